What follows belongs to an exercise in optimizing a design on an open flow for small area, a short achievable clock period and few clock cycles; a production flow would make more cautious choices. In this exercise RTL edits were held to simulation tests only and were not proved equivalent to the original. Runs are listed by start time; runs that overlapped did not see each other's results, and the first one shown may already differ from the original design. Some runs may be left out. An edit can pass the tests and still lose a function that they never use. Power is estimated from default activity; no workload was simulated.

**flow/run.sh**
```bash
#!/bin/bash
# synth_recipe.tcl (not shown) runs the flow's synth.tcl, then flattens the netlist and writes it again
# the make line also repeats each setting of config.mk as NAME=value (left out here)
make -C /OpenROAD-flow-scripts/flow DESIGN_CONFIG=/design/flow/config.mk WORK_HOME=/design/flow/orfs CLKGATE_MAP_FILE= SYNTH_SCRIPT=/design/flow/synth_recipe.tcl finish
```
**flow/config.mk**
```make
export PLATFORM = sky130hd
export DESIGN_NAME = tinputer_core
export DESIGN_NICKNAME = tinputer_core
export VERILOG_FILES = /design/flow/design.v
export SDC_FILE = /design/flow/constraint.sdc
export NUM_CORES = 4
export LEC_CHECK = 0
export CAP_MARGIN = 20
export CORE_MARGIN = 2
export CORE_UTILIZATION = 25
export GPL_ROUTABILITY_DRIVEN = 1
export PLACE_DENSITY = 0.4
export SLEW_MARGIN = 20
```
**flow/constraint.sdc**
```tcl
create_clock -name core_clock -period 11.0 [get_ports {clk}]
set_input_delay 2.2000 -clock core_clock [delete_from_list [all_inputs] [get_ports {clk}]]
set_output_delay 2.2000 -clock core_clock [all_outputs]
set_load 0.01 [all_outputs]
```
**flow/design.v**
```verilog
module tinputer_core (
    input  wire         clk,
    input  wire         rst,         
    input  wire         cmd_valid,
    output wire         cmd_ready,
    input  wire [1:0]   cmd_op,
    input  wire [15:0]  cmd_addr,
    input  wire [7:0]   cmd_wdata,
    output reg          rsp_valid,
    output reg          rsp_fault,
    output reg          rsp_kind,    
    output reg  [2:0]   rsp_phase,
    output reg          rsp_width,   
    output reg  [15:0]  rsp_addr,
    output reg  [7:0]   rsp_rdata,
    output wire [127:0] regs         
);
    localparam [16:0] MAX_OFFSET = 17'd255;
    localparam [7:0] OP_ADD     = 8'h10;
    localparam [7:0] OP_AND     = 8'h11;
    localparam [7:0] OP_OR      = 8'h12;
    localparam [7:0] OP_MOV_LIT = 8'h13;
    localparam [7:0] OP_MOV_MEM = 8'h14;
    localparam [7:0] OP_MOV_R2M = 8'h15;
    localparam [7:0] OP_MOV_REG = 8'h16;
    localparam [2:0] PH_OPCODE  = 3'd0;
    localparam [2:0] PH_OPERAND = 3'd1;
    localparam [2:0] PH_LOAD    = 3'd2;
    localparam [2:0] PH_STORE   = 3'd3;
    localparam [2:0] PH_EXEC    = 3'd4;
    localparam [2:0] PH_HOST    = 3'd5;
    localparam [2:0] S_IDLE     = 3'd0;
    localparam [2:0] S_FETCH    = 3'd1;
    localparam [2:0] S_EXEC     = 3'd2;
    localparam [2:0] S_LOAD_HI  = 3'd3;
    localparam [2:0] S_LOAD_LO  = 3'd4;
    localparam [2:0] S_STORE_HI = 3'd5;
    localparam [2:0] S_STORE_LO = 3'd6;
    reg [7:0]  mem [0:255];
    reg [15:0] x   [0:7];
    reg [2:0]  state;
    reg [1:0]  fidx;         
    reg [7:0]  ib [0:3];     
    reg [7:0]  ld_hi;        
    assign cmd_ready = (state == S_IDLE);
    assign regs = {x[7], x[6], x[5], x[4], x[3], x[2], x[1], x[0]};
    wire [15:0] ip = x[0];
    wire [7:0] op = ib[0];
    wire is_rr  = (op == OP_ADD) || (op == OP_AND) || (op == OP_OR) || (op == OP_MOV_REG);
    wire is_wr  = (op == OP_MOV_LIT) || (op == OP_MOV_MEM);
    wire is_rw  = (op == OP_MOV_R2M);
    wire [1:0] last_idx = is_rr ? 2'd2 : (is_wr || is_rw) ? 2'd3 : 2'd0;
    wire word_start  = (is_wr && fidx == 2'd1) || (is_rw && fidx == 2'd2);
    wire word_second = (is_wr && fidx == 2'd2) || (is_rw && fidx == 2'd3);
    wire [7:0]  f_r1   = ib[1];                 
    wire [7:0]  f_r2   = ib[2];                 
    wire [15:0] f_wr16 = {ib[1], ib[2]};        
    wire [7:0]  f_wrd  = ib[3];                 
    wire [15:0] f_rw16 = {ib[2], ib[3]};        
    reg  [15:0] rd_addr;
    always @(*) begin
        case (state)
            S_FETCH:   rd_addr = word_second ? ip + 16'd1 : ip;
            S_LOAD_HI: rd_addr = f_wr16;
            S_LOAD_LO: rd_addr = f_wr16 + 16'd1;
            default:   rd_addr = cmd_addr;
        endcase
    end
    wire [7:0] rd_data = mem[rd_addr[7:0]];
    function in_range1(input [15:0] a);
        in_range1 = ({1'b0, a} <= MAX_OFFSET);
    endfunction
    function in_range2(input [15:0] a);
        in_range2 = ({1'b0, a} + 17'd1 <= MAX_OFFSET);
    endfunction
    wire [15:0] v1 = x[f_r1[2:0]];
    wire [15:0] v2 = x[f_r2[2:0]];
    reg  [15:0] alu;
    always @(*) begin
        case (op)
            OP_ADD:  alu = v1 + v2;
            OP_AND:  alu = v1 & v2;
            default: alu = v1 | v2;
        endcase
    end
    integer i;
    task respond_ok;
        begin
            rsp_valid <= 1'b1;
            rsp_fault <= 1'b0;
        end
    endtask
    task respond_fault(input kind, input [2:0] phase, input width, input [15:0] addr);
        begin
            rsp_valid <= 1'b1;
            rsp_fault <= 1'b1;
            rsp_kind  <= kind;
            rsp_phase <= phase;
            rsp_width <= width;
            rsp_addr  <= addr;
        end
    endtask
    always @(posedge clk) begin
        if (rst) begin
            state     <= S_IDLE;
            fidx      <= 2'd0;
            rsp_valid <= 1'b0;
            rsp_fault <= 1'b0;
            rsp_kind  <= 1'b0;
            rsp_phase <= 3'd0;
            rsp_width <= 1'b0;
            rsp_addr  <= 16'd0;
            rsp_rdata <= 8'd0;
            for (i = 0; i < 8; i = i + 1)
                x[i] <= 16'd0;
        end else begin
            rsp_valid <= 1'b0;
            case (state)
                S_IDLE: begin
                    if (cmd_valid) begin
                        case (cmd_op)
                            2'b00: begin
                                fidx  <= 2'd0;
                                state <= S_FETCH;
                            end
                            2'b01: begin
                                if (in_range1(cmd_addr)) begin
                                    mem[cmd_addr[7:0]] <= cmd_wdata;
                                    respond_ok;
                                end else
                                    respond_fault(1'b0, PH_HOST, 1'b0, cmd_addr);
                            end
                            default: begin
                                if (in_range1(cmd_addr)) begin
                                    rsp_rdata <= rd_data;
                                    respond_ok;
                                end else
                                    respond_fault(1'b0, PH_HOST, 1'b0, cmd_addr);
                            end
                        endcase
                    end
                end
                S_FETCH: begin
                    if (fidx == 2'd0) begin
                        if (!in_range1(ip)) begin
                            respond_fault(1'b0, PH_OPCODE, 1'b0, ip);
                            state <= S_IDLE;
                        end else begin
                            ib[0] <= rd_data;
                            x[0]  <= ip + 16'd1;
                            fidx  <= 2'd1;
                        end
                    end else if (word_second) begin
                        ib[fidx] <= rd_data;
                        x[0]     <= ip + 16'd2;
                        fidx     <= fidx + 2'd1;
                        if (fidx == last_idx)
                            state <= S_EXEC;
                    end else if (word_start) begin
                        if (!in_range2(ip)) begin
                            respond_fault(1'b0, PH_OPERAND, 1'b1, ip);
                            state <= S_IDLE;
                        end else begin
                            ib[fidx] <= rd_data;
                            fidx     <= fidx + 2'd1;
                        end
                    end else begin
                        if (!in_range1(ip)) begin
                            respond_fault(1'b0, PH_OPERAND, 1'b0, ip);
                            state <= S_IDLE;
                        end else begin
                            ib[fidx] <= rd_data;
                            x[0]     <= ip + 16'd1;
                            fidx     <= fidx + 2'd1;
                            if (fidx == last_idx)
                                state <= S_EXEC;
                        end
                    end
                    if (fidx == 2'd0 && in_range1(ip) &&
                        !(rd_data >= OP_ADD && rd_data <= OP_MOV_REG)) begin
                        respond_ok;
                        state <= S_IDLE;
                    end
                end
                S_EXEC: begin
                    state <= S_IDLE;
                    if (is_rr) begin
                        if (f_r1 > 8'd7)
                            respond_fault(1'b1, PH_EXEC, 1'b0, {8'd0, f_r1});
                        else if (f_r2 > 8'd7)
                            respond_fault(1'b1, PH_EXEC, 1'b0, {8'd0, f_r2});
                        else begin
                            if (op == OP_MOV_REG)
                                x[f_r2[2:0]] <= v1;
                            else
                                x[1] <= alu;
                            respond_ok;
                        end
                    end else if (is_wr) begin
                        if (f_wrd > 8'd7)
                            respond_fault(1'b1, PH_EXEC, 1'b0, {8'd0, f_wrd});
                        else if (op == OP_MOV_LIT) begin
                            x[f_wrd[2:0]] <= f_wr16;
                            respond_ok;
                        end else if (!in_range2(f_wr16))
                            respond_fault(1'b0, PH_LOAD, 1'b1, f_wr16);
                        else
                            state <= S_LOAD_HI;
                    end else begin
                        if (f_r1 > 8'd7)
                            respond_fault(1'b1, PH_EXEC, 1'b0, {8'd0, f_r1});
                        else if (!in_range2(f_rw16))
                            respond_fault(1'b0, PH_STORE, 1'b1, f_rw16);
                        else
                            state <= S_STORE_HI;
                    end
                end
                S_LOAD_HI: begin
                    ld_hi <= rd_data;
                    state       <= S_LOAD_LO;
                end
                S_LOAD_LO: begin
                    x[f_wrd[2:0]] <= {ld_hi, rd_data};
                    respond_ok;
                    state <= S_IDLE;
                end
                S_STORE_HI: begin
                    mem[f_rw16[7:0]] <= v1[15:8];
                    state <= S_STORE_LO;
                end
                S_STORE_LO: begin
                    mem[f_rw16[7:0] + 8'd1] <= v1[7:0];
                    respond_ok;
                    state <= S_IDLE;
                end
                default: state <= S_IDLE;
            endcase
        end
    end
endmodule
```
==> results of run 1 <==
[metal layers]
metal	up-vias	routed length [um]	GRT usage (%)
li1	28055	-	-
met2	3272	178000	30.8
met3	607	31400	3.47
met1	35162	181000	28.9
met4	4	15100	6.78
met5	-	14	0
[through the flow]
step           instance area, sq um  TNS (ps)  total power, W  hold WS [ps]  worst slack, ps
6_report                     113000         0          0.0200           493             2440
5_1_grt                      113000         0          0.0205           516             2480
4_1_cts                      113000         0          0.0201           500             2740
3_5_place_dp                 105000         0          0.0116           487             1810
3_3_place_gp                 104000         0          0.0116           474             1380
2_1_floorplan                 96000   -867090          0.0106           494             -485
[cells in the mapped netlist (all sizes together), types with 8 or more instances]
cell / number / area share (%)
a31o: 26 / 0.24
nor2: 496 / 2.0
nand2: 1521 / 6.0
o31ai: 15 / 0.12
o21ai: 125 / 0.65
inv: 64 / 0.25
a21o: 9 / 0.070
o21bai: 14 / 0.11
mux2: 8 / 0.094
nor3: 49 / 0.26
o22ai: 63 / 0.43
or3: 12 / 0.078
buf: 260 / 1.5
a31oi: 179 / 1.2
a211oi: 174 / 1.4
nor2b: 15 / 0.098
a21oi: 177 / 0.93
or4: 12 / 0.094
ha: 43 / 0.56
o221ai: 23 / 0.21
dfxtp: 36 / 0.75
edfxtp: 2216 / 69
a22oi: 43 / 0.34
a32oi: 52 / 0.47
a222oi: 11 / 0.11
xnor2: 20 / 0.18
a32o: 8 / 0.083
nand3: 417 / 2.2
nor4: 28 / 0.20
clkbuf: 254 / 0.99
o211ai: 18 / 0.14
and3: 244 / 1.6
a311oi: 89 / 0.81
mux2i: 168 / 1.8
a221oi: 32 / 0.29
and2: 45 / 0.29
mux4: 110 / 2.6
a221o: 10 / 0.10
nand4: 49 / 0.32
xor2: 13 / 0.12
[layout make-up]
type                            count  area, sq um
Sequential cell                  2252        67300
Tap cell                         5038         6300
Antenna cell                       10         25.0
Timing Repair Buffer              446         4260
Multi-Input combinational cell   4445        26500
Clock buffer                      351         7180
Fill cell                       38638       269000
Inverter                           65          244
Clock inverter                    118         1050
[cells by family (layout without fill, tap and decap cells)]
| family | count (synthesis) | after routing | share of synthesized area, % |
|---|---|---|---|
| AOI/OAI and AO/OA | 1152 | 1152 | 8.45 |
| xor gates and xnor gates | 33 | 33 | 0.301 |
| adders and majority gates | 44 | 44 | 0.582 |
| buffers and inverters | 579 | 980 | 2.78 |
| DFF | 2252 | 2252 | 70.1 |
| muxes | 286 | 286 | 4.43 |
| other | 0 | 10 | 0 |
| and+or+nand+nor | 2930 | 2930 | 13.4 |
[registers in the layout, indices dropped and copies added, names as in the netlist, 3 cells and up]
signal and flops:
mem 2048, x 128, ib 32, rsp_addr 16, ld_hi 8, rsp_rdata 8, rsp_phase 3, state 3
[how the worst max path moves through the flow]
stage / from / end / slack (ps)
2_1_floorplan: rst / mem[0][2] / -480
3_3_place_gp: cmd_addr[0] / rsp_valid / 1380
3_5_place_dp: cmd_addr[0] / x[1][1] / 1810
4_1_cts: cmd_addr[0] / x[1][7] / 2740
5_1_grt: cmd_addr[0] / x[1][7] / 2480
6_report: cmd_addr[0] / x[0][2] / 2440
[power groups by stage]
stage	combinational, W	clock (W)	sequential [W]
floorplan	0.000918	0	0.00973
detailed placement	0.00191	0	0.00966
global route	0.00201	0.00900	0.00948
CTS	0.00191	0.00870	0.00948
global placement	0.00191	0	0.00966
finish	0.00193	0.00858	0.00949
[critical path: stages]
cell and delay [ps]:
clkdlybuf4s50_1 560, o21ai_0 140, o211ai_1 110, a222oi_1 510
buf_12 290, and2_4 590, buf_12 450, buf_4 400
a311oi_1 150, nor4_1 800, o31ai_1 360, a31oi_1 1040
or4b_1 500, a21oi_2 140, o22ai_2 400, o22ai_1 140
==> run_results.csv, run 1 <==
group,metric,value,unit
global_routing,grt-ovfl-total,0,
timing,fmaxAchievable,0.117,GHz
global_routing,first_global_vias,63517,
floorplan,dieHeight,624,um
power_and_ir_drop,power.share.sequential,47.4,%
finish,finalNetCount,7553,
clock_network,clk_transition_reported_paths,50,ps
clock_network,cts_tree,"built",
global_routing,grt_first_pass_wirelength,554000,um
synth,ys.flop_type,"edfxtp_1",
global_routing,grt_max_degree,191,
clock_network,clock_tree.htree_level_count,5,
timing,report.final.setup_viol,0,
power_and_ir_drop,power_density,177,mW/mm^2
floorplan,core_area,0.382,sq mm
setup_path,worstSetupEndpointType,"flip-flop",
drt,detail_route.drc_violations,0,
power_and_ir_drop,power.share.switching,26.1,%
timing,max-slew-margin-rel,8.96,%
setup_path,criticalPathCategory,"primary input to flip-flop",
timing,finalHoldViolCount,0,
drt,vias_per_cell,5.27,
placed_design,io_buffer_count,188,
drt,first_iter_violations,8113,
timing,worst_margin_slew,1370,ps
drt,num_vias,67100,
finish,final_util,29.5,%
setup_path,regToRegEndpoint,"x[1][7]",
setup_path,crit_path_start_kind,"primary input",
clock_network,cts-buffers-inserted,270,
min_path,worstHoldStart,"rsp_addr[4]",
timing,clock-skew-final,54.7,ps
clock_network,clock_latency,930,ps
clock_network,cts_sink_count,2252,
power_and_ir_drop,power.combinational.fraction,9.7,%
drt,wl_per_cell,31.9,um
finish,mostFrequentLayoutCell,"edfxtp_1",
clock_network,cts_setup_buffers,0,
setup_path,worst-endpoint-arrival,9150,ps
global_routing,grt_antenna_before_repair,27,
floorplan,initial_core_util,25.1,%
setup_path,crit_path_max_fanout,90,
setup_path,worstRegToRegCells,16,
synth,post_synth.cell_area_avg,13.2,sq um
power_and_ir_drop,switchingPower,0.00521,W
floorplan,fp.dieW,624,um
power_and_ir_drop,p_leak,36.9,nW
finish,final_layout_size_suffix_gt1_share,10.8,%
synth,syn_area,0.0960,sq mm
synth,synthDistinctLibCells,93,
timing,final_max_slew_viol_count,0,
finish,area_growth,17.6,%
finish,leading_cell_types_in_the_layout_fill_and_taps_excluded,"edfxtp_1 (2216), nand2_1 (1516), nor2_1 (461), nand3_1 (414), clkbuf_16 (275)",
drt,postRouteWirelength,405000,um
synth,ys_async_sr_fraction,0,%
clock_network,cts-root-buf,"clkbuf_16",
placed_design,dpl.cell_count,12241,
setup_path,setup.reg_to_reg.worst_slack,2840,ps
min_path,min_to,"rsp_addr[4]",
setup_path,worst_r2r_startpoint,"ib[2][1]",
min_path,min_delay_path_depth,2,
global_routing,combined_global_route_utilization_of_all_metal_layers,20.2,%
synth,yosysWarnings,1,
finish,final-instance-count-excl-fill,12725,
power_and_ir_drop,pwr-share-clk,42.9,%
flow_run,timing.max_cap.violations,0,
placed_design,dp.final_hpwl,262000,um
floorplan,std_cell_rows,227,
floorplan,ioPinCount,189,
placed_design,place_congestion,0.888,
run_status,run_status,"complete, no violations",
min_path,min-delay-path-class,"flip-flop to flip-flop",
synth,synth_seq_area_share,70.1,%
timing,grt_setup_unrepaired,"false",
clock_network,clock_tree.buffer_depth,4,
drt,post_drt_antenna_nets,0,
floorplan,die_area,0.389,sq mm
synth,number_of_synthesized_register_bits,2252,
setup_path,critical_path_required,11590,ps
clock_network,cts_hold_buffers,0,
timing,min_period,8560,ps
power_and_ir_drop,internal_power,0.0148,W
synth,synth_enable_flop_cells,2216,
clock_network,post_cts_resize_count,0,
drt,detail_route.first_pass.iterations,8,
timing,post-route-period-util,77.8,%
synth,synthesis.instances,7276,
synth,synth_fp_nets,7349,
power_and_ir_drop,worst_ir_drop_vdd,0.119,mV
Testbench counts, summed over its fixed seeds: cycles 44,958.
==> run 2, diff against run 1 <==
==> flow/design.v (replaced) <==
module tinputer_core (
    input  wire         clk,
    input  wire         rst,         
    input  wire         cmd_valid,
    output wire         cmd_ready,
    input  wire [1:0]   cmd_op,
    input  wire [15:0]  cmd_addr,
    input  wire [7:0]   cmd_wdata,
    output reg          rsp_valid,
    output reg          rsp_fault,
    output reg          rsp_kind,    
    output reg  [2:0]   rsp_phase,
    output reg          rsp_width,   
    output reg  [15:0]  rsp_addr,
    output reg  [7:0]   rsp_rdata,
    output wire [127:0] regs         
);
    localparam [2:0] PH_OPCODE  = 3'd0;
    localparam [2:0] PH_OPERAND = 3'd1;
    localparam [2:0] PH_LOAD    = 3'd2;
    localparam [2:0] PH_STORE   = 3'd3;
    localparam [2:0] PH_EXEC    = 3'd4;
    localparam [2:0] PH_HOST    = 3'd5;
    reg [15:0] x [0:7];
    reg [7:0] bank0 [0:63];
    reg [7:0] bank1 [0:63];
    reg [7:0] bank2 [0:63];
    reg [7:0] bank3 [0:63];
    reg [7:0] ib0, ib1, ib2, ib3;
    reg       ir_v;
    reg       rd_pend;
    reg [7:0] rd_addr;
    assign cmd_ready = ir_v & ~rd_pend;
    assign regs = {x[7], x[6], x[5], x[4], x[3], x[2], x[1], x[0]};
    wire [15:0] ip = x[0];
    wire [7:0]  ipl = ip[7:0];
    wire        ip_hi0 = (ip[15:8] == 8'd0);
    wire acc_cmd  = cmd_valid & cmd_ready;
    wire exec     = acc_cmd & (cmd_op == 2'b00);
    wire host_wr  = acc_cmd & (cmd_op == 2'b01);
    wire host_rd  = acc_cmd & cmd_op[1];
    wire host_in  = (cmd_addr[15:8] == 8'd0);
    wire op_add = (ib0 == 8'h10);
    wire op_and = (ib0 == 8'h11);
    wire op_or  = (ib0 == 8'h12);
    wire op_lit = (ib0 == 8'h13);
    wire op_ld  = (ib0 == 8'h14);
    wire op_st  = (ib0 == 8'h15);
    wire op_mov = (ib0 == 8'h16);
    wire op_alu = op_add | op_and | op_or;
    wire op_rr  = op_alu | op_mov;
    wire op_wr  = op_lit | op_ld;           
    wire op_4   = op_wr | op_st;
    wire [15:0] ip1 = {8'd0, ipl} + 16'd1;
    wire [15:0] ip2 = {8'd0, ipl} + 16'd2;
    wire [15:0] ip3 = {8'd0, ipl} + 16'd3;
    wire [15:0] ip4 = {8'd0, ipl} + 16'd4;
    wire [15:0] ipn = op_4 ? ip4 : op_rr ? ip3 : ip1;
    reg        ff;           
    reg        ff_w;
    reg [2:0]  ff_ph;
    reg [15:0] ff_addr;      
    always @(*) begin
        ff = 1'b0; ff_w = 1'b0; ff_ph = PH_OPERAND; ff_addr = ip1;
        if (!ip_hi0) begin
            ff = 1'b1; ff_ph = PH_OPCODE; ff_addr = ip;
        end else if (op_rr) begin
            if (ipl == 8'd255) begin
                ff = 1'b1; ff_addr = ip1;
            end else if (ipl == 8'd254) begin
                ff = 1'b1; ff_addr = ip2;
            end
        end else if (op_wr) begin
            if (ipl >= 8'd254) begin
                ff = 1'b1; ff_w = 1'b1; ff_addr = ip1;
            end else if (ipl == 8'd253) begin
                ff = 1'b1; ff_addr = ip3;
            end
        end else if (op_st) begin
            if (ipl == 8'd255) begin
                ff = 1'b1; ff_addr = ip1;
            end else if (ipl >= 8'd253) begin
                ff = 1'b1; ff_w = 1'b1; ff_addr = ip2;
            end
        end
    end
    wire       bad1 = (ib1[7:3] != 5'd0);
    wire       bad2 = (ib2[7:3] != 5'd0);
    wire       bad3 = (ib3[7:3] != 5'd0);
    reg        bf;
    reg [7:0]  bf_id;
    always @(*) begin
        bf = 1'b0; bf_id = ib1;
        if (op_rr) begin
            if (bad1) begin bf = 1'b1; bf_id = ib1; end
            else if (bad2) begin bf = 1'b1; bf_id = ib2; end
        end else if (op_wr) begin
            if (bad3) begin bf = 1'b1; bf_id = ib3; end
        end else if (op_st) begin
            if (bad1) begin bf = 1'b1; bf_id = ib1; end
        end
    end
    wire [15:0] ld_a  = {ib1, ib2};
    wire [15:0] st_a  = {ib2, ib3};
    wire        ld_oob = (ib1 != 8'd0) || (ib2 == 8'd255);
    wire        st_oob = (ib2 != 8'd0) || (ib3 == 8'd255);
    wire        df = (op_ld & ld_oob) | (op_st & st_oob);
    wire ok = ~ff & ~bf & ~df;
    wire [15:0] v1 = (ib1[2:0] == 3'd0) ? ipn : x[ib1[2:0]];
    wire [15:0] v2 = (ib2[2:0] == 3'd0) ? ipn : x[ib2[2:0]];
    reg [7:0] port_a;
    always @(*) begin
        if (rd_pend)
            port_a = rd_addr;
        else if (!ir_v)
            port_a = ipl;
        else if (op_ld || (op_lit && ib3 == 8'd0))
            port_a = ib2;
        else
            port_a = ipn[7:0];
    end
    wire [1:0] pa_lo = port_a[1:0];
    wire [5:0] row0 = port_a[7:2];
    wire [5:0] row1 = port_a[7:2] + 6'd1;
    wire [7:0] bo0 = bank0[(pa_lo > 2'd0) ? row1 : row0];
    wire [7:0] bo1 = bank1[(pa_lo > 2'd1) ? row1 : row0];
    wire [7:0] bo2 = bank2[(pa_lo > 2'd2) ? row1 : row0];
    wire [7:0] bo3 = bank3[row0];
    reg  [7:0] w0, w1, w2, w3;
    always @(*) begin
        case (pa_lo)
            2'd0: begin w0 = bo0; w1 = bo1; w2 = bo2; w3 = bo3; end
            2'd1: begin w0 = bo1; w1 = bo2; w2 = bo3; w3 = bo0; end
            2'd2: begin w0 = bo2; w1 = bo3; w2 = bo0; w3 = bo1; end
            default: begin w0 = bo3; w1 = bo0; w2 = bo1; w3 = bo2; end
        endcase
    end
    reg  [2:0]  wd;
    reg  [15:0] wv;
    always @(*) begin
        if (op_alu) begin
            wd = 3'd1;
            wv = op_add ? v1 + v2 : op_and ? (v1 & v2) : (v1 | v2);
        end else if (op_mov) begin
            wd = ib2[2:0];
            wv = v1;
        end else if (op_lit) begin
            wd = ib3[2:0];
            wv = ld_a;
        end else begin
            wd = ib3[2:0];
            wv = {w0, w1};
        end
    end
    wire wr_reg = ok & (op_rr | op_wr);
    wire [15:0] ip_next = (wr_reg && wd == 3'd0) ? wv : ff ? ff_addr : ipn;
    wire        st_we = exec & op_st & ok;
    wire        hw_we = host_wr & host_in;
    wire [7:0]  st_a1 = ib3 + 8'd1;
    wire [7:0]  hw_a  = cmd_addr[7:0];
    reg  [3:0]  m_we;
    reg  [5:0]  m_row [0:3];
    reg  [7:0]  m_d   [0:3];
    integer b;
    always @(*) begin
        for (b = 0; b < 4; b = b + 1) begin
            if (cmd_op == 2'b00) begin
                m_we[b]  = st_we & ((ib3[1:0] == b) | (st_a1[1:0] == b));
                m_row[b] = (ib3[1:0] == b) ? ib3[7:2] : st_a1[7:2];
                m_d[b]   = (ib3[1:0] == b) ? v1[15:8] : v1[7:0];
            end else begin
                m_we[b]  = hw_we & (hw_a[1:0] == b);
                m_row[b] = hw_a[7:2];
                m_d[b]   = cmd_wdata;
            end
        end
    end
    always @(posedge clk) begin
        if (m_we[0]) bank0[m_row[0]] <= m_d[0];
        if (m_we[1]) bank1[m_row[1]] <= m_d[1];
        if (m_we[2]) bank2[m_row[2]] <= m_d[2];
        if (m_we[3]) bank3[m_row[3]] <= m_d[3];
    end
    wire [7:0] st_d = ib3 - ipn[7:0];
    wire       st_hits_fetch = (st_d <= 8'd3) || (st_d == 8'd255);
    integer i;
    always @(posedge clk) begin
        if (rst) begin
            for (i = 0; i < 8; i = i + 1)
                x[i] <= 16'd0;
            ir_v      <= 1'b0;
            rd_pend   <= 1'b0;
            rsp_valid <= 1'b0;
        end else begin
            rsp_valid <= 1'b0;
            if (!rd_pend && (!ir_v || exec)) begin
                ib0 <= w0; ib1 <= w1; ib2 <= w2; ib3 <= w3;
            end
            if (!rd_pend && !ir_v)
                ir_v <= 1'b1;
            else if (exec)
                ir_v <= ~(ff | op_ld | (op_mov & ib2[2:0] == 3'd0) |
                          (op_st & st_hits_fetch));
            else if (host_wr)
                ir_v <= 1'b0;
            if (exec) begin
                x[0] <= ip_next;
                if (wr_reg && wd != 3'd0)
                    x[wd] <= wv;
                rsp_valid <= 1'b1;
                rsp_fault <= ~ok;
                rsp_width <= 1'b0;
                rsp_kind  <= 1'b0;
                if (ff) begin
                    rsp_phase <= ff_ph;
                    rsp_width <= ff_w;
                    rsp_addr  <= ff_addr;
                end else if (bf) begin
                    rsp_kind  <= 1'b1;
                    rsp_phase <= PH_EXEC;
                    rsp_addr  <= {8'd0, bf_id};
                end else begin
                    rsp_phase <= op_ld ? PH_LOAD : PH_STORE;
                    rsp_width <= 1'b1;
                    rsp_addr  <= op_ld ? ld_a : st_a;
                end
            end
            if (host_wr || host_rd) begin
                rsp_kind  <= 1'b0;
                rsp_phase <= PH_HOST;
                rsp_width <= 1'b0;
                rsp_addr  <= cmd_addr;
                rsp_fault <= ~host_in;
                if (host_wr || !host_in)
                    rsp_valid <= 1'b1;
            end
            if (host_rd && host_in) begin
                rd_pend <= 1'b1;
                rd_addr <= cmd_addr[7:0];
            end
            if (rd_pend) begin
                rd_pend   <= 1'b0;
                rsp_valid <= 1'b1;
                rsp_fault <= 1'b0;
                rsp_rdata <= w0;
            end
        end
    end
endmodule
==> run 2 against run 1 <==
  * Power is 12% higher
  * Clock power is 0.6% higher
  * Register-to-register slack worse by 1100 ps
  * Highest routed layer unchanged
  * Still clean
==> run_results.csv, run 2 <==
group,metric,value,unit
run_status,run_status,"complete, no violations",
synth,syn_area,0.100,sq mm
clock_network,clock_tree.buffer_depth,4,
floorplan,initial_core_util,25.1,%
setup_path,criticalPathCategory,"flip-flop to flip-flop",
power_and_ir_drop,p_leak,37.7,nW
synth,synth_top_cell_area_share,67.3,%
synth,synth-xor-area-share,0.574,%
synth,synth_area_leaders,"edfxtp_1 (67%), mux4_2 (7.1%), nand2_1 (3.4%), mux2i_1 (2.2%), nor2_1 (1.9%)",
power_and_ir_drop,power_density,191,mW/mm^2
drt,postRouteWirelength,379000,um
synth,synthDistinctLibCells,122,
setup_path,critical_path_depth,21,
finish,leading_cell_types_in_the_layout_fill_and_taps_excluded,"edfxtp_1 (2246), nand2_1 (905), nor2_1 (484), nand3_1 (341), mux4_2 (318)",
setup_path,worstRegToRegCells,21,
power_and_ir_drop,worst_ir_drop_vdd,0.108,mV
finish,final-instance-count-excl-fill,12678,
synth,synthesis.instances,6976,
floorplan,ioPinCount,189,
setup_path,worstSetupEndpointType,"flip-flop",
floorplan,dieHeight,637,um
synth,yosys.area_share.adder,0.714,%
floorplan,fp.dieW,637,um
placed_design,dp.final_hpwl,250000,um
floorplan,die_area,0.406,sq mm
finish,final_layout_size_suffix_gt1_share,15.4,%
global_routing,combined_global_route_utilization_of_all_metal_layers,18.1,%
synth,yosysWarnings,3,
finish,finalNetCount,7303,
synth,post_synth.cell_area_avg,14.4,sq um
setup_path,crit_path_start_kind,"flip-flop",
drt,first_iter_violations,6599,
drt,vias_per_cell,5.15,
setup_path,setup.reg_to_reg.worst_slack,1760,ps
synth,main_combinational_cell_family_by_area_after_synthesis,"simple AND/OR/NAND/NOR gates",
synth,ys_async_sr_fraction,0,%
timing,report.final.setup_viol,0,
setup_path,crit_path_max_fanout,59,
timing,fmaxAchievable,0.108,GHz
clock_network,cts_hold_buffers,0,
global_routing,grt_max_degree,128,
synth,muxShareOfSynthArea,9.94,%
setup_path,path_cells,"inv_1, ha_1, nand2b_1, o41a_4, nor2_4, o311a_2, nor2_4, inv_8, ha_1, inv_1, o41a_1, nand2_1, nand2_4, mux4_2, nand2_1, nand3_1, a31oi_1, o31ai_1, o311ai_1, a21boi_2, nor3_1",
synth,number_of_synthesized_register_bits,2255,
drt,num_vias,65254,
setup_path,critical_path_required,11590,ps
finish,mostFrequentLayoutCell,"edfxtp_1",
timing,grt_setup_unrepaired,"false",
timing,clock-skew-final,79.0,ps
drt,detail_route.first_pass.iterations,8,
timing,finalHoldViolCount,0,
timing,fin_tns_setup,0,ps
synth,synth_commonest_cells,"edfxtp_1 (2246), nand2_1 (907), nor2_1 (502)",
synth,synth_enable_flop_cells,2246,
setup_path,cp_slowest_cell,"a31oi_1",
clock_network,post_cts_resize_count,0,
global_routing,first_global_vias,64312,
synth,synthMostInstantiatedCell,"edfxtp_1",
floorplan,std_cell_rows,232,
drt,post_drt_antenna_nets,0,
clock_network,cts_tree,"built",
floorplan,core_area,0.399,sq mm
synth,synth_seq_area_share,67.5,%
drt,wl_per_cell,29.9,um
timing,worst_margin_slew,1250,ps
finish,area_growth,17.4,%
placed_design,dpl.cell_count,12215,
global_routing,grt_antenna_before_repair,26,
global_routing,grt-ovfl-total,0,
min_path,min-delay-path-class,"flip-flop to flip-flop",
timing,max-slew-margin-rel,15.8,%
setup_path,crit_buf_inv,3,
setup_path,cpPeakStageDelay,880,ps
placed_design,place_congestion,0.902,
synth,synth_fp_nets,7061,
synth,post_synth_and_or_nand_nor_area_fraction,10.3,%
timing,final_max_slew_viol_count,0,
synth,compound_gate_portion_of_the_synthesized_area,8.50,%
placed_design,io_buffer_count,188,
clock_network,clock_latency,930,ps
global_routing,grt_first_pass_wirelength,526000,um
synth,ys.flop_type,"edfxtp_1",
min_path,min_delay_path_depth,2,
synth,synth.largest_area_cell,"edfxtp_1",
clock_network,cts-buffers-inserted,262,
clock_network,clk_transition_reported_paths,70,ps
setup_path,cpLargestDelayFamily,"compound AO/OA/AOI/OAI gates",
timing,min_period,9240,ps
timing,final.hold.worst_slack,707,ps
clock_network,cts_sink_count,2255,
clock_network,cts-root-buf,"clkbuf_16",
timing,post-route-period-util,84.0,%
clock_network,cts_setup_buffers,0,
clock_network,clock_tree.htree_level_count,5,
flow_run,timing.max_cap.violations,0,
setup_path,worst-endpoint-arrival,9830,ps
drt,detail_route.drc_violations,0,
-- run 2: cell types whose count changed in the layout (fill, tap and decap cells not counted), moves of 31 or more --
cell,before,now
a21oi_4,0,33
mux2_2,8,53
o21ai_0,109,176
a211oi_1,173,98
and3_1,243,126
mux2i_1,168,216
nand3_1,414,341
a31oi_1,176,51
and2_1,42,87
nand4_1,49,81
mux4_2,110,318
nand2_1,1516,905
clkbuf_1,75,44
a21oi_1,174,220
-- run 2: final cells by class --
type | instances | area (sq um)
antenna | 4 | 10.0
clock buffer | 318 | 7020
clock inverter | 137 | 1270
fill | 39640 | 282000
inverter | 94 | 362
multi-input combinational | 4176 | 30900
sequential | 2255 | 67600
tap | 5265 | 6590
timing repair buffer | 429 | 3860
-- run 2: logic make-up after synthesis --
group,count (synthesis)
compound gates,1197
xor+xnor,64
fa+ha+maj,56
buf+inv,545
flops,2255
mux,590
simple gates,2269
-- run 2: final timing paths --
kind                              from   endpoint
worst max-delay path            ib3[1]    x[5][6]
worst min-delay path            ib2[2]  flip-flop
worst min register to register  ib2[2]  flip-flop
worst max register to register  ib3[1]    x[5][6]
-- run 2: per-stage QoR --
stage	setup WS (ps)	power, W	utilization [%]	cell area, sq um
2_1_floorplan	4030	0.0122	-	100000
3_3_place_gp	2180	0.0139	27.3	109000
3_5_place_dp	1990	0.0140	27.4	109000
4_1_cts	1960	0.0226	29.4	118000
5_1_grt	1550	0.0231	29.5	118000
6_report	1760	0.0224	29.5	118000
-- run 2: power by group --
group | leakage [nW] | internal [W] | switching (W)
Sequential | 20.4 | 0.00972 | 0.0000702
Combinational | 13.2 | 0.00122 | 0.00279
Clock | 4.02 | 0.00500 | 0.00363
Total | 37.7 | 0.0159 | 0.00648
-- run 2: layer usage --
metal	vias to the layer above	share of wire, %	global-route usage, %
met5	-	0.0092	0
met4	6	3.3	5.61
met3	542	6.4	2.86
met2	2628	46	29.1
met1	34280	44	25.0
li1	27798	-	-
-- run 2: tightest hold or removal path: stages, from the launching register on --
cell,delay (ps)
edfxtp_1,520
nand2_1,80
o31ai_1,80
Testbench counts for the RTL of run 2, summed over its fixed seeds: cycles 9,328.
==> run 3, diff against run 2 <==
--- a/flow/design.v
+++ b/flow/design.v
@@ -120,12 +120,22 @@
             port_a = ipn[7:0];
     end
     wire [1:0] pa_lo = port_a[1:0];
-    wire [5:0] row0 = port_a[7:2];
-    wire [5:0] row1 = port_a[7:2] + 6'd1;
-    wire [7:0] bo0 = bank0[(pa_lo > 2'd0) ? row1 : row0];
-    wire [7:0] bo1 = bank1[(pa_lo > 2'd1) ? row1 : row0];
-    wire [7:0] bo2 = bank2[(pa_lo > 2'd2) ? row1 : row0];
-    wire [7:0] bo3 = bank3[row0];
+    wire [63:0] hot0 = 64'd1 << port_a[7:2];
+    wire [63:0] hot1 = {hot0[62:0], hot0[63]};
+    wire [63:0] hs0 = (pa_lo > 2'd0) ? hot1 : hot0;
+    wire [63:0] hs1 = (pa_lo > 2'd1) ? hot1 : hot0;
+    wire [63:0] hs2 = (pa_lo > 2'd2) ? hot1 : hot0;
+    reg  [7:0] bo0, bo1, bo2, bo3;
+    integer r;
+    always @(*) begin
+        bo0 = 8'd0; bo1 = 8'd0; bo2 = 8'd0; bo3 = 8'd0;
+        for (r = 0; r < 64; r = r + 1) begin
+            bo0 = bo0 | (bank0[r] & {8{hs0[r]}});
+            bo1 = bo1 | (bank1[r] & {8{hs1[r]}});
+            bo2 = bo2 | (bank2[r] & {8{hs2[r]}});
+            bo3 = bo3 | (bank3[r] & {8{hot0[r]}});
+        end
+    end
     reg  [7:0] w0, w1, w2, w3;
     always @(*) begin
         case (pa_lo)
--- a/flow/config.mk
+++ b/flow/config.mk
@@ -5,9 +5,12 @@
 export SDC_FILE = /design/flow/constraint.sdc
 export NUM_CORES = 4
 export LEC_CHECK = 0
+export ABC_CLOCK_PERIOD_IN_PS = 4000
 export CAP_MARGIN = 20
 export CORE_MARGIN = 2
-export CORE_UTILIZATION = 25
+export CORE_UTILIZATION = 45
 export GPL_ROUTABILITY_DRIVEN = 1
-export PLACE_DENSITY = 0.4
+export GPL_TIMING_DRIVEN = 1
+export PLACE_DENSITY = 0.6
+export SETUP_SLACK_MARGIN = 5
 export SLEW_MARGIN = 20
==> run 3 against run 2 <==
  * Sequential share of layout area shrank 0.78 points
  * Combinational power grew 7.5%
  * Non-clock buffer count grew 481
  * Critical path type is now primary input to flip-flop
  * Critical endpoint is now bank3[45][4]
  * Largest power group unchanged
==> run_results.csv, run 3 <==
group,metric,value,unit
synth,synth_fp_nets,7120,
clock_network,cts-buffers-inserted,230,
floorplan,ioPinCount,189,
synth,synth_seq_area_share,69.7,%
timing,grt_setup_unrepaired,"true",
synth,synth_area_leaders,"edfxtp_1 (70%), nand2_1 (2.4%), a22oi_1 (2.4%), nor2_1 (2.4%), a21oi_1 (2.1%)",
setup_path,criticalPathCategory,"primary input to flip-flop",
setup_path,worst-endpoint-arrival,6880,ps
setup_path,crit_path_max_fanout,52,
synth,synth.largest_area_cell,"edfxtp_1",
drt,first_iter_violations,16841,
timing,max-slew-margin-rel,16.2,%
setup_path,worstSetupEndpointType,"flip-flop",
placed_design,dp.final_hpwl,329000,um
finish,mostFrequentLayoutCell,"edfxtp_1",
floorplan,core_area,0.214,sq mm
drt,vias_per_cell,7.43,
finish,fin_area,0.119,sq mm
finish,leading_cell_types_in_the_layout_fill_and_taps_excluded,"edfxtp_1 (2246), nand2_1 (587), buf_4 (555), nor2_1 (456), a21oi_1 (341)",
setup_path,critical_path_required,11550,ps
synth,ys.flop_type,"edfxtp_1",
clock_network,clock_latency,960,ps
finish,area_growth,22.9,%
floorplan,dieHeight,468,um
setup_path,worstRegToRegCells,22,
synth,synth_enable_flop_cells,2246,
global_routing,grt_antenna_before_repair,47,
clock_network,cts_sink_count,2255,
floorplan,fp.dieW,468,um
timing,post-route-period-util,57.5,%
timing,fin_tns_setup,0,ps
clock_network,cts-root-buf,"clkbuf_16",
min_path,min_delay_path_depth,1,
timing,worst_margin_slew,1250,ps
clock_network,clock_tree.htree_level_count,4,
synth,ys_async_sr_fraction,0,%
global_routing,grt-ovfl-total,0,
drt,wl_per_cell,47.2,um
finish,final_layout_size_suffix_gt1_share,22.4,%
power_and_ir_drop,finalPower,0.0221,W
synth,synthesis.instances,7038,
setup_path,worst_r2r_startpoint,"x[0][1]",
timing,min_period,6320,ps
clock_network,cts_tree,"built",
synth,synthDistinctLibCells,101,
setup_path,cpLargestDelayFamily,"simple AND/OR/NAND/NOR gates",
clock_network,cts_hold_buffers,0,
drt,detail_route.drc_violations,0,
placed_design,placedInstanceArea,0.105,sq mm
drt,num_vias,80409,
setup_path,regToRegEndpoint,"x[0][1]",
timing,final_max_slew_viol_count,0,
synth,yosysWarnings,3,
timing,final.hold.worst_slack,715,ps
placed_design,dpl.cell_count,10056,
global_routing,grt_first_pass_wirelength,662000,um
power_and_ir_drop,power_density,185,mW/mm^2
floorplan,initial_core_util,45.2,%
placed_design,place_congestion,1.04,
setup_path,cpPeakStageDelay,1070,ps
min_path,min-delay-path-class,"flip-flop to flip-flop",
global_routing,grt_max_degree,65,
drt,postRouteWirelength,510000,um
floorplan,std_cell_rows,170,
global_routing,first_global_vias,72394,
floorplan,die_area,0.219,sq mm
run_status,run_status,"complete, no violations",
global_routing,combined_global_route_utilization_of_all_metal_layers,45.1,%
flow_run,timing.max_cap.violations,0,
finish,final-instance-count-excl-fill,10818,
setup_path,path_cells,"clkdlybuf4s50_1, nor2_4, buf_4, nor2_1, a21oi_1, nand3_1, nor2_2",
power_and_ir_drop,p_leak,38.5,nW
setup_path,setup.reg_to_reg.worst_slack,4800,ps
timing,clock-skew-final,60.3,ps
synth,post_synth.cell_area_avg,13.8,sq um
min_path,worstHoldStart,"ib1[0]",
setup_path,cp_slowest_cell,"nor2_2",
placed_design,io_buffer_count,188,
setup_path,crit_buf_inv,2,
drt,post_drt_antenna_nets,0,
setup_path,crit_path_start_kind,"primary input",
synth,number_of_synthesized_register_bits,2255,
timing,report.final.setup_viol,0,
synth,synthMostInstantiatedCell,"edfxtp_1",
timing,finalHoldViolCount,0,
synth,synth_top_cell_area_share,69.5,%
clock_network,clk_transition_reported_paths,60,ps
clock_network,clock_tree.buffer_depth,3,
synth,syn_area,0.0970,sq mm
finish,finalNetCount,7817,
timing,fmaxAchievable,0.158,GHz
synth,synth_commonest_cells,"edfxtp_1 (2246), nand2_1 (631), nor2_1 (615)",
power_and_ir_drop,worst_ir_drop_vdd,0.199,mV
drt,detail_route.first_pass.iterations,10,
run 3: cell types whose count changed after synthesis, sizes merged, moves of 59 or more:
cell    delta
nand2    -280
a22oi    +263
a311oi    -78
and2      -64
a22o      +76
nor2     +112
mux2i     -59
mux4     -253
a21oi    +145
run 3: stage by stage:
| stage | util [%] | worst slack, ps |
|---|---|---|
| after floorplan | - | 5120 |
| after global placement | 48.9 | 2190 |
| after detailed placement | 49.0 | 2070 |
| after CTS | 54.4 | 4910 |
| after global routing | 55.6 | 4840 |
| final | 55.6 | 4680 |
run 3: cell type report:
class / instances / area (sq um)
Antenna cell: 52 / 130
Clock buffer: 278 / 6020
Clock inverter: 147 / 1480
Fill cell: 17403 / 95200
Inverter: 74 / 289
Multi-Input combinational cell: 4264 / 31100
Sequential cell: 2255 / 67600
Tap cell: 2838 / 3550
Timing Repair Buffer: 910 / 9010
run 3: metal layers:
layer  share of wire [%]  GRT usage, %  up-vias
met3                  17          20.8     2297
met2                  40          62.0     8529
met4                 8.8          29.4       32
li1                    -             -    29507
met1                  34          56.8    40044
met5                0.11          1.32        -
run 3: worst max path at each step:
stage	end	slack (ps)	cells after the start	from
floorplan	bank3[0][6]	5120	6	cmd_op[1]
global placement	x[0][2]	2190	19	x[0][1]
detailed placement	x[0][2]	2070	19	x[0][1]
CTS	bank2[42][0]	4910	16	ib0[2]
global route	x[1][13]	4840	24	ib0[5]
finish	bank3[45][4]	4680	7	cmd_op[1]
run 3: cell families after synthesis:
group                    after synthesis  share of synthesized area (%)
XOR/XNOR                              47                          0.452
buffers and inverters                521                           2.27
flip-flops                          2255                           69.7
adder cells (fa/ha/maj)               57                          0.741
AO/OA/AOI/OAI                       1825                           13.4
multiplexers                         269                           3.67
AND/OR/NAND/NOR                     2064                           9.77
run 3: power breakdown:
part | switching (W) | internal, W
sequential | 0.0000719 | 0.00975
clock | 0.00357 | 0.00441
combinational | 0.00308 | 0.00122
run 3: worst reg2reg max path, stage by stage, from the launching register on:
cell	delay, ps
edfxtp_1	430
buf_12	170
clkinvlp_4	130
ha_4	170
nand2_2	50
o41a_1	440
a311o_4	480
xnor2_4	310
buf_12	160
a21oi_4	60
buf_4	170
buf_4	160
buf_4	190
nor2_2	570
nand4_1	600
o2111ai_1	340
nor4_1	110
o2111a_1	240
nand2_1	240
o21ai_4	130
o211ai_1	390
nand2_1	230
a211oi_1	260
run 3: timing repair:
action	4_1_cts	5_1_grt
setup endpoints to repair	999	951
gates cloned	15	11
setup buffers	161	90
resized for setup	448	301
pin swaps	85	100
Testbench counts for the RTL of run 3, summed over its fixed seeds: cycles 9,328.
==> run 4, diff against run 3 <==
==> flow/config.mk (replaced) <==
export PLATFORM = sky130hd
export DESIGN_NAME = tinputer_core
export DESIGN_NICKNAME = tinputer_core
export VERILOG_FILES = /design/flow/design.v
export SDC_FILE = /design/flow/constraint.sdc
export NUM_CORES = 4
export LEC_CHECK = 0
export ABC_AREA = 1
export CAP_MARGIN = 20
export CORE_MARGIN = 2
export CORE_UTILIZATION = 25
export GPL_ROUTABILITY_DRIVEN = 1
export PLACE_DENSITY = 0.4
export SETUP_SLACK_MARGIN = 5
export SLEW_MARGIN = 20
==> run 4 against run 3 <==
  * Critical path depth increased by 26
  * Register-to-register slack improved by 240 ps
  * Core utilization decreased by 25 points
  * Largest cell class unchanged
  * Flip-flop and latch count unchanged
  * Count of clock-buffer cells in the layout increased by 45
  * Clock skew increased by 6.0 ps
  * Still clean
  * Worst hold slack got worse by 180 ps
  * Non-clock buffer count decreased by 365
  * Final area increased by 2.2%
  * Sequential share of layout area decreased by 1.2 points
  * Largest power group unchanged
  * Global-route usage decreased by 23 points
  * Critical path type is now flip-flop to flip-flop
  * Via count decreased by 3.2%
==> run_results.csv, run 4 <==
group,metric,value,unit
flow_run,timing.max_cap.violations,0,
timing,final_critical_path_setup_slack,5040,ps
floorplan,std_cell_rows,231,
run_status,run_status,"complete, no violations",
synth,synth_top_cell_area_share,68.0,%
finish,sequential_cell_area,0.0676,sq mm
timing,clock-skew-final,66.2,ps
timing,worst_margin_slew,1240,ps
drt,first_iter_violations,9338,
setup_path,critical_path_required,11660,ps
clock_network,cts_sink_count,2255,
finish,fin_area,0.122,sq mm
timing,finalHoldViolCount,0,
timing,post-route-period-util,54.2,%
synth,yosysWarnings,3,
synth,synth_fp_nets,9430,
drt,wl_per_cell,30.0,um
clock_network,clock_latency,920,ps
synth,ys.flop_type,"edfxtp_1",
min_path,min-delay-path-class,"flip-flop to flip-flop",
setup_path,criticalPathCategory,"flip-flop to flip-flop",
synth,synthDistinctLibCells,67,
timing,fin_tns_setup,0,ps
clock_network,clock_tree.buffer_depth,4,
floorplan,fp.dieW,634,um
placed_design,place_ws,2390,ps
placed_design,placedInstanceArea,0.108,sq mm
power_and_ir_drop,worst_ir_drop_vdd,0.102,mV
setup_path,setup.reg_to_reg.worst_slack,5040,ps
synth,ys_async_sr_fraction,0,%
drt,detail_route.first_pass.iterations,9,
min_path,min_delay_path_depth,2,
synth,synth_commonest_cells,"nand2_1 (2722), edfxtp_1 (2246), nand3_1 (1464)",
timing,fmaxAchievable,0.168,GHz
synth,number_of_synthesized_register_bits,2255,
global_routing,grt_first_pass_wirelength,622000,um
timing,max-slew-margin-rel,17.1,%
power_and_ir_drop,p_leak,45.0,nW
floorplan,ioPinCount,189,
synth,synth_enable_flop_cells,2246,
clock_network,cts-root-buf,"clkbuf_16",
drt,post_drt_antenna_nets,0,
setup_path,worstRegToRegCells,33,
global_routing,grt_max_degree,72,
timing,min_period,5960,ps
setup_path,cp_slowest_cell,"nor2_1",
synth,synthesis.instances,9348,
drt,postRouteWirelength,462000,um
setup_path,worst_path_most_repeated_cell,"nand2_1",
drt,vias_per_cell,5.05,
setup_path,crit_path_max_fanout,37,
timing,report.final.setup_viol,0,
clock_network,clock_tree.htree_level_count,5,
setup_path,cpPeakStageDelay,370,ps
placed_design,dpl.cell_count,14739,
synth,post_synth.cell_area_avg,10.6,sq um
global_routing,first_global_vias,73811,
floorplan,initial_core_util,25.1,%
finish,filler_cell_count,40474,
global_routing,grt-ovfl-total,0,
floorplan,dieHeight,634,um
placed_design,io_buffer_count,188,
synth,synth.largest_area_cell,"edfxtp_1",
setup_path,worst_r2r_startpoint,"ib0[7]",
clock_network,clk_transition_reported_paths,60,ps
setup_path,worst-endpoint-arrival,6620,ps
clock_network,cts_tree,"built",
timing,final_max_slew_viol_count,0,
global_routing,grt_antenna_before_repair,24,
floorplan,die_area,0.402,sq mm
drt,detail_route.drc_violations,0,
timing,grt_setup_unrepaired,"true",
setup_path,regToRegEndpoint,"x[0][7]",
finish,final-instance-count-excl-fill,15412,
synth,syn_area,0.0992,sq mm
synth,synth_area_leaders,"edfxtp_1 (68%), nand2_1 (10%), nand3_1 (7.4%), nor2_1 (4.4%), o21ai_0 (1.9%)",
min_path,min_to,"ir_v",
finish,area_growth,22.9,%
floorplan,core_area,0.395,sq mm
placed_design,place_congestion,0.930,
finish,finalNetCount,10052,
clock_network,cts-buffers-inserted,262,
power_and_ir_drop,finalPower,0.0217,W
setup_path,crit_path_start_kind,"flip-flop",
power_and_ir_drop,power_density,178,mW/mm^2
synth,synthMostInstantiatedCell,"nand2_1",
finish,leading_cell_types_in_the_layout_fill_and_taps_excluded,"nand2_1 (2578), edfxtp_1 (2246), nand3_1 (1420), nor2_1 (866), o21ai_0 (354)",
drt,num_vias,77835,
placed_design,dp.final_hpwl,326000,um
setup_path,worstSetupEndpointType,"flip-flop",
finish,mostFrequentLayoutCell,"nand2_1",
finish,area_taken_by_multi_input_logic_gates,0.0323,sq mm
synth,synth_seq_area_share,68.2,%
min_path,worstHoldStart,"ir_v",
global_routing,combined_global_route_utilization_of_all_metal_layers,22.3,%
finish,final_layout_size_suffix_gt1_share,13.6,%
==> run 4: changes by cell type after synthesis, moves of 212 or more <==
cell / change
nand3_1: +1176
o21ai_0: +212
inv_1: +301
a22oi_1: -301
nor2_1: +557
nand2_1: +2091
==> run 4: stage by stage <==
step | utilization (%) | hold slack (ps)
2_1_floorplan | - | 488
3_3_place_gp | 27.4 | 504
3_5_place_dp | 27.4 | 518
4_1_cts | 30.5 | 528
5_1_grt | 30.8 | 567
6_report | 30.8 | 537
==> run 4: how the worst max path moves through the flow <==
stage,slack (ps),end,depth (start not counted),startpoint
after floorplan,5640,bank0[0][0],6,cmd_op[1]
final,5040,x[0][7],33,ib0[7]
after global routing,4910,x[0][7],35,ib0[7]
after global placement,2510,x[0][5],30,ib0[6]
after CTS,4870,bank0[58][1],18,x[0][7]
after detailed placement,2390,x[0][1],28,ib0[7]
==> run 4: report_power, final <==
group	leakage, nW	switching, W	internal, W	total [W]
combinational	20.6	0.00266	0.000760	0.00343
sequential	20.5	0.0000631	0.00968	0.00975
clock	3.92	0.00370	0.00484	0.00854
==> run 4: cells by family after synthesis <==
| family | share of synthesized area (%) |
|---|---|
| muxes | 0.0442 |
| DFF | 68.2 |
| adders and majority gates | 0.684 |
| buffers and inverters | 2.38 |
| AOI/OAI and AO/OA | 4.64 |
| xor gates and xnor gates | 0.230 |
| and+or+nand+nor | 23.8 |
==> run 4: area by class of cell <==
| type | instances | area share (%) |
|---|---|---|
| Antenna cell | 15 | 0.0308 |
| Clock buffer | 323 | 5.69 |
| Clock inverter | 126 | 0.920 |
| Inverter | 410 | 1.40 |
| Multi-Input combinational cell | 6495 | 26.5 |
| Sequential cell | 2255 | 55.5 |
| Tap cell | 5242 | 5.38 |
| Timing Repair Buffer | 545 | 4.57 |
| Timing Repair inverter | 1 | 0.00616 |
==> run 4: per-layer routing <==
layer	share of wire, %	track usage [%]	routed length (um)
met5	0.0061	0	28
met4	4.4	8.81	20500
met3	7.2	3.13	33400
met2	46	35.5	210000
met1	43	30.5	198000
==> run 4: what timing repair did <==
item | CTS | global route
hold buffers | 0 | 0
pin swaps | 56 | 29
setup endpoints to repair | 2238 | 2110
setup buffers | 153 | 49
resized for setup | 717 | 141
gates cloned | 5 | 2
endpoints found under the hold margin | 0 | 0
==> run 4: worst max-delay path, delay by kind of cell (launching register included) <==
kind          cells  cell delay [ps]
buf+inv           7             1090
flops             1              360
simple gates     26             4140
==> run 5, diff against run 4 <==
--- a/flow/config.mk
+++ b/flow/config.mk
@@ -9,6 +9,9 @@
 export CAP_MARGIN = 20
 export CORE_MARGIN = 2
 export CORE_UTILIZATION = 25
+export CTS_BUF_LIST = sky130_fd_sc_hd__clkbuf_8
+export CTS_CLUSTER_DIAMETER = 60
+export CTS_CLUSTER_SIZE = 14
 export GPL_ROUTABILITY_DRIVEN = 1
 export PLACE_DENSITY = 0.4
 export SETUP_SLACK_MARGIN = 5
==> run 5 against run 4 <==
  * Setup slack improved by 30 ps
  * Sequential power about the same
  * First-iteration DRC count decreased by 0.37%
==> run_results.csv, run 5 <==
group,metric,value,unit
synth,ys_async_sr_fraction,0,%
setup_path,cpPeakStageDelay,330,ps
global_routing,grt_antenna_before_repair,29,
synth,yosysWarnings,3,
clock_network,cts-root-buf,"clkbuf_8",
timing,max-slew-margin-rel,16.7,%
timing,min_period,5930,ps
timing,final_max_slew_viol_count,0,
flow_run,timing.max_cap.violations,0,
clock_network,cts-buffers-inserted,208,
power_and_ir_drop,worst_ir_drop_vdd,0.107,mV
synth,synth_top_cell_area_share,68.0,%
finish,filler_cell_count,40858,
drt,vias_per_cell,5.06,
timing,report.final.setup_viol,0,
clock_network,clock_tree.buffer_depth,4,
power_and_ir_drop,power_density,156,mW/mm^2
placed_design,dp.final_hpwl,326000,um
finish,finalNetCount,10009,
power_and_ir_drop,internal_power,0.0124,W
global_routing,grt_first_pass_wirelength,619000,um
power_and_ir_drop,finalPower,0.0183,W
timing,final.hold.worst_slack,540,ps
finish,leading_cell_types_in_the_layout_fill_and_taps_excluded,"nand2_1 (2590), edfxtp_1 (2246), nand3_1 (1422), nor2_1 (880), o21ai_0 (356)",
synth,synthesis.instances,9348,
min_path,min-delay-path-class,"flip-flop to flip-flop",
timing,final_critical_path_setup_slack,5070,ps
floorplan,ioPinCount,189,
power_and_ir_drop,switchingPower,0.00590,W
clock_network,cts_hold_buffers,0,
global_routing,grt-ovfl-total,0,
placed_design,place_congestion,0.930,
drt,route.layer.met1.wl,197000,um
power_and_ir_drop,pwr-share-clk,28.2,%
drt,detailroute.wirelength.met2,209000,um
synth,synth_fp_nets,9430,
drt,wl_per_cell,30.2,um
timing,finalHoldViolCount,0,
setup_path,worstRegToRegCells,33,
finish,sequential_cell_area,0.0676,sq mm
power_and_ir_drop,power.share.switching,32.2,%
setup_path,cp_slowest_cell,"edfxtp_1",
drt,first_iter_violations,9303,
placed_design,place_ws,2390,ps
floorplan,initial_core_util,25.1,%
timing,grt_setup_unrepaired,"true",
floorplan,core_area,0.395,sq mm
finish,mostFrequentLayoutCell,"nand2_1",
clock_network,cts_tree,"built",
setup_path,worst-endpoint-arrival,6750,ps
setup_path,crit_path_max_fanout,23,
setup_path,criticalPathCategory,"flip-flop to flip-flop",
power_and_ir_drop,p_leak,43.0,nW
synth,number_of_synthesized_register_bits,2255,
placed_design,dpl.cell_count,14739,
setup_path,crit_path_start_kind,"flip-flop",
timing,worst_margin_slew,1250,ps
synth,synth.largest_area_cell,"edfxtp_1",
power_and_ir_drop,power.combinational.fraction,18.6,%
drt,postRouteWirelength,461000,um
drt,met3_layer_wire_length_in_the_routed_design,33900,um
placed_design,io_buffer_count,188,
clock_network,clock_tree.htree_level_count,4,
drt,detail_route.drc_violations,0,
setup_path,worst_path_most_repeated_cell,"nand2_1",
synth,synthMostInstantiatedCell,"nand2_1",
timing,fin_tns_setup,0,ps
timing,post-route-period-util,53.9,%
global_routing,grt_max_degree,72,
drt,num_vias,77275,
floorplan,die_area,0.402,sq mm
drt,post_drt_antenna_nets,0,
global_routing,combined_global_route_utilization_of_all_metal_layers,22.2,%
finish,area_taken_by_multi_input_logic_gates,0.0322,sq mm
finish,final_layout_size_suffix_gt1_share,12.9,%
clock_network,clk_transition_reported_paths,100,ps
min_path,min_delay_path_depth,2,
drt,detail_route.first_pass.iterations,7,
synth,synth_enable_flop_cells,2246,
synth,post_synth.cell_area_avg,10.6,sq um
finish,final-instance-count-excl-fill,15276,
floorplan,dieHeight,634,um
setup_path,critical_path_required,11820,ps
power_and_ir_drop,power.share.sequential,53.1,%
drt,top_routing_layer_in_use,"met5",
synth,ys.flop_type,"edfxtp_1",
clock_network,clock_latency,1130,ps
synth,synth_seq_area_share,68.2,%
synth,synth_commonest_cells,"nand2_1 (2722), edfxtp_1 (2246), nand3_1 (1464)",
timing,clock-skew-final,105,ps
floorplan,std_cell_rows,231,
synth,synthDistinctLibCells,67,
finish,area_growth,18.4,%
floorplan,fp.dieW,634,um
run_status,run_status,"complete, no violations",
setup_path,worstSetupEndpointType,"flip-flop",
global_routing,first_global_vias,72891,
synth,synth_area_leaders,"edfxtp_1 (68%), nand2_1 (10%), nand3_1 (7.4%), nor2_1 (4.4%), o21ai_0 (1.9%)",
synth,syn_area,0.0992,sq mm
clock_network,cts_sink_count,2255,
timing,fmaxAchievable,0.169,GHz
[run 5: critical path: cells and delay by family, from the launching register on]
kind                       cells  cell delay, ps
and+or+nand+nor               23            3330
buffers and inverters          7            1280
DFF                            1             330
AOI/OAI and AO/OA              1             280
adders and majority gates      1             230
xor gates and xnor gates       1             150
[run 5: cell families (layout without fill, tap and decap cells)]
| group | count (synthesis) | in the layout | synth area share, % |
|---|---|---|---|
| other | 0 | 10 | 0 |
| flip-flops | 2255 | 2255 | 68.2 |
| XOR/XNOR | 26 | 26 | 0.230 |
| adder cells (fa/ha/maj) | 53 | 53 | 0.684 |
| AO/OA/AOI/OAI | 818 | 819 | 4.64 |
| AND/OR/NAND/NOR | 5590 | 5593 | 23.8 |
| multiplexers | 4 | 4 | 0.0442 |
| buffers and inverters | 602 | 1274 | 2.38 |
[run 5: final timing paths]
check,slack (ps),startpoint,endpoint
min,540,ir_v,ir_v
min reg2reg,540,ir_v,ir_v
max,5070,x[0][1],x[5][13]
max reg2reg,5070,x[0][1],x[5][13]
[run 5: power by group through the flow]
| stage | Combinational, W | Sequential (W) | Clock [W] |
|---|---|---|---|
| after floorplan | 0.00161 | 0.00991 | 0 |
| after global placement | 0.00314 | 0.00993 | 0 |
| after detailed placement | 0.00314 | 0.00993 | 0 |
| after CTS | 0.00332 | 0.00973 | 0.00527 |
| after global routing | 0.00361 | 0.00973 | 0.00554 |
| final | 0.00341 | 0.00973 | 0.00517 |
[run 5: metrics by stage]
step,area (sq um),utilization [%]
5_1_grt,117000,29.7
3_3_place_gp,108000,27.4
2_1_floorplan,99200,-
3_5_place_dp,108000,27.4
6_report,117000,29.7
4_1_cts,116000,29.4
[run 5: area by class of cell]
| cell class | instances | area share (%) |
|---|---|---|
| flip-flops and latches | 2255 | 57.6 |
| multi-input cells | 6495 | 27.4 |
| well taps | 5242 | 5.59 |
| repair buffers | 556 | 4.74 |
| clock buffers | 212 | 2.49 |
| inverters | 410 | 1.46 |
| clock inverters | 95 | 0.661 |
| diodes | 10 | 0.0213 |
| repair inverters | 1 | 0.00639 |
[run 5: what timing repair did]
action                     in CTS  in global routing
gates resized for setup       686                141
pin swaps                      52                 22
setup buffers                 145                 67
gates cloned                    5                  3
setup endpoints to repair    2238               1797
[run 5: metal layers]
metal / GRT usage [%] / vias to the layer above
li1: - / 33989
met1: 30.4 / 39202
met2: 35.4 / 3485
met3: 3.16 / 591
met4: 8.50 / 8
met5: 0 / -
==> run 6, diff against run 5 <==
--- a/flow/config.mk
+++ b/flow/config.mk
@@ -8,11 +8,11 @@
 export ABC_AREA = 1
 export CAP_MARGIN = 20
 export CORE_MARGIN = 2
-export CORE_UTILIZATION = 25
+export CORE_UTILIZATION = 40
 export CTS_BUF_LIST = sky130_fd_sc_hd__clkbuf_8
 export CTS_CLUSTER_DIAMETER = 60
 export CTS_CLUSTER_SIZE = 14
 export GPL_ROUTABILITY_DRIVEN = 1
-export PLACE_DENSITY = 0.4
+export PLACE_DENSITY = 0.55
 export SETUP_SLACK_MARGIN = 5
 export SLEW_MARGIN = 20
==> run 6 against run 5 <==
  * Still clean on timing, DRC and antenna
  * Core utilization rose by 17 points
  * Critical endpoint is now bank1[12][6]
  * Combinational power fell by 1%
  * Largest power group unchanged
  * Sequential share of layout area rose by 1.6 points
  * Power fell by 2.8%
  * Setup slack got worse by 280 ps
  * Maximum frequency fell by 4.4%
==> run_results.csv, run 6 <==
group,metric,value,unit
synth,synth_seq_area_share,68.2,%
setup_path,critical_path_required,11670,ps
finish,fin_area,0.114,sq mm
min_path,worstHoldStart,"ir_v",
timing,fin_tns_setup,0,ps
run_status,run_status,"complete, no violations",
clock_network,cts_sink_count,2255,
setup_path,worst-endpoint-arrival,6870,ps
finish,final_layout_size_suffix_gt1_share,12.6,%
placed_design,dp.final_hpwl,290000,um
synth,yosysWarnings,3,
drt,detail_route.first_pass.iterations,9,
global_routing,first_global_vias,72338,
synth,synthDistinctLibCells,67,
synth,synth_top_cell_area_share,68.0,%
setup_path,cp_slowest_cell,"nand3_1",
synth,synth.largest_area_cell,"edfxtp_1",
timing,grt_setup_unrepaired,"true",
synth,synth_area_leaders,"edfxtp_1 (68%), nand2_1 (10%), nand3_1 (7.4%), nor2_1 (4.4%), o21ai_0 (1.9%)",
drt,first_iter_violations,12386,
synth,synthMostInstantiatedCell,"nand2_1",
setup_path,worstSetupEndpointType,"flip-flop",
clock_network,cts-buffers-inserted,197,
setup_path,setup.reg_to_reg.worst_slack,4800,ps
placed_design,placedInstanceArea,0.106,sq mm
floorplan,die_area,0.252,sq mm
setup_path,cpPeakStageDelay,860,ps
global_routing,grt-ovfl-total,0,
clock_network,clock_tree.buffer_depth,3,
timing,worst_margin_slew,1250,ps
floorplan,dieHeight,502,um
global_routing,groute.layer.met1.usage,44.4,%
global_routing,grt_util_met2,48.4,%
drt,post_drt_antenna_nets,0,
clock_network,cts_tree,"built",
setup_path,setup.worst_path.start,"x[0][7]",
power_and_ir_drop,power_density,156,mW/mm^2
clock_network,clock_tree.htree_level_count,4,
floorplan,fp.dieW,502,um
finish,leading_cell_types_in_the_layout_fill_and_taps_excluded,"nand2_1 (2564), edfxtp_1 (2246), nand3_1 (1427), nor2_1 (872), inv_1 (361)",
clock_network,clock_latency,1070,ps
setup_path,worst_r2r_startpoint,"x[0][7]",
synth,synthesis.instances,9348,
setup_path,crit_path_max_fanout,11,
placed_design,io_buffer_count,188,
clock_network,cts-root-buf,"clkbuf_8",
drt,num_vias,78433,
synth,number_of_synthesized_register_bits,2255,
synth,synth_enable_flop_cells,2246,
synth,synth_fp_nets,9430,
min_path,min_delay_path_depth,2,
setup_path,criticalPathCategory,"flip-flop to flip-flop",
synth,syn_area,0.0992,sq mm
synth,ys.flop_type,"edfxtp_1",
global_routing,grt_max_degree,65,
timing,report.final.setup_viol,0,
flow_run,timing.max_cap.violations,0,
synth,post_synth.cell_area_avg,10.6,sq um
power_and_ir_drop,p_leak,42.7,nW
min_path,min_to,"ir_v",
floorplan,initial_core_util,40.3,%
setup_path,path_cells,"clkinvlp_4, nor3_1, nand2_1, inv_1, nand2_1, inv_1, nor2_1, a21oi_1, o21ai_0, nand2_1, nor2_1, buf_4, clkinv_1, nor2_1, buf_4, nand3_1, nor3_2, o21ai_0, o21ai_0, buf_4, nand3_1, nor2_2",
min_path,min-delay-path-class,"flip-flop to flip-flop",
floorplan,core_area,0.246,sq mm
timing,final_max_slew_viol_count,0,
drt,detail_route.drc_violations,0,
power_and_ir_drop,worst_ir_drop_vdd,0.124,mV
timing,finalHoldViolCount,0,
timing,post-route-period-util,56.4,%
finish,final-instance-count-excl-fill,13250,
drt,wl_per_cell,31.6,um
timing,fmaxAchievable,0.161,GHz
global_routing,grt_first_pass_wirelength,571000,um
power_and_ir_drop,finalPower,0.0178,W
finish,area_growth,15.2,%
global_routing,busiest_layer,"met2",
placed_design,dpl.cell_count,12783,
finish,finalNetCount,9949,
timing,min_period,6200,ps
global_routing,groute.layer.met3.usage,6.63,%
floorplan,ioPinCount,189,
drt,vias_per_cell,5.92,
finish,filler_cell_count,22872,
floorplan,std_cell_rows,182,
synth,ys_async_sr_fraction,0,%
placed_design,place_congestion,0.995,
clock_network,clk_transition_reported_paths,100,ps
global_routing,grt_antenna_before_repair,16,
setup_path,worstRegToRegCells,22,
drt,postRouteWirelength,419000,um
setup_path,crit_path_start_kind,"flip-flop",
finish,mostFrequentLayoutCell,"nand2_1",
global_routing,combined_global_route_utilization_of_all_metal_layers,32.4,%
synth,synth_commonest_cells,"nand2_1 (2722), edfxtp_1 (2246), nand3_1 (1464)",
timing,clock-skew-final,67.7,ps
timing,max-slew-margin-rel,16.1,%
setup_path,regToRegEndpoint,"bank1[12][6]",
-- run 6: cell counts after synthesis --
No cell type changed its count.
-- run 6: worst max-delay path by stage --
| stage | slack, ps | end |
|---|---|---|
| 2_1_floorplan | 5640 | bank0[0][0] |
| 3_3_place_gp | 2750 | x[0][7] |
| 3_5_place_dp | 2930 | x[5][15] |
| 4_1_cts | 4740 | bank0[26][5] |
| 5_1_grt | 4680 | bank1[50][2] |
| 6_report | 4800 | bank1[12][6] |
-- run 6: power breakdown --
part	internal, W	switching [W]
Sequential	0.00967	0.0000625
Clock	0.00175	0.00297
Combinational	0.000761	0.00260
-- run 6: repair_timing --
item | in CTS | in global routing
gates cloned | 4 | 6
pin swaps | 44 | 48
setup endpoints to repair | 2253 | 2107
hold buffers | 0 | 0
resized for setup | 435 | 381
setup buffers | 114 | 72
-- run 6: routing by layer --
layer	wire length, um	share of wire, %	vias up
met5	94	0.022	-
met4	27600	6.6	12
met3	46900	11	905
met2	181000	43	5052
met1	163000	39	38593
li1	-	-	33871
-- run 6: stage by stage --
step	hold WS (ps)	setup slack [ps]	utilization, %
global route	548	4680	46.4
global placement	527	2750	42.9
finish	528	4800	46.4
detailed placement	507	2930	42.9
CTS	522	4740	45.5
floorplan	488	5640	-
-- run 6: cell type report --
class | count | area (sq um) | share of cell area, %
Sequential cell | 2255 | 67600 | 59.2
Multi-Input combinational cell | 6495 | 32200 | 28.2
Timing Repair Buffer | 507 | 5290 | 4.63
Tap cell | 3312 | 4140 | 3.63
Clock buffer | 200 | 2750 | 2.41
Inverter | 410 | 1700 | 1.49
Clock inverter | 66 | 546 | 0.477
Antenna cell | 4 | 10.0 | 0.00876
Timing Repair inverter | 1 | 5.00 | 0.00438
-- run 6: critical path, delay by kind of cell, from the launching register on --
kind	cells	cell delay (ps)
and+or+nand+nor	11	3170
buffers and inverters	7	1400
AOI/OAI and AO/OA	4	610
DFF	1	590
-- run 6: kinds of logic after synthesis --
kind of cell / synth area share, %
AO/OA/AOI/OAI: 4.64
XOR/XNOR: 0.230
adder cells (fa/ha/maj): 0.684
buffers and inverters: 2.38
flip-flops: 68.2
multiplexers: 0.0442
AND/OR/NAND/NOR: 23.8
==> run 7, diff against run 6 <==
--- a/flow/design.v
+++ b/flow/design.v
@@ -28,6 +28,8 @@
     reg [7:0] bank3 [0:63];
     reg [7:0] ib0, ib1, ib2, ib3;
     reg       ir_v;
+    reg       ld_wb;
+    reg [2:0] ld_rd;
     reg       rd_pend;
     reg [7:0] rd_addr;
     assign cmd_ready = ir_v & ~rd_pend;
@@ -51,11 +53,11 @@
     wire op_rr  = op_alu | op_mov;
     wire op_wr  = op_lit | op_ld;           
     wire op_4   = op_wr | op_st;
-    wire [15:0] ip1 = {8'd0, ipl} + 16'd1;
+    reg  [8:0]  nx1, nx3, nx4;
+    wire [15:0] ip1 = {7'd0, nx1};
     wire [15:0] ip2 = {8'd0, ipl} + 16'd2;
-    wire [15:0] ip3 = {8'd0, ipl} + 16'd3;
-    wire [15:0] ip4 = {8'd0, ipl} + 16'd4;
-    wire [15:0] ipn = op_4 ? ip4 : op_rr ? ip3 : ip1;
+    wire [15:0] ip3 = {7'd0, nx3};
+    wire [15:0] ipn = {7'd0, op_4 ? nx4 : op_rr ? nx3 : nx1};
     reg        ff;           
     reg        ff_w;
     reg [2:0]  ff_ph;
@@ -113,11 +115,18 @@
         if (rd_pend)
             port_a = rd_addr;
         else if (!ir_v)
-            port_a = ipl;
+            port_a = (ld_wb && ld_rd == 3'd0) ? ib1 : ipl;
         else if (op_ld || (op_lit && ib3 == 8'd0))
             port_a = ib2;
         else
             port_a = ipn[7:0];
+    end
+    always @(posedge clk) begin
+        if (!rd_pend && (!ir_v || exec)) begin
+            nx1 <= {1'b0, port_a} + 9'd1;
+            nx3 <= {1'b0, port_a} + 9'd3;
+            nx4 <= {1'b0, port_a} + 9'd4;
+        end
     end
     wire [1:0] pa_lo = port_a[1:0];
     wire [63:0] hot0 = 64'd1 << port_a[7:2];
@@ -154,15 +163,12 @@
         end else if (op_mov) begin
             wd = ib2[2:0];
             wv = v1;
-        end else if (op_lit) begin
+        end else begin
             wd = ib3[2:0];
             wv = ld_a;
-        end else begin
-            wd = ib3[2:0];
-            wv = {w0, w1};
-        end
-    end
-    wire wr_reg = ok & (op_rr | op_wr);
+        end
+    end
+    wire wr_reg = ok & (op_rr | op_lit);
     wire [15:0] ip_next = (wr_reg && wd == 3'd0) ? wv : ff ? ff_addr : ipn;
     wire        st_we = exec & op_st & ok;
     wire        hw_we = host_wr & host_in;
@@ -199,6 +205,7 @@
             for (i = 0; i < 8; i = i + 1)
                 x[i] <= 16'd0;
             ir_v      <= 1'b0;
+            ld_wb     <= 1'b0;
             rd_pend   <= 1'b0;
             rsp_valid <= 1'b0;
         end else begin
@@ -217,8 +224,10 @@
                 x[0] <= ip_next;
                 if (wr_reg && wd != 3'd0)
                     x[wd] <= wv;
-                rsp_valid <= 1'b1;
+                rsp_valid <= ~(op_ld & ok);
                 rsp_fault <= ~ok;
+                ld_wb     <= op_ld & ok;
+                ld_rd     <= ib3[2:0];
                 rsp_width <= 1'b0;
                 rsp_kind  <= 1'b0;
                 if (ff) begin
@@ -235,6 +244,11 @@
                     rsp_addr  <= op_ld ? ld_a : st_a;
                 end
             end
+            if (ld_wb) begin
+                ld_wb     <= 1'b0;
+                x[ld_rd]  <= {ib0, ib1};
+                rsp_valid <= 1'b1;
+            end
             if (host_wr || host_rd) begin
                 rsp_kind  <= 1'b0;
                 rsp_phase <= PH_HOST;
--- a/flow/config.mk
+++ b/flow/config.mk
@@ -8,11 +8,11 @@
 export ABC_AREA = 1
 export CAP_MARGIN = 20
 export CORE_MARGIN = 2
-export CORE_UTILIZATION = 40
+export CORE_UTILIZATION = 25
 export CTS_BUF_LIST = sky130_fd_sc_hd__clkbuf_8
 export CTS_CLUSTER_DIAMETER = 60
 export CTS_CLUSTER_SIZE = 14
 export GPL_ROUTABILITY_DRIVEN = 1
-export PLACE_DENSITY = 0.55
+export PLACE_DENSITY = 0.4
 export SETUP_SLACK_MARGIN = 5
 export SLEW_MARGIN = 20
==> run 7 against run 6 <==
  * Clock skew increased by 66 ps
  * Still clean
  * Critical path depth decreased by 11
  * Via count decreased by 3.2%
  * Combinational power increased by 17%
  * Critical path type is now primary input to flip-flop
==> run_results.csv, run 7 <==
group,metric,value,unit
synth,number_of_synthesized_register_bits,2285,
synth,synth-xor-area-share,0.149,%
global_routing,first_global_vias,71659,
timing,fmaxAchievable,0.164,GHz
synth,synth_top_cell_area_share,68.3,%
power_and_ir_drop,switchingPower,0.00661,W
setup_path,worstSetupEndpointType,"flip-flop",
power_and_ir_drop,internal_power,0.0132,W
drt,wl_per_cell,29.8,um
power_and_ir_drop,power.share.sequential,50.2,%
clock_network,cts_tree,"built",
finish,final-instance-count-excl-fill,15152,
floorplan,ioPinCount,189,
finish,fin_area,0.116,sq mm
setup_path,critical_path_required,11770,ps
run_status,run_status,"complete, no violations",
clock_network,cts-buffers-inserted,231,
synth,synthesis.instances,9313,
placed_design,place_ws,3180,ps
placed_design,placedInstanceArea,0.109,sq mm
synth,syn_area,0.100,sq mm
floorplan,std_cell_rows,232,
synth,synth_seq_area_share,68.5,%
setup_path,crit_path_max_fanout,47,
timing,clock-skew-final,134,ps
synth,yosys.area_share.adder,0.653,%
timing,final_max_slew_viol_count,0,
global_routing,grt_max_degree,85,
drt,route.layer.met1.wl,196000,um
drt,detailroute.wirelength.met2,200000,um
synth,post_synth_and_or_nand_nor_area_fraction,22.7,%
synth,yosysWarnings,3,
clock_network,cts-root-buf,"clkbuf_8",
global_routing,combined_global_route_utilization_of_all_metal_layers,21.4,%
synth,ys_async_sr_fraction,0,%
clock_network,clock_latency,1150,ps
finish,final_layout_size_suffix_gt1_share,11.4,%
synth,compound_gate_portion_of_the_synthesized_area,5.01,%
synth,ys.flop_type,"edfxtp_1",
timing,worst_margin_slew,1190,ps
finish,area_growth,16.1,%
synth,synth_fp_nets,9393,
power_and_ir_drop,worst_ir_drop_vdd,0.102,mV
floorplan,initial_core_util,25.1,%
setup_path,worstRegToRegCells,19,
global_routing,grt_antenna_before_repair,30,
timing,fin_tns_setup,0,ps
drt,detail_route.drc_violations,0,
clock_network,clock_tree.buffer_depth,4,
synth,synth.largest_area_cell,"edfxtp_1",
synth,post_synth.cell_area_avg,10.7,sq um
timing,final.hold.worst_slack,589,ps
timing,max-slew-margin-rel,19.5,%
timing,min_period,6100,ps
clock_network,cts_hold_buffers,0,
drt,met3_layer_wire_length_in_the_routed_design,33600,um
placed_design,place_congestion,0.967,
synth,synthDistinctLibCells,72,
drt,postRouteWirelength,451000,um
timing,finalHoldViolCount,0,
drt,vias_per_cell,5.01,
synth,muxShareOfSynthArea,0.0425,%
power_and_ir_drop,power.combinational.fraction,19.9,%
setup_path,crit_path_start_kind,"primary input",
finish,finalNetCount,9807,
timing,final_critical_path_setup_slack,4900,ps
power_and_ir_drop,p_leak,41.9,nW
floorplan,fp.dieW,637,um
finish,mostFrequentLayoutCell,"nand2_1",
placed_design,dp.final_hpwl,320000,um
floorplan,core_area,0.399,sq mm
floorplan,dieHeight,637,um
global_routing,grt-ovfl-total,0,
finish,leading_cell_types_in_the_layout_fill_and_taps_excluded,"nand2_1 (3027), edfxtp_1 (2275), nand3_1 (842), nor2_1 (719), inv_1 (472)",
setup_path,criticalPathCategory,"primary input to flip-flop",
placed_design,io_buffer_count,188,
drt,post_drt_antenna_nets,0,
power_and_ir_drop,power.share.switching,33.4,%
drt,num_vias,75955,
synth,synth_area_leaders,"edfxtp_1 (68%), nand2_1 (12%), nand3_1 (4.4%), nor2_1 (3.5%), inv_1 (1.7%)",
synth,synth_enable_flop_cells,2275,
drt,first_iter_violations,9498,
timing,grt_setup_unrepaired,"true",
synth,main_combinational_cell_family_by_area_after_synthesis,"simple AND/OR/NAND/NOR gates",
clock_network,cts_sink_count,2285,
timing,report.final.setup_viol,0,
drt,top_routing_layer_in_use,"met5",
clock_network,clk_transition_reported_paths,90,ps
synth,synth_commonest_cells,"nand2_1 (3098), edfxtp_1 (2275), nor2_1 (932)",
floorplan,die_area,0.405,sq mm
min_path,min-delay-path-class,"flip-flop to flip-flop",
power_and_ir_drop,power_density,171,mW/mm^2
timing,post-route-period-util,55.4,%
global_routing,grt_first_pass_wirelength,608000,um
setup_path,worst-endpoint-arrival,6870,ps
placed_design,dpl.cell_count,14687,
flow_run,timing.max_cap.violations,0,
clock_network,clock_tree.htree_level_count,4,
min_path,min_delay_path_depth,1,
synth,synthMostInstantiatedCell,"nand2_1",
power_and_ir_drop,pwr-share-clk,29.9,%
drt,detail_route.first_pass.iterations,6,
[run 7: cell count changes after synthesis, moves of 21 or more]
cell and delta:
and2_1 +29, edfxtp_1 +29, inv_1 +85, inv_2 +25
nand2_1 +376, nand2_2 +22, nand3_1 -581, nand4_1 +100
nand4_2 -21, nor2_1 -240, nor3_1 +27, o21ai_0 -81
o22ai_1 +115
[run 7: path summary, 6_finish.rpt]
kind | from | endpoint | slack, ps
setup / recovery | cmd_op[0] | bank3[40][1] | 4900
hold / removal | ld_wb | ld_wb | 590
setup reg to reg | ib1[2] | ib1[6] | 4950
hold reg to reg | ld_wb | ld_wb | 590
[run 7: what timing repair did]
| action | CTS | global route |
|---|---|---|
| pin swaps | 10 | 16 |
| setup buffers | 33 | 33 |
| gates resized for setup | 250 | 247 |
| setup endpoints to repair | 1850 | 1888 |
| gates cloned | 1 | 5 |
[run 7: cell type report]
type / count / area, sq um
diodes: 15 / 37.5
clock buffers: 232 / 3190
clock inverters: 146 / 1540
fillers: 41434 / 283000
inverters: 529 / 2070
multi-input cells: 6286 / 30500
flip-flops and latches: 2285 / 68500
well taps: 5265 / 6590
repair buffers: 392 / 3690
repair inverters: 2 / 10.0
[run 7: kinds of logic after synthesis]
family | count (synthesis)
buffers and inverters | 746
adders and majority gates | 51
muxes | 3
DFF | 2285
and+or+nand+nor | 5363
xor gates and xnor gates | 17
AOI/OAI and AO/OA | 848
[run 7: worst max-delay path: stages]
cell and delay, ps:
clkdlybuf4s50_1 630, nor2_4 160, buf_4 440, clkinvlp_4 470
nor2_1 200, inv_1 160, nor3_1 350, o21ai_0 230
nand2_2 420, nand4_1 580, nor2_1 950
[run 7: through the flow]
| stage | utilization (%) | total power [W] |
|---|---|---|
| finish | 29.1 | 0.0198 |
| global route | 29.1 | 0.0205 |
| CTS | 28.8 | 0.0198 |
| detailed placement | 27.3 | 0.0139 |
| global placement | 27.3 | 0.0139 |
| floorplan | - | 0.0121 |
[run 7: layer usage]
metal	up-vias	track usage [%]
li1	33343	-
met1	38375	29.7
met2	3558	33.1
met3	663	3.55
met4	16	8.77
met5	-	0
[run 7: power groups by stage]
stage / sequential [W] / clock, W / combinational [W]
floorplan: 0.0101 / 0 / 0.00194
finish: 0.00995 / 0.00592 / 0.00394
detailed placement: 0.0101 / 0 / 0.00373
global route: 0.00995 / 0.00632 / 0.00418
CTS: 0.00994 / 0.00605 / 0.00383
global placement: 0.0101 / 0 / 0.00375
Testbench counts for the RTL of run 7, summed over its fixed seeds: cycles 9,337.
==> run 8, diff against run 7 <==
==> flow/design.v: back to that of run 3 <==
--- a/flow/config.mk
+++ b/flow/config.mk
@@ -13,6 +13,7 @@
 export CTS_CLUSTER_DIAMETER = 60
 export CTS_CLUSTER_SIZE = 14
 export GPL_ROUTABILITY_DRIVEN = 1
+export GPL_TIMING_DRIVEN = 1
 export PLACE_DENSITY = 0.4
 export SETUP_SLACK_MARGIN = 5
 export SLEW_MARGIN = 20
==> run 8 against run 7 <==
  * Still clean
  * Sequential share of layout area is 1.4 points lower
  * Synthesized cell count increased by 0.38%
  * Critical path depth is 22 higher
  * Final area grew 1.1%
  * Register-to-register slack gained 120 ps
  * First-iteration DRC count decreased by 2.1%
  * Area after synthesis fell by 0.88%
  * Combinational power is 13% lower
  * Non-clock buffer count up 164
  * Clock skew shrank 29 ps
  * Critical endpoint is now x[5][13]
  * Largest cell class unchanged
  * Highest routed layer unchanged
==> run_results.csv, run 8 <==
group,metric,value,unit
floorplan,core_area,0.395,sq mm
floorplan,ioPinCount,189,
setup_path,critical_path_depth,33,
timing,worst_margin_slew,1250,ps
clock_network,clock_tree.htree_level_count,4,
drt,detail_route.first_pass.iterations,7,
timing,report.final.setup_viol,0,
setup_path,worst_path_most_repeated_cell,"nand2_1",
timing,post-route-period-util,53.9,%
synth,ys_async_sr_fraction,0,%
drt,postRouteWirelength,461000,um
synth,number_of_synthesized_register_bits,2255,
setup_path,regToRegEndpoint,"x[5][13]",
setup_path,endpoint,"x[5][13]",
min_path,min-delay-path-class,"flip-flop to flip-flop",
synth,synth_area_leaders,"edfxtp_1 (68%), nand2_1 (10%), nand3_1 (7.4%), nor2_1 (4.4%), o21ai_0 (1.9%)",
placed_design,dp.final_hpwl,326000,um
synth,synth_seq_area_share,68.2,%
power_and_ir_drop,power.share.sequential,53.1,%
global_routing,grt_first_pass_wirelength,619000,um
global_routing,first_global_vias,72891,
run_status,run_status,"complete, no violations",
drt,detail_route.drc_violations,0,
synth,synthMostInstantiatedCell,"nand2_1",
timing,finalHoldViolCount,0,
synth,synth_commonest_cells,"nand2_1 (2722), edfxtp_1 (2246), nand3_1 (1464)",
setup_path,worst-endpoint-arrival,6750,ps
power_and_ir_drop,internal_power,0.0124,W
synth,yosysWarnings,3,
power_and_ir_drop,p_leak,43.0,nW
setup_path,worstSetupEndpointType,"flip-flop",
drt,wl_per_cell,30.2,um
placed_design,place_congestion,0.930,
timing,grt_setup_unrepaired,"true",
setup_path,cpPeakStageDelay,330,ps
floorplan,dieHeight,634,um
synth,synth_enable_flop_cells,2246,
timing,fin_tns_setup,0,ps
synth,synth.largest_area_cell,"edfxtp_1",
finish,final_layout_size_suffix_gt1_share,12.9,%
min_path,worstHoldStart,"ir_v",
power_and_ir_drop,worst_ir_drop_vdd,0.107,mV
setup_path,criticalPathCategory,"flip-flop to flip-flop",
setup_path,worstRegToRegCells,33,
power_and_ir_drop,finalPower,0.0183,W
setup_path,critical_path_required,11820,ps
synth,syn_area,0.0992,sq mm
clock_network,cts-root-buf,"clkbuf_8",
timing,fmaxAchievable,0.169,GHz
drt,post_drt_antenna_nets,0,
timing,final_max_slew_viol_count,0,
global_routing,grt_max_degree,72,
drt,first_iter_violations,9303,
timing,min_period,5930,ps
finish,final-instance-count-excl-fill,15276,
power_and_ir_drop,switchingPower,0.00590,W
synth,synthDistinctLibCells,67,
setup_path,crit_path_start_kind,"flip-flop",
synth,post_synth.cell_area_avg,10.6,sq um
drt,vias_per_cell,5.06,
setup_path,cpLargestDelayFamily,"simple AND/OR/NAND/NOR gates",
finish,mostFrequentLayoutCell,"nand2_1",
power_and_ir_drop,power_density,156,mW/mm^2
finish,area_growth,18.4,%
floorplan,initial_core_util,25.1,%
synth,ys.flop_type,"edfxtp_1",
floorplan,std_cell_rows,231,
clock_network,clock_latency,1130,ps
setup_path,setup.reg_to_reg.worst_slack,5070,ps
synth,synth_fp_nets,9430,
global_routing,combined_global_route_utilization_of_all_metal_layers,22.2,%
placed_design,io_buffer_count,188,
setup_path,crit_buf_inv,7,
finish,leading_cell_types_in_the_layout_fill_and_taps_excluded,"nand2_1 (2590), edfxtp_1 (2246), nand3_1 (1422), nor2_1 (880), o21ai_0 (356)",
timing,clock-skew-final,105,ps
flow_run,timing.max_cap.violations,0,
clock_network,cts_tree,"built",
power_and_ir_drop,pwr-share-clk,28.2,%
floorplan,fp.dieW,634,um
setup_path,worst_r2r_startpoint,"x[0][1]",
power_and_ir_drop,power.share.switching,32.2,%
clock_network,cts_sink_count,2255,
clock_network,clock_tree.buffer_depth,4,
clock_network,cts-buffers-inserted,208,
setup_path,cp_slowest_cell,"edfxtp_1",
timing,max-slew-margin-rel,16.7,%
placed_design,dpl.cell_count,14739,
global_routing,grt-ovfl-total,0,
global_routing,grt_antenna_before_repair,29,
finish,finalNetCount,10009,
setup_path,crit_path_max_fanout,23,
power_and_ir_drop,power.combinational.fraction,18.6,%
drt,num_vias,77275,
floorplan,die_area,0.402,sq mm
setup_path,setup.worst_path.start,"x[0][1]",
synth,synth_top_cell_area_share,68.0,%
clock_network,clk_transition_reported_paths,100,ps
synth,synthesis.instances,9348,
==> run 8: area by class of cell <==
type	instances	area (sq um)
Tap cell	5242	6560
Inverter	410	1720
Timing Repair inverter	1	7.51
Sequential cell	2255	67600
Clock buffer	212	2920
Antenna cell	10	25.0
Timing Repair Buffer	556	5570
Clock inverter	95	776
Multi-Input combinational cell	6495	32200
Fill cell	40858	278000
==> run 8: repair_timing <==
item	4_1_cts	5_1_grt
pin swaps	52	22
gates resized for setup	686	141
setup buffers	145	67
hold buffers	0	0
setup endpoints to repair	2238	1797
cloned	5	3
==> run 8: how the worst min path moves through the flow <==
| stage | end | slack (ps) | cells past startpoint |
|---|---|---|---|
| after floorplan | ir_v | 490 | 2 |
| after global placement | ir_v | 500 | 2 |
| after detailed placement | ir_v | 520 | 2 |
| after CTS | ir_v | 530 | 2 |
| after global routing | ir_v | 570 | 2 |
| final | ir_v | 540 | 2 |
==> run 8: through the flow <==
stage / hold WS [ps] / setup slack, ps / utilization [%] / cell area [sq um]
final: 540 / 5070 / 29.7 / 117000
after global routing: 570 / 4930 / 29.7 / 117000
after CTS: 531 / 4940 / 29.4 / 116000
after detailed placement: 518 / 2390 / 27.4 / 108000
after global placement: 504 / 2510 / 27.4 / 108000
after floorplan: 488 / 5640 / - / 99200
==> run 8: worst register-to-register path, delay by kind of cell (launching register included) <==
| kind | cells | cell delay, ps |
|---|---|---|
| buffers and inverters | 7 | 1300 |
| flip-flops | 1 | 330 |
| AO/OA/AOI/OAI | 1 | 280 |
| AND/OR/NAND/NOR | 23 | 3380 |
| XOR/XNOR | 1 | 150 |
| adder cells (fa/ha/maj) | 1 | 230 |
==> run 8: power by group through the flow <==
stage               Combinational, W  Sequential [W]  Clock, W
detailed placement           0.00314         0.00993         0
global route                 0.00361         0.00973   0.00554
finish                       0.00341         0.00973   0.00517
global placement             0.00314         0.00993         0
CTS                          0.00332         0.00973   0.00527
floorplan                    0.00161         0.00991         0
==> run 8: kinds of logic after synthesis <==
kind of cell | count (synthesis) | synth area share [%]
xor gates and xnor gates | 26 | 0.230
adders and majority gates | 53 | 0.684
AOI/OAI and AO/OA | 818 | 4.64
muxes | 4 | 0.0442
and+or+nand+nor | 5590 | 23.8
buffers and inverters | 602 | 2.38
DFF | 2255 | 68.2
==> run 8: layer usage <==
layer / track usage (%) / wire length, um
met3: 3.16 / 33900
met2: 35.4 / 209000
met5: 0 / 68
met4: 8.50 / 20700
met1: 30.4 / 197000
Testbench counts for the RTL of run 8, summed over its fixed seeds: cycles 9,328.
==> run 9, diff against run 8 <==
--- a/flow/config.mk
+++ b/flow/config.mk
@@ -8,12 +8,11 @@
 export ABC_AREA = 1
 export CAP_MARGIN = 20
 export CORE_MARGIN = 2
-export CORE_UTILIZATION = 25
+export CORE_UTILIZATION = 20
 export CTS_BUF_LIST = sky130_fd_sc_hd__clkbuf_8
 export CTS_CLUSTER_DIAMETER = 60
 export CTS_CLUSTER_SIZE = 14
 export GPL_ROUTABILITY_DRIVEN = 1
-export GPL_TIMING_DRIVEN = 1
-export PLACE_DENSITY = 0.4
+export PLACE_DENSITY = 0.35
 export SETUP_SLACK_MARGIN = 5
 export SLEW_MARGIN = 20
==> run 9 against run 8 <==
  * Maximum frequency fell by 3.9%
  * Via count up 0.21%
  * Critical path depth is 23 lower
  * Combinational power grew 4%
  * Worst hold slack worse by 2.1 ps
  * Final area rose by 3.3%
  * Wire length rose by 5.6%
  * Largest cell class unchanged
  * Area after synthesis unchanged
  * Non-clock buffer count increased by 27
  * Power grew 6.8%
  * Sequential share of layout area shrank 1.9 points
==> run_results.csv, run 9 <==
group,metric,value,unit
run_status,run_status,"complete, no violations",
placed_design,io_buffer_count,188,
setup_path,cpPeakStageDelay,840,ps
clock_network,cts-root-buf,"clkbuf_8",
clock_network,clock_tree.buffer_depth,4,
power_and_ir_drop,worst_ir_drop_vdd,0.101,mV
global_routing,grt_antenna_before_repair,23,
synth,synth_seq_area_share,68.2,%
global_routing,grt_max_degree,75,
synth,synthesis.instances,9348,
finish,mostFrequentLayoutCell,"nand2_1",
setup_path,crit_path_start_kind,"primary input",
clock_network,cts_tree,"built",
timing,worst_margin_slew,1230,ps
synth,synth_fp_nets,9430,
finish,finalNetCount,10076,
min_path,worstHoldStart,"ir_v",
global_routing,grt-ovfl-total,0,
setup_path,worst-endpoint-arrival,6970,ps
placed_design,place_congestion,0.905,
drt,post_drt_antenna_nets,0,
power_and_ir_drop,p_leak,44.1,nW
power_and_ir_drop,finalPower,0.0196,W
min_path,min_to,"ir_v",
synth,synth_top_cell_area_share,68.0,%
synth,synth_area_leaders,"edfxtp_1 (68%), nand2_1 (10%), nand3_1 (7.4%), nor2_1 (4.4%), o21ai_0 (1.9%)",
synth,synthDistinctLibCells,67,
synth,post_synth.cell_area_avg,10.6,sq um
drt,wl_per_cell,29.1,um
timing,max-slew-margin-rel,18.1,%
clock_network,clk_transition_reported_paths,70,ps
floorplan,dieHeight,708,um
synth,synthMostInstantiatedCell,"nand2_1",
placed_design,dpl.cell_count,16005,
setup_path,worst_path_most_repeated_cell,"inv_1",
placed_design,dp.final_hpwl,346000,um
timing,post-route-period-util,56.0,%
global_routing,grt_first_pass_wirelength,645000,um
drt,detail_route.first_pass.iterations,10,
setup_path,setup.reg_to_reg.worst_slack,4970,ps
clock_network,cts_sink_count,2255,
min_path,min-delay-path-class,"flip-flop to flip-flop",
timing,grt_setup_unrepaired,"true",
synth,yosysWarnings,3,
synth,synth.largest_area_cell,"edfxtp_1",
finish,area_growth,22.3,%
synth,number_of_synthesized_register_bits,2255,
timing,finalHoldViolCount,0,
setup_path,critical_path_required,11800,ps
synth,synth_commonest_cells,"nand2_1 (2722), edfxtp_1 (2246), nand3_1 (1464)",
timing,fmaxAchievable,0.162,GHz
synth,ys.flop_type,"edfxtp_1",
floorplan,fp.dieW,708,um
finish,leading_cell_types_in_the_layout_fill_and_taps_excluded,"nand2_1 (2530), edfxtp_1 (2246), nand3_1 (1415), nor2_1 (864), inv_1 (364)",
timing,report.final.setup_viol,0,
drt,first_iter_violations,8880,
floorplan,initial_core_util,20.1,%
finish,final_util,24.6,%
floorplan,core_area,0.494,sq mm
clock_network,clock_tree.htree_level_count,4,
timing,min_period,6170,ps
drt,num_vias,77441,
floorplan,ioPinCount,189,
global_routing,first_global_vias,73978,
setup_path,cpLargestDelayFamily,"simple AND/OR/NAND/NOR gates",
setup_path,worst_r2r_startpoint,"x[0][6]",
drt,vias_per_cell,4.64,
finish,final-instance-count-excl-fill,16692,
min_path,min_delay_path_depth,2,
floorplan,die_area,0.502,sq mm
global_routing,combined_global_route_utilization_of_all_metal_layers,18.6,%
drt,postRouteWirelength,486000,um
finish,final_layout_size_suffix_gt1_share,15.0,%
timing,clock-skew-final,155,ps
setup_path,crit_path_max_fanout,28,
setup_path,worstRegToRegCells,31,
setup_path,worstSetupEndpointType,"flip-flop",
synth,ys_async_sr_fraction,0,%
setup_path,path_cells,"clkdlybuf4s50_1, nor2_4, inv_2, nor2_1, inv_1, nor3_2, inv_1, o22ai_2, nand3_2, nor2_2",
clock_network,cts_hold_buffers,0,
floorplan,std_cell_rows,258,
power_and_ir_drop,power_density,161,mW/mm^2
flow_run,timing.max_cap.violations,0,
setup_path,cp_slowest_cell,"clkdlybuf4s50_1",
clock_network,cts-buffers-inserted,245,
timing,fin_tns_setup,0,ps
clock_network,clock_latency,1240,ps
setup_path,criticalPathCategory,"primary input to flip-flop",
synth,synth_enable_flop_cells,2246,
drt,detail_route.drc_violations,0,
timing,final_max_slew_viol_count,0,
synth,syn_area,0.0992,sq mm
setup_path,crit_buf_inv,4,
setup_path,regToRegEndpoint,"x[0][0]",
[run 9: cell count changes in the layout (fill, tap and decap cells not counted), sizes merged]
cell / delta
clkinvlp: -7
nand3b: +2
bufinv: +11
bufbuf: +3
inv: +54
nand2: +1
nor2: +2
diode: +6
buf: +23
clkinv: +29
clkbuf: +35
a21oi: -1
[run 9: how the worst max path moves through the flow]
stage / from / to / depth (start not counted)
floorplan: cmd_op[1] / bank0[0][0] / 6
global placement: ib0[6] / x[6][12] / 28
detailed placement: ib0[6] / x[3][9] / 28
CTS: x[0][6] / bank3[50][0] / 24
global route: x[0][6] / bank0[37][1] / 23
finish: cmd_op[1] / bank2[56][5] / 10
[run 9: power by group]
group | switching [W] | leakage [nW] | internal [W] | total [W]
Sequential | 0.0000643 | 20.5 | 0.00967 | 0.00973
Combinational | 0.00276 | 21.0 | 0.000793 | 0.00355
Clock | 0.00361 | 2.70 | 0.00268 | 0.00629
Total | 0.00643 | 44.1 | 0.0131 | 0.0196
[run 9: through the flow]
stage          setup WS (ps)  area, sq um  hold WS (ps)
6_report                4830       121000           537
5_1_grt                 4840       121000           586
2_1_floorplan           5640        99200           488
3_5_place_dp            1940       110000           522
3_3_place_gp            1740       110000           509
4_1_cts                 4900       120000           532
[run 9: timing repair]
action | in CTS | in global routing
endpoints found under the setup margin | 2318 | 2133
pin swaps | 71 | 35
setup buffers | 168 | 59
cloned | 11 | 4
resized for setup | 653 | 252
[run 9: cells by family after synthesis]
family                   share of synthesized area (%)
AND/OR/NAND/NOR                                   23.8
flip-flops                                        68.2
adder cells (fa/ha/maj)                          0.684
XOR/XNOR                                         0.230
AO/OA/AOI/OAI                                     4.64
multiplexers                                    0.0442
buffers and inverters                             2.38
[run 9: final cells by class]
cell class / instances / area (sq um)
Antenna cell: 16 / 40.0
Clock buffer: 246 / 3390
Clock inverter: 183 / 1840
Fill cell: 52499 / 373000
Inverter: 410 / 1700
Multi-Input combinational cell: 6499 / 32700
Sequential cell: 2255 / 67600
Tap cell: 6500 / 8130
Timing Repair Buffer: 583 / 5920
[run 9: tightest hold or removal path: stages, from the launching register on]
cell and delay, ps:
dfxtp_1 330, o21ai_0 70, a31oi_1 80
[run 9: routing by layer]
metal | track usage [%] | share of wire [%] | vias up
li1 | - | - | 34270
met1 | 24.7 | 43 | 39517
met2 | 30.2 | 46 | 2952
met3 | 2.83 | 6.1 | 694
met4 | 7.51 | 4.7 | 8
met5 | 0 | 0.0095 | -

port drivers added, routing unchanged:
The results above use ideal ports. As a check the final layouts listed here were re-extracted and re-timed, cells and wires unchanged.
Step 1, drivers: a clkbuf_16 drives clk and a buf_2 each remaining input, both assumed.
Step 2, shift: input delay + t, output delay - t, t = (earliest + latest rising clock arrival at the registers) / 2. This alone moves slack from input paths to output paths.
a / b / c = ideal ports / drivers / drivers and shift; a / b = the first two.
| run | shift t [ns] | setup slack, ns | worst setup path after step 2 | clock arrival spread, ns | worst slew at a driven data input, ns |
|---|---|---|---|---|---|
| run 1 | 0.994 | 2.444 / 2.517 / 1.523 | input to register | 0.064 / 0.065 | 0.04 |
| run 2 | 0.995 | 1.759 / 1.759 / 1.759 | register to register | 0.079 / 0.079 | 0.21 |
| run 3 | 1.007 | 4.677 / 4.721 / 3.714 | input to register | 0.067 / 0.066 | 0.06 |
| run 4 | 1.000 | 5.042 / 5.042 / 4.165 | input to register | 0.080 / 0.080 | 0.13 |
| run 5 | 1.208 | 5.072 / 5.072 / 4.031 | input to register | 0.120 / 0.120 | 0.13 |
| run 6 | 1.119 | 4.797 / 4.797 / 3.794 | input to register | 0.070 / 0.070 | 0.08 |
| run 7 | 1.193 | 4.903 / 4.949 / 3.792 | input to register | 0.142 / 0.142 | 0.15 |
| run 8 | 1.208 | 5.072 / 5.072 / 4.031 | input to register | 0.120 / 0.120 | 0.13 |
| run 9 | 1.285 | 4.835 / 4.935 / 3.649 | input to register | 0.159 / 0.159 | 0.04 |
After both steps every run listed still meets setup and hold. For run 9, which loses most, drivers alone change the setup slack by +0.100 ns; drivers and shift together by -1.186 ns.
